This is an optimization exercise on Yosys and OpenROAD, whose aim is small area and a short achievable clock period, not a production implementation. Where RTL was checked, it was by simulation tests only, not by an equivalence proof against the original. The runs stand in the order in which they began. Some may have run side by side, so a run need not build on the results above it, and the first need not be the original design. The series may have gaps, and a smaller design here may also do less where the tests do not look. For run 2, only the layout was checked, not whether the RTL still works.

==> flow/design.v <==
module ca_core (
    input  wire        clk,
    input  wire        rst,          
    input  wire        run,          
    input  wire        host_we,
    input  wire [6:0]  host_addr,    
    input  wire [7:0]  host_wdata,
    input  wire [6:0]  dbg_addr,     
    output wire [7:0]  dbg_rdata,
    output wire [9:0]  imem_addr,
    input  wire [15:0] imem_data,
    output wire [15:0] pc,
    output wire [7:0]  sreg,
    output wire        halted,
    output wire        diag_valid,
    output wire [9:0]  diag_pc,
    output wire [15:0] diag_word
);
    localparam OP_ADD  = 4'd0,  OP_SUB  = 4'd1,  OP_MUL = 4'd2,  OP_MOVI = 4'd3,
               OP_BEQZ = 4'd4,  OP_ANDI = 4'd5,  OP_EOR = 4'd6,  OP_BR   = 4'd7,
               OP_SAL  = 4'd8,  OP_SAR  = 4'd9,  OP_LDR = 4'd10, OP_STR  = 4'd11;
    reg [7:0]  regs [0:63];
    reg [7:0]  dmem [0:63];      
    reg [10:0] pc_q;             
    reg [4:0]  flags_q;          
    reg        eop_q;            
    reg        flush_q;          
    reg [10:0] flush_tgt_q;
    reg        d_active_q;
    reg [15:0] d_word_q;
    reg [9:0]  d_opc_q;
    reg        e_active_q;
    reg [15:0] e_word_q;
    reg [9:0]  e_opc_q;
    assign halted = eop_q & ~d_active_q & ~e_active_q;
    wire step = run & ~halted;
    wire        e_valid   = e_active_q & ~flush_q;
    wire        d_valid   = d_active_q & ~flush_q;
    wire [10:0] fetch_pc  = flush_q ? flush_tgt_q : pc_q;
    wire fetch_end = (fetch_pc >= 11'd1024) || (imem_data == 16'h0000);
    wire fetch_ok  = ~eop_q & ~fetch_end;
    assign imem_addr = fetch_pc[9:0];
    wire [3:0]  op  = e_word_q[15:12];
    wire [5:0]  r1  = e_word_q[11:6];
    wire [5:0]  r2  = e_word_q[5:0];
    wire [7:0]  a   = regs[r1];
    wire [7:0]  b   = regs[r2];
    wire [7:0]  imm = {{2{r2[5]}}, r2};
    wire [8:0]  sum  = {1'b0, a} + {1'b0, b};
    wire [8:0]  diff = {1'b0, a} - {1'b0, b};
    wire [15:0] prod = a * b;
    wire [7:0]  shl  = (r2 >= 6'd8) ? 8'h00 : (a << r2[2:0]);
    wire signed [7:0] a_s   = a;
    wire signed [7:0] sar_s = a_s >>> r2[2:0];
    wire [7:0]  shr  = (r2 >= 6'd8) ? {8{a[7]}} : sar_s;
    reg  [7:0] result;
    reg        wr_reg;
    reg        wr_flags;
    reg        c_flag;
    reg        v_flag;
    always @(*) begin
        result   = 8'h00;
        wr_reg   = 1'b0;
        wr_flags = 1'b0;
        c_flag   = 1'b0;
        v_flag   = 1'b0;
        case (op)
            OP_ADD: begin
                result = sum[7:0]; wr_reg = 1'b1; wr_flags = 1'b1;
                c_flag = sum[8];
                v_flag = (a[7] == b[7]) && (result[7] != a[7]);
            end
            OP_SUB: begin
                result = diff[7:0]; wr_reg = 1'b1; wr_flags = 1'b1;
                c_flag = (a < b);
                v_flag = (a[7] != b[7]) && (result[7] == b[7]);
            end
            OP_MUL:  begin result = prod[7:0]; wr_reg = 1'b1; wr_flags = 1'b1; end
            OP_MOVI: begin result = imm;       wr_reg = 1'b1; end
            OP_ANDI: begin result = a & imm;   wr_reg = 1'b1; wr_flags = 1'b1; end
            OP_EOR:  begin result = a ^ b;     wr_reg = 1'b1; wr_flags = 1'b1; end
            OP_SAL:  begin result = shl;       wr_reg = 1'b1; wr_flags = 1'b1; end
            OP_SAR:  begin result = shr;       wr_reg = 1'b1; wr_flags = 1'b1; end
            OP_LDR:  begin result = dmem[r2];  wr_reg = 1'b1; end
            default: ;
        endcase
    end
    wire z_flag = (result == 8'h00);
    wire n_flag = result[7];
    wire s_flag = n_flag ^ v_flag;
    wire [4:0] new_flags = {c_flag, v_flag, n_flag, s_flag, z_flag};
    wire        beqz_taken = (op == OP_BEQZ) && (a == 8'h00);
    wire        br_taken   = (op == OP_BR);
    wire [10:0] beqz_tgt   = {1'b0, e_opc_q} + 11'd1 + {5'b0, r2};
    wire [10:0] br_tgt     = {1'b0, a[3:2], a[1:0] | b[7:6], b[5:0]};
    wire        do_store   = (op == OP_STR);
    wire ex_fire = step & e_valid;
    assign diag_valid = ex_fire & (op[3:2] == 2'b11);
    assign diag_pc    = e_opc_q;
    assign diag_word  = e_word_q;
    assign dbg_rdata = dbg_addr[6] ? dmem[dbg_addr[5:0]] : regs[dbg_addr[5:0]];
    assign pc        = {5'b0, pc_q};
    assign sreg      = {3'b000, flags_q};
    integer i;
    always @(posedge clk) begin
        if (rst) begin
            for (i = 0; i < 64; i = i + 1) begin
                regs[i] <= 8'h00;
                dmem[i] <= 8'h00;
            end
            pc_q       <= 11'd0;
            flags_q    <= 5'd0;
            eop_q      <= 1'b0;
            flush_q    <= 1'b0;
            d_active_q <= 1'b0;
            e_active_q <= 1'b0;
        end else if (step) begin
            if (e_valid) begin
                if (wr_reg)   regs[r1] <= result;
                if (wr_flags) flags_q  <= new_flags;
                if (do_store) dmem[r2] <= a;
            end
            flush_q <= e_valid & (beqz_taken | br_taken);
            flush_tgt_q <= br_taken ? br_tgt : beqz_tgt;
            e_active_q <= d_valid;
            e_word_q   <= d_word_q;
            e_opc_q    <= d_opc_q;
            d_active_q <= fetch_ok;
            d_word_q   <= imem_data;
            d_opc_q    <= fetch_pc[9:0];
            if (fetch_ok)
                pc_q <= fetch_pc + 11'd1;
            else
                pc_q <= fetch_pc;
            if (~eop_q & fetch_end)
                eop_q <= 1'b1;
        end else if (host_we) begin
            if (host_addr[6]) dmem[host_addr[5:0]] <= host_wdata;
            else              regs[host_addr[5:0]] <= host_wdata;
        end
    end
endmodule
==> flow/run.sh <==
#!/bin/bash
# synth_recipe.tcl (not shown) runs the flow's synth.tcl, then flattens the netlist and writes it again
# the make line also repeats each setting of config.mk as NAME=value (left out here)
make -C /OpenROAD-flow-scripts/flow DESIGN_CONFIG=/design/flow/config.mk WORK_HOME=/design/flow/orfs CLKGATE_MAP_FILE= SYNTH_SCRIPT=/design/flow/synth_recipe.tcl finish
==> flow/config.mk <==
export PLATFORM = sky130hd
export DESIGN_NAME = ca_core
export DESIGN_NICKNAME = ca_core
export VERILOG_FILES = /design/flow/design.v
export SDC_FILE = /design/flow/constraint.sdc
export NUM_CORES = 4
export LEC_CHECK = 0
export CAP_MARGIN = 20
export CORE_MARGIN = 2
export CORE_UTILIZATION = 40
export SLEW_MARGIN = 20
==> flow/constraint.sdc <==
create_clock -name core_clock -period 10.0 [get_ports {clk}]
set_input_delay 2.0000 -clock core_clock [delete_from_list [all_inputs] [get_ports {clk}]]
set_output_delay 2.0000 -clock core_clock [all_outputs]
set_load 0.01 [all_outputs]
==> results.json, run 1 <==
{
  "cts_made_buffers": 120,
  "yosysUniqueCellTypes": 95,
  "wirelength_mm": 240,
  "cts_buffer_depth": 3,
  "synth_edf_count": 1087,
  "outcome": "no timing/DRC/antenna violations",
  "pin_count": 112,
  "postCtsHoldBufs": 0,
  "crit_type": "reg2reg",
  "drtPass1Iterations": 8,
  "worst_pin_slew_ps": 1180,
  "syn_inst": 4678,
  "dp_hpwl_mm": 167,
  "first_global_vias": 43548,
  "vias": 45324,
  "crit_path_cell_trace": "buf_4 > nor2b_1 > a22oi_1 > a21oi_1 > nor4_1 > o221a_2 > ha_1 > inv_1 > fa_1 > inv_1 > ha_1 > inv_1 > fa_1 > fa_1 > inv_1 > ha_1 > xor2_1 > o221ai_1 > a2111oi_0 > o2111ai_1 > a211oi_1 > a21o_2 > buf_4 > nor2_1",
  "syn_to_final_growth_pct": 10.9,
  "crit_top_cell": "inv_1",
  "wl_per_cell_um": 34.7,
  "postPlaceCellArea_um2": 67800,
  "grt_pass1_wl_mm": 336,
  "start_util_pct": 40.3,
  "synthTopCellsByArea": "edfxtp_1 (50%), mux4_2 (25%), nor2_1 (6.5%)",
  "max_freq_ghz": 0.113,
  "numPortBuffers": 103,
  "synth_top_cell_area_share_pct": 50.5,
  "htree_num_levels": 3,
  "period_share_pct": 88.8,
  "clockRootBuffer": "clkbuf_16",
  "rsz0062_at_grt": "no",
  "clk_latency_ps": 780,
  "drv_cap": 0,
  "critPathMaxStageDelay_ps": 880,
  "ant_nets": 0,
  "final_area_um2": 71700,
  "rows": 147,
  "hold_violations": 0,
  "ys_seq_area_share_pct": 51.5,
  "async_flop_share_pct": 0,
  "die-area_um2": 165000,
  "syn_area_per_cell_um2": 13.8,
  "crit_path_end_kind": "flop",
  "layout-drive-gt1-share_pct": 23.4,
  "relSlewSlack_pct": 21.2,
  "drc": 0,
  "fin_skew_ps": 43.8,
  "setup_viol": 0,
  "ys_seq_elements": 1119,
  "fin_crit_ps": 8880,
  "start_kind": "flop",
  "arrival_ps": 9370,
  "yosysWarnings": 1,
  "min_path_type": "reg2reg",
  "grt_start_max_net_pins": 88,
  "grt_use_total_pct": 28.9,
  "slew_viol_final": 0,
  "cts_resized": 0,
  "grt_antenna_before_repair": 13,
  "slowest_stage": "dfxtp_4",
  "via_per_inst": 6.56,
  "post_cts_buffers": 0,
  "initialDrtViolationCount": 7093,
  "critPathRequiredTime_ps": 10490,
  "nNetsFinal": 4744,
  "grt_overflow": 0,
  "worstPathMaxFanout": 42,
  "fin_setup_tns_ps": 0,
  "synth_top_area_cell": "edfxtp_1",
  "gp_congestion": 0.995,
  "worst_hold_slack_ps": 415,
  "cts_tree": "done",
  "path_clk_slew_ps": 60,
  "die_h_um": 406,
  "synth_ff_type": "edfxtp_1",
  "clock-sinks": 1119,
  "syn_area_um2": 64700,
  "core-area_um2": 161000,
  "die_w_um": 406,
  "rrSetupSlack_ps": 1120
}
[registers in the layout, indices dropped and copies added (netlist names), 5 cells and up, named ones only]
name         cells
d_word_q        16
regs           512
dmem           512
flush_tgt_q     11
flags_q          5
e_opc_q         10
pc_q            11
e_word_q        16
d_opc_q         10
[layout make-up]
type	instances	area [µm²]
fillers	14270	88900
flip-flops and latches	1119	33300
multi-input cells	3108	29400
clock buffers	157	3240
well taps	2160	2700
repair buffers	229	2150
clock inverters	65	626
inverters	70	264
diodes	3	7.51
[worst max-delay path, delay by kind of cell, from the launching register on]
| kind | cells | cell delay [ps] |
|---|---|---|
| compound gates | 8 | 2660 |
| flops | 1 | 880 |
| simple gates | 3 | 1180 |
| fa+ha+maj | 6 | 2300 |
| buf+inv | 6 | 1210 |
| xor+xnor | 1 | 260 |
[Yosys cell counts, drive strengths merged, types with 45 or more instances]
cell,instances
a21oi,69
a22oi,77
buf,199
clkbuf,189
edfxtp,1087
inv,67
mux2,46
mux2i,163
mux4,709
nand2,233
nand2b,149
nand3,45
nor2,1114
nor3,86
o21ai,50
[layout by cell type, fill, tap and decap left out, types with 11 or more instances in the layout]
master	netlist	final
nor2_1	1113	1109
edfxtp_1	1087	1087
mux4_2	705	705
nand2_1	233	233
mux2i_1	158	156
nand2b_1	149	149
clkbuf_16	0	123
buf_4	38	115
clkdlybuf4s50_1	0	98
nor3_1	86	86
a22oi_1	77	77
a21oi_1	69	69
inv_1	62	61
mux2_2	46	46
nand3_1	45	45
o21ai_0	42	42
ha_1	39	39
clkbuf_1	189	31
nor2b_1	29	29
clkinv_2	0	25
clkinv_1	3	24
dfxtp_1	32	23
xnor2_1	20	20
a31oi_1	20	19
and2_1	17	17
fa_1	15	15
buf_12	0	13
a211oi_1	11	11
a21o_1	12	11
o22ai_1	12	11
[logic make-up after synthesis]
kind of cell	after synthesis	synth area share, %
mux	918	28.1
fa+ha+maj	54	1.22
flops	1119	51.5
buf+inv	458	3.34
xor+xnor	32	0.497
compound gates	357	3.86
simple gates	1739	11.5
other cells	1	0.00580
[per-layer routing]
layer | routed length, µm | GRT usage (%)
met5 | 58 | 0
met1 | 87400 | 38.5
met2 | 110000 | 44.4
met4 | 13000 | 12.7
met3 | 29600 | 7.88
[path summary, 6_finish.rpt]
path / from / cells past startpoint / endpoint
worst max-delay path: flop / 24 / regs[20][6]$_SDFFCE_PN0P_
worst min-delay path: d_opc_q[3]$_DFFE_PP_ / 0 / e_opc_q[3]$_DFFE_PP_
worst max register to register: flop / 24 / regs[20][6]$_SDFFCE_PN0P_
worst min register to register: d_opc_q[3]$_DFFE_PP_ / 0 / e_opc_q[3]$_DFFE_PP_
[stage by stage]
stage	cells	utilization, %	setup slack, ps
global placement	6685	42.2	1340
global route	6908	44.7	761
finish	6911	44.7	1120
CTS	6907	44.6	1190
floorplan	4685	-	3110
detailed placement	6685	42.2	1180
Power of run 1 is not shown: the default activity estimate is doubtful for this run.
==> run 2: changes to the inputs <==
==> flow/design.v (replaced) <==
module ca_core (
    input  wire        clk,
    input  wire        rst,          
    input  wire        run,          
    input  wire        host_we,
    input  wire [6:0]  host_addr,    
    input  wire [7:0]  host_wdata,
    input  wire [6:0]  dbg_addr,     
    output wire [7:0]  dbg_rdata,
    output wire [9:0]  imem_addr,
    input  wire [15:0] imem_data,
    output wire [15:0] pc,
    output wire [7:0]  sreg,
    output wire        halted,
    output wire        diag_valid,
    output wire [9:0]  diag_pc,
    output wire [15:0] diag_word
);
    localparam OP_ADD  = 4'd0,  OP_SUB  = 4'd1,  OP_MUL = 4'd2,  OP_MOVI = 4'd3,
               OP_BEQZ = 4'd4,  OP_ANDI = 4'd5,  OP_EOR = 4'd6,  OP_BR   = 4'd7,
               OP_SAL  = 4'd8,  OP_SAR  = 4'd9,  OP_LDR = 4'd10, OP_STR  = 4'd11;
    reg [511:0] rf;              
    reg [511:0] dm;              
    reg [10:0] pc_q;             
    reg [4:0]  flags_q;          
    reg        eop_q;            
    reg        flush_q;          
    reg [10:0] flush_tgt_q;
    reg        d_active_q;
    reg [15:0] d_word_q;
    reg        e_active_q;
    reg [15:0] e_word_q;
    reg [7:0]  a_q;              
    reg [7:0]  b_q;
    assign halted = eop_q & ~d_active_q & ~e_active_q;
    wire step = run & ~halted;
    wire        e_valid   = e_active_q & ~flush_q;
    wire        d_valid   = d_active_q & ~flush_q;
    wire [10:0] fetch_pc  = flush_q ? flush_tgt_q : pc_q;
    wire fetch_end = fetch_pc[10] || (imem_data == 16'h0000);
    wire fetch_ok  = ~eop_q & ~fetch_end;
    assign imem_addr = fetch_pc[9:0];
    wire [5:0] d_r1  = d_word_q[11:6];
    wire [5:0] d_r2  = d_word_q[5:0];
    wire       d_ldr = (d_word_q[15:12] == OP_LDR);
    wire [7:0]  a_lo, a_hi, b_lo, d_lo;
    wire [15:0] b_hi, d_hi;
    ca_predec3n u_pa0 (.a(d_r1[2:0]),          .n(a_lo));
    ca_predec3n u_pa1 (.a(d_r1[5:3]),          .n(a_hi));
    ca_predec3n u_pb0 (.a(d_r2[2:0]),          .n(b_lo));
    ca_predec4n u_pb1 (.a({d_ldr, d_r2[5:3]}), .n(b_hi));
    ca_predec3n u_pd0 (.a(dbg_addr[2:0]),      .n(d_lo));
    ca_predec4n u_pd1 (.a(dbg_addr[6:3]),      .n(d_hi));
    wire [63:0]  a_hot;
    wire [127:0] b_hot, d_hot;
    genvar ge, gb;
    generate
        for (ge = 0; ge < 128; ge = ge + 1) begin : g_hot
            ca_nor2 u_b (.a(b_lo[ge % 8]), .b(b_hi[ge / 8]), .y(b_hot[ge]));
            ca_nor2 u_d (.a(d_lo[ge % 8]), .b(d_hi[ge / 8]), .y(d_hot[ge]));
            if (ge < 64) begin : g_a
                ca_nor2 u_a (.a(a_lo[ge % 8]), .b(a_hi[ge / 8]), .y(a_hot[ge]));
            end
        end
    endgenerate
    wire [7:0] rd_a, rd_b, rd_dbg;
    generate
        for (gb = 0; gb < 8; gb = gb + 1) begin : g_bit
            wire [127:0] col;
            for (ge = 0; ge < 64; ge = ge + 1) begin : g_col
                assign col[ge]      = rf[8*ge + gb];
                assign col[64 + ge] = dm[8*ge + gb];
            end
            ca_selbit #(.N(64))  u_a (.d(col[63:0]), .h(a_hot), .y(rd_a[gb]));
            ca_selbit #(.N(128)) u_b (.d(col),       .h(b_hot), .y(rd_b[gb]));
            ca_selbit_fast u_d (.d(col), .h(d_hot), .y(rd_dbg[gb]));
        end
    endgenerate
    wire [3:0]  op  = e_word_q[15:12];
    wire [5:0]  r1  = e_word_q[11:6];
    wire [5:0]  r2  = e_word_q[5:0];
    wire [7:0]  a   = a_q;
    wire [7:0]  b   = b_q;                       
    wire [7:0]  imm = {{2{r2[5]}}, r2};
    wire        is_sub = (op == OP_SUB);
    wire [7:0]  b_as   = b ^ {8{is_sub}};
    wire [8:0]  sum    = {1'b0, a} + {1'b0, b_as} + {8'd0, is_sub};
    wire        as_v   = (a[7] == b_as[7]) && (sum[7] != a[7]);
    wire [7:0]  prod;
    ca_mul8 u_mul (.a(a), .b(b), .p(prod));
    wire [7:0]  shl  = (r2[5:3] != 3'd0) ? 8'h00 : (a << r2[2:0]);
    wire signed [7:0] a_s   = a;
    wire signed [7:0] sar_s = a_s >>> r2[2:0];
    wire [7:0]  shr  = (r2[5:3] != 3'd0) ? {8{a[7]}} : sar_s;
    reg  [7:0] result;
    reg        wr_reg;
    reg        wr_flags;
    reg        c_flag;
    reg        v_flag;
    always @(*) begin
        result   = 8'h00;
        wr_reg   = 1'b0;
        wr_flags = 1'b0;
        c_flag   = 1'b0;
        v_flag   = 1'b0;
        case (op)
            OP_ADD: begin
                result = sum[7:0]; wr_reg = 1'b1; wr_flags = 1'b1;
                c_flag = sum[8];
                v_flag = as_v;
            end
            OP_SUB: begin
                result = sum[7:0]; wr_reg = 1'b1; wr_flags = 1'b1;
                c_flag = ~sum[8];            
                v_flag = as_v;
            end
            OP_MUL:  begin result = prod;      wr_reg = 1'b1; wr_flags = 1'b1; end
            OP_MOVI: begin result = imm;       wr_reg = 1'b1; end
            OP_ANDI: begin result = a & imm;   wr_reg = 1'b1; wr_flags = 1'b1; end
            OP_EOR:  begin result = a ^ b;     wr_reg = 1'b1; wr_flags = 1'b1; end
            OP_SAL:  begin result = shl;       wr_reg = 1'b1; wr_flags = 1'b1; end
            OP_SAR:  begin result = shr;       wr_reg = 1'b1; wr_flags = 1'b1; end
            OP_LDR:  begin result = b;         wr_reg = 1'b1; end
            default: ;
        endcase
    end
    wire z_flag = (result == 8'h00);
    wire n_flag = result[7];
    wire s_flag = n_flag ^ v_flag;
    wire [4:0] new_flags = {c_flag, v_flag, n_flag, s_flag, z_flag};
    wire [10:0] e_next     = pc_q - {10'd0, d_active_q};
    wire        beqz_taken = (op == OP_BEQZ) && (a == 8'h00);
    wire        br_taken   = (op == OP_BR);
    wire [10:0] beqz_tgt   = e_next + {5'b0, r2};
    wire [10:0] br_tgt     = {1'b0, a[3:2], a[1:0] | b[7:6], b[5:0]};
    wire        do_store   = (op == OP_STR);
    wire ex_fire = step & e_valid;
    wire fwd_a = e_valid & wr_reg & (r1 == d_r1);
    wire fwd_b = e_valid & (d_ldr ? (do_store & (r2 == d_r2))
                                  : (wr_reg & (r1 == d_r2)));
    assign diag_valid = ex_fire & (op[3:2] == 2'b11);
    assign diag_pc    = e_next[9:0] - 10'd1;
    assign diag_word  = e_word_q;
    assign dbg_rdata = rd_dbg;
    assign pc        = {5'b0, pc_q};
    assign sreg      = {3'b000, flags_q};
    wire       rf_we  = step ? (e_valid & wr_reg)   : (host_we & ~host_addr[6]);
    wire [5:0] rf_wa  = step ? r1 : host_addr[5:0];
    wire [7:0] rf_wd  = rst ? 8'h00 : (step ? result : host_wdata);
    wire       dm_we  = step ? (e_valid & do_store) : (host_we & host_addr[6]);
    wire [5:0] dm_wa  = step ? r2 : host_addr[5:0];
    wire [7:0] dm_wd  = rst ? 8'h00 : (step ? a : host_wdata);
    wire [63:0]  rf_en, rf_en_n, dm_en, dm_en_n;
    wire [511:0] rf_nx, dm_nx;
    ca_wdec u_rfw (.rst(rst), .we(rf_we), .wa(rf_wa), .en(rf_en), .en_n(rf_en_n));
    ca_wdec u_dmw (.rst(rst), .we(dm_we), .wa(dm_wa), .en(dm_en), .en_n(dm_en_n));
    generate
        for (ge = 0; ge < 64; ge = ge + 1) begin : g_wr
            ca_wcell8 u_rf (.en(rf_en[ge]), .en_n(rf_en_n[ge]), .d(rf_wd),
                            .q(rf[8*ge +: 8]), .y(rf_nx[8*ge +: 8]));
            ca_wcell8 u_dm (.en(dm_en[ge]), .en_n(dm_en_n[ge]), .d(dm_wd),
                            .q(dm[8*ge +: 8]), .y(dm_nx[8*ge +: 8]));
        end
    endgenerate
    always @(posedge clk) begin
        rf <= rf_nx;
        dm <= dm_nx;
    end
    wire       ld_a  = step & ~fwd_a;
    wire       fw_a  = step & fwd_a;
    wire       ld_b  = step & ~fwd_b;
    wire       fw_b  = step & fwd_b;
    wire [7:0] fwv_b = d_ldr ? a : result;
    wire [7:0] a_nx, b_nx;
    ca_opcell8 u_opa (.fw(fw_a), .ld(ld_a), .f(result), .r(rd_a), .q(a_q), .y(a_nx));
    ca_opcell8 u_opb (.fw(fw_b), .ld(ld_b), .f(fwv_b),  .r(rd_b), .q(b_q), .y(b_nx));
    always @(posedge clk) begin
        a_q <= a_nx;
        b_q <= b_nx;
    end
    always @(posedge clk) begin
        if (rst) begin
            pc_q       <= 11'd0;
            flags_q    <= 5'd0;
            eop_q      <= 1'b0;
            flush_q    <= 1'b0;
            d_active_q <= 1'b0;
            e_active_q <= 1'b0;
        end else if (step) begin
            if (e_valid & wr_flags) flags_q <= new_flags;
            flush_q     <= e_valid & (beqz_taken | br_taken);
            flush_tgt_q <= br_taken ? br_tgt : beqz_tgt;
            e_active_q  <= d_valid;
            e_word_q    <= d_word_q;
            d_active_q  <= fetch_ok;
            d_word_q    <= imem_data;
            pc_q        <= fetch_pc + {10'd0, fetch_ok};
            if (fetch_end) eop_q <= 1'b1;
        end
    end
endmodule
module ca_wcell8 (input wire en, input wire en_n, input wire [7:0] d,
                  input wire [7:0] q, output wire [7:0] y);
    genvar k;
    generate
        for (k = 0; k < 8; k = k + 1) begin : g_b
            ca_wcell u (.en(en), .en_n(en_n), .d(d[k]), .q(q[k]), .y(y[k]));
        end
    endgenerate
endmodule
module ca_opcell8 (input wire fw, input wire ld, input wire [7:0] f,
                   input wire [7:0] r, input wire [7:0] q, output wire [7:0] y);
    assign y = fw ? f : (ld ? r : q);
endmodule
module ca_wcell (input wire en, input wire en_n, input wire d, input wire q,
                 output wire y);
    assign y = (en & d) | (en_n & q);
endmodule
module ca_wdec (input wire rst, input wire we, input wire [5:0] wa,
                output wire [63:0] en, output wire [63:0] en_n);
    wire [7:0] lo, hi, lo_n, hi_n;
    ca_wpre u_pre (.rst(rst), .we(we), .wa(wa), .lo(lo), .hi(hi));
    ca_inv8 u_ilo (.a(lo), .y(lo_n));
    ca_inv8 u_ihi (.a(hi), .y(hi_n));
    genvar k;
    generate
        for (k = 0; k < 64; k = k + 1) begin : g_en
            ca_nor2  u_p (.a(lo_n[k % 8]), .b(hi_n[k / 8]), .y(en[k]));
            ca_nand2 u_n (.a(lo[k % 8]),   .b(hi[k / 8]),   .y(en_n[k]));
        end
    endgenerate
endmodule
module ca_wpre (input wire rst, input wire we, input wire [5:0] wa,
                output wire [7:0] lo, output wire [7:0] hi);
    assign lo = {8{rst}} | ({8{we}} & (8'd1 << wa[2:0]));
    assign hi = {8{rst}} | (8'd1 << wa[5:3]);
endmodule
module ca_inv8 (input wire [7:0] a, output wire [7:0] y);
    assign y = ~a;
endmodule
module ca_predec3n (input wire [2:0] a, output wire [7:0] n);
    assign n = ~(8'd1 << a);
endmodule
module ca_predec4n (input wire [3:0] a, output wire [15:0] n);
    assign n = ~(16'd1 << a);
endmodule
module ca_nor2 (input wire a, input wire b, output wire y);
    assign y = ~(a | b);
endmodule
module ca_nand2 (input wire a, input wire b, output wire y);
    assign y = ~(a & b);
endmodule
module ca_aoi222 (input wire a1, input wire b1, input wire a2, input wire b2,
                  input wire a3, input wire b3, output wire y);
    assign y = ~((a1 & b1) | (a2 & b2) | (a3 & b3));
endmodule
module ca_aoi22 (input wire a1, input wire b1, input wire a2, input wire b2,
                 output wire y);
    assign y = ~((a1 & b1) | (a2 & b2));
endmodule
module ca_selbit_fast (input wire [127:0] d, input wire [127:0] h, output wire y);
    wire [15:0] t2;
    genvar g;
    generate
        for (g = 0; g < 16; g = g + 1) begin : g_l2
            ca_sel8 u (.d(d[8*g +: 8]), .h(h[8*g +: 8]), .y(t2[g]));
        end
    endgenerate
    ca_or16 u_or (.a(t2), .y(y));
endmodule
module ca_sel8 (input wire [7:0] d, input wire [7:0] h, output wire y);
    assign y = |(d & h);
endmodule
module ca_or16 (input wire [15:0] a, output wire y);
    assign y = |a;
endmodule
module ca_nand_tree #(parameter N = 22) (input wire [N-1:0] a, output wire y);
    assign y = ~&a;
endmodule
module ca_selbit #(parameter N = 64) (input wire [N-1:0] d, input wire [N-1:0] h,
                                      output wire y);
    localparam G3 = N / 3;               
    localparam R  = N - 3 * G3;          
    localparam G  = G3 + (R != 0);
    wire [G-1:0] t;
    genvar g;
    generate
        for (g = 0; g < G3; g = g + 1) begin : g_aoi
            ca_aoi222 u (.a1(d[3*g]),   .b1(h[3*g]),
                         .a2(d[3*g+1]), .b2(h[3*g+1]),
                         .a3(d[3*g+2]), .b3(h[3*g+2]), .y(t[g]));
        end
        if (R == 1) begin : g_r1
            ca_nand2 u (.a(d[N-1]), .b(h[N-1]), .y(t[G-1]));
        end
        if (R == 2) begin : g_r2
            ca_aoi22 u (.a1(d[N-2]), .b1(h[N-2]), .a2(d[N-1]), .b2(h[N-1]), .y(t[G-1]));
        end
    endgenerate
    ca_nand_tree #(.N(G)) u_or (.a(t), .y(y));
endmodule
module ca_mul8 (input wire [7:0] a, input wire [7:0] b, output wire [7:0] p);
    wire pp0_0 = a[0] & b[0];
    wire pp0_1 = a[1] & b[0];
    wire pp0_2 = a[2] & b[0];
    wire pp0_3 = a[3] & b[0];
    wire pp0_4 = a[4] & b[0];
    wire pp0_5 = a[5] & b[0];
    wire pp0_6 = a[6] & b[0];
    wire pp0_7 = a[7] & b[0];
    wire pp1_0 = a[0] & b[1];
    wire pp1_1 = a[1] & b[1];
    wire pp1_2 = a[2] & b[1];
    wire pp1_3 = a[3] & b[1];
    wire pp1_4 = a[4] & b[1];
    wire pp1_5 = a[5] & b[1];
    wire pp1_6 = a[6] & b[1];
    wire pp2_0 = a[0] & b[2];
    wire pp2_1 = a[1] & b[2];
    wire pp2_2 = a[2] & b[2];
    wire pp2_3 = a[3] & b[2];
    wire pp2_4 = a[4] & b[2];
    wire pp2_5 = a[5] & b[2];
    wire pp3_0 = a[0] & b[3];
    wire pp3_1 = a[1] & b[3];
    wire pp3_2 = a[2] & b[3];
    wire pp3_3 = a[3] & b[3];
    wire pp3_4 = a[4] & b[3];
    wire pp4_0 = a[0] & b[4];
    wire pp4_1 = a[1] & b[4];
    wire pp4_2 = a[2] & b[4];
    wire pp4_3 = a[3] & b[4];
    wire pp5_0 = a[0] & b[5];
    wire pp5_1 = a[1] & b[5];
    wire pp5_2 = a[2] & b[5];
    wire pp6_0 = a[0] & b[6];
    wire pp6_1 = a[1] & b[6];
    wire pp7_0 = a[0] & b[7];
    wire s0, c0;
    assign s0 = pp0_6 ^ pp1_5;
    assign c0 = pp0_6 & pp1_5;
    wire s1, c1;
    assign s1 = pp0_7 ^ pp1_6 ^ pp2_5;
    assign c1 = (pp0_7 & pp1_6) | (pp0_7 & pp2_5) | (pp1_6 & pp2_5);
    wire s2, c2;
    assign s2 = pp3_4 ^ pp4_3;
    assign c2 = pp3_4 & pp4_3;
    wire s3, c3;
    assign s3 = pp0_4 ^ pp1_3;
    assign c3 = pp0_4 & pp1_3;
    wire s4, c4;
    assign s4 = pp0_5 ^ pp1_4 ^ pp2_3;
    assign c4 = (pp0_5 & pp1_4) | (pp0_5 & pp2_3) | (pp1_4 & pp2_3);
    wire s5, c5;
    assign s5 = pp3_2 ^ pp4_1;
    assign c5 = pp3_2 & pp4_1;
    wire s6, c6;
    assign s6 = pp2_4 ^ pp3_3 ^ pp4_2;
    assign c6 = (pp2_4 & pp3_3) | (pp2_4 & pp4_2) | (pp3_3 & pp4_2);
    wire s7, c7;
    assign s7 = pp5_1 ^ pp6_0 ^ s0;
    assign c7 = (pp5_1 & pp6_0) | (pp5_1 & s0) | (pp6_0 & s0);
    wire s8, c8;
    assign s8 = pp5_2 ^ pp6_1 ^ pp7_0;
    assign c8 = (pp5_2 & pp6_1) | (pp5_2 & pp7_0) | (pp6_1 & pp7_0);
    wire s9, c9;
    assign s9 = s1 ^ s2 ^ c0;
    assign c9 = (s1 & s2) | (s1 & c0) | (s2 & c0);
    wire s10, c10;
    assign s10 = pp0_3 ^ pp1_2;
    assign c10 = pp0_3 & pp1_2;
    wire s11, c11;
    assign s11 = pp2_2 ^ pp3_1 ^ pp4_0;
    assign c11 = (pp2_2 & pp3_1) | (pp2_2 & pp4_0) | (pp3_1 & pp4_0);
    wire s12, c12;
    assign s12 = pp5_0 ^ s4 ^ s5;
    assign c12 = (pp5_0 & s4) | (pp5_0 & s5) | (s4 & s5);
    wire s13, c13;
    assign s13 = s6 ^ s7 ^ c4;
    assign c13 = (s6 & s7) | (s6 & c4) | (s7 & c4);
    wire s14, c14;
    assign s14 = s8 ^ s9 ^ c6;
    assign c14 = (s8 & s9) | (s8 & c6) | (s9 & c6);
    wire s15, c15;
    assign s15 = pp0_2 ^ pp1_1;
    assign c15 = pp0_2 & pp1_1;
    wire s16, c16;
    assign s16 = pp2_1 ^ pp3_0 ^ s10;
    assign c16 = (pp2_1 & pp3_0) | (pp2_1 & s10) | (pp3_0 & s10);
    wire s17, c17;
    assign s17 = s3 ^ s11 ^ c10;
    assign c17 = (s3 & s11) | (s3 & c10) | (s11 & c10);
    wire s18, c18;
    assign s18 = c3 ^ s12 ^ c11;
    assign c18 = (c3 & s12) | (c3 & c11) | (s12 & c11);
    wire s19, c19;
    assign s19 = c5 ^ s13 ^ c12;
    assign c19 = (c5 & s13) | (c5 & c12) | (s13 & c12);
    wire s20, c20;
    assign s20 = c7 ^ s14 ^ c13;
    assign c20 = (c7 & s14) | (c7 & c13) | (s14 & c13);
    wire [7:0] r0 = {s20, s19, s18, s17, s16, pp2_0, pp0_1, pp0_0};
    wire [7:0] r1 = {c19, c18, c17, c16, c15, s15, pp1_0, 1'b0};
    assign p = r0 + r1;
endmodule
--- a/flow/config.mk
+++ b/flow/config.mk
@@ -7,5 +7,10 @@
 export LEC_CHECK = 0
 export CAP_MARGIN = 20
 export CORE_MARGIN = 2
-export CORE_UTILIZATION = 40
+export CORE_UTILIZATION = 50
+export CTS_CLUSTER_DIAMETER = 100
+export CTS_CLUSTER_SIZE = 30
+export MIN_ROUTING_LAYER = met2
+export SETUP_SLACK_MARGIN = 4.3
 export SLEW_MARGIN = 20
+export SYNTH_HIERARCHICAL = 1
==> run 2 against run 1 <==
Area after synthesis down 21%. Synthesized cell count up 7.1%. The run now fails in global routing.
==> results.json, run 2 <==
{
  "syn_area_per_cell_um2": 10.2,
  "cts_buffer_depth": 3,
  "rows": 117,
  "die_w_um": 324,
  "outcome": "aborted with a tool error",
  "start_util_pct": 50.3,
  "yosysWarnings": 7,
  "syn_inst": 5012,
  "async_flop_share_pct": 0,
  "gp_congestion": 1.78,
  "failing_step": "global routing",
  "yosysMostFrequentCell": "dfxtp_1",
  "synth_edf_count": 43,
  "syn_area_um2": 51000,
  "synthTopCellsByArea": "dfxtp_1 (42%), a22o_1 (18%), a222oi_1 (9.9%)",
  "clock-sinks": 1103,
  "synth_top_cell_area_share_pct": 41.6,
  "first_global_vias": 83466,
  "synth_top_area_cell": "dfxtp_1",
  "synthTopCellsByCount": "dfxtp_1 (1060), a22o_1 (1025), a22oi_1 (513)",
  "clockRootBuffer": "clkbuf_16",
  "ys_seq_area_share_pct": 44.1,
  "numPortBuffers": 103,
  "grt_overflow": 1112,
  "cts_made_buffers": 46,
  "yosysUniqueCellTypes": 82,
  "grt_pass1_wl_mm": 462,
  "htree_num_levels": 2,
  "synth_ff_type": "dfxtp_1",
  "grt_start_max_net_pins": 61,
  "ys_seq_elements": 1103,
  "pin_count": 112,
  "firstError": "[ERROR GRT-0116] Global routing finished with congestion. Check the congestion regions in the DRC Viewer.",
  "dp_hpwl_mm": 197,
  "grt_use_total_pct": 89.4,
  "die_h_um": 324
}
-- run 2: cell types whose count changed after synthesis, sizes merged, moves of 168 or more --
cell and change:
buf -168, nand4 +254, a22oi +444, nor2 -608, a222oi +504, mux4 -703
edfxtp -1044, a22o +1017, dfxtp +1028
-- run 2: metal layers --
metal / GRT usage, % / GRT overflow
met5: 85.6 / 142
met4: 76.2 / 109
met3: 97.1 / 680
met2: 90.0 / 181
met1: - / -
-- run 2: stage by stage --
stage	setup slack (ps)	util [%]	cell area, µm²	hold WS [ps]	cells
CTS	3580	56.2	57000	454	6608
detailed placement	1710	53.5	54300	429	6510
global placement	1660	53.5	54300	426	6509
floorplan	3290	-	51100	418	5019
-- run 2: logic make-up after synthesis --
family,share of synthesized area [%]
flops,44.1
mux,1.32
compound gates,37.8
fa+ha+maj,1.22
simple gates,12.8
buf+inv,1.29
xor+xnor,1.42
other cells,0.00735
-- run 2: what timing repair did --
| action | 4_1_cts |
|---|---|
| gates cloned | 0 |
| setup endpoints to repair | 191 |
| gates resized for setup | 292 |
| setup buffers | 33 |
| hold buffers | 0 |
| pin swaps | 60 |
-- run 2: how the worst max path moves through the flow --
stage,slack (ps),from,cells past startpoint,endpoint
2_1_floorplan,3290,run,6,rf[0]$_DFF_P_
3_3_place_gp,1660,dbg_addr[1],9,dbg_rdata[5]
4_1_cts,3580,dbg_addr[4],9,dbg_rdata[5]
3_5_place_dp,1710,dbg_addr[1],9,dbg_rdata[5]
-- run 2: Yosys stat by module (local to each module, per instance), a selection --
module       cells  cell area, µm²  flops+latches
ca_opcell8      26             173              0
ca_aoi22         1            12.5              0
ca_sel8          5            36.3              0
ca_wpre         26             184              0
ca_aoi222        1            10.0              0
ca_nand2         1            3.75              0
ca_nor2          1            3.75              0
ca_inv8          8            30.0              0
ca_predec3n      8            60.1              0
ca_core       1728           26500           1103
ca_mul8        100             817              0
ca_wcell         1            8.76              0
ca_predec4n     20             186              0
ca_or16          5            31.3              0
==> run 3: changes to the inputs <==
--- a/flow/design.v
+++ b/flow/design.v
@@ -44,13 +44,16 @@
     wire [5:0] d_r2  = d_word_q[5:0];
     wire       d_ldr = (d_word_q[15:12] == OP_LDR);
     wire [7:0]  a_lo, a_hi, b_lo, d_lo;
-    wire [15:0] b_hi, d_hi;
+    wire [15:0] b_hi;
+    wire [15:0] d_hi;
+    wire [3:0]  d_mid, d_top;
     ca_predec3n u_pa0 (.a(d_r1[2:0]),          .n(a_lo));
     ca_predec3n u_pa1 (.a(d_r1[5:3]),          .n(a_hi));
     ca_predec3n u_pb0 (.a(d_r2[2:0]),          .n(b_lo));
     ca_predec4n u_pb1 (.a({d_ldr, d_r2[5:3]}), .n(b_hi));
     ca_predec3n u_pd0 (.a(dbg_addr[2:0]),      .n(d_lo));
-    ca_predec4n u_pd1 (.a(dbg_addr[6:3]),      .n(d_hi));
+    ca_predec2 u_pd1 (.a(dbg_addr[4:3]), .h(d_mid));
+    ca_predec2 u_pd2 (.a(dbg_addr[6:5]), .h(d_top));
     wire [63:0]  a_hot;
     wire [127:0] b_hot, d_hot;
     genvar ge, gb;
@@ -58,6 +61,9 @@
         for (ge = 0; ge < 128; ge = ge + 1) begin : g_hot
             ca_nor2 u_b (.a(b_lo[ge % 8]), .b(b_hi[ge / 8]), .y(b_hot[ge]));
             ca_nor2 u_d (.a(d_lo[ge % 8]), .b(d_hi[ge / 8]), .y(d_hot[ge]));
+            if (ge < 16) begin : g_dhi
+                ca_nand2 u_h (.a(d_mid[ge % 4]), .b(d_top[ge / 4]), .y(d_hi[ge]));
+            end
             if (ge < 64) begin : g_a
                 ca_nor2 u_a (.a(a_lo[ge % 8]), .b(a_hi[ge / 8]), .y(a_hot[ge]));
             end
@@ -71,8 +77,8 @@
                 assign col[ge]      = rf[8*ge + gb];
                 assign col[64 + ge] = dm[8*ge + gb];
             end
-            ca_selbit #(.N(64))  u_a (.d(col[63:0]), .h(a_hot), .y(rd_a[gb]));
-            ca_selbit #(.N(128)) u_b (.d(col),       .h(b_hot), .y(rd_b[gb]));
+            ca_selbit64 u_a (.d(col[63:0]), .h(a_hot), .y(rd_a[gb]));
+            ca_selbit_fast u_b (.d(col), .h(b_hot), .y(rd_b[gb]));
             ca_selbit_fast u_d (.d(col), .h(d_hot), .y(rd_dbg[gb]));
         end
     endgenerate
@@ -92,38 +98,40 @@
     wire signed [7:0] a_s   = a;
     wire signed [7:0] sar_s = a_s >>> r2[2:0];
     wire [7:0]  shr  = (r2[5:3] != 3'd0) ? {8{a[7]}} : sar_s;
-    reg  [7:0] result;
+    reg  [7:0] res_other;        
+    wire [7:0] result;
     reg        wr_reg;
     reg        wr_flags;
     reg        c_flag;
     reg        v_flag;
     always @(*) begin
-        result   = 8'h00;
-        wr_reg   = 1'b0;
-        wr_flags = 1'b0;
-        c_flag   = 1'b0;
-        v_flag   = 1'b0;
+        res_other = 8'h00;
+        wr_reg    = 1'b0;
+        wr_flags  = 1'b0;
+        c_flag    = 1'b0;
+        v_flag    = 1'b0;
         case (op)
             OP_ADD: begin
-                result = sum[7:0]; wr_reg = 1'b1; wr_flags = 1'b1;
+                res_other = sum[7:0]; wr_reg = 1'b1; wr_flags = 1'b1;
                 c_flag = sum[8];
                 v_flag = as_v;
             end
             OP_SUB: begin
-                result = sum[7:0]; wr_reg = 1'b1; wr_flags = 1'b1;
+                res_other = sum[7:0]; wr_reg = 1'b1; wr_flags = 1'b1;
                 c_flag = ~sum[8];            
                 v_flag = as_v;
             end
-            OP_MUL:  begin result = prod;      wr_reg = 1'b1; wr_flags = 1'b1; end
-            OP_MOVI: begin result = imm;       wr_reg = 1'b1; end
-            OP_ANDI: begin result = a & imm;   wr_reg = 1'b1; wr_flags = 1'b1; end
-            OP_EOR:  begin result = a ^ b;     wr_reg = 1'b1; wr_flags = 1'b1; end
-            OP_SAL:  begin result = shl;       wr_reg = 1'b1; wr_flags = 1'b1; end
-            OP_SAR:  begin result = shr;       wr_reg = 1'b1; wr_flags = 1'b1; end
-            OP_LDR:  begin result = b;         wr_reg = 1'b1; end
+            OP_MUL:  begin                        wr_reg = 1'b1; wr_flags = 1'b1; end
+            OP_MOVI: begin res_other = imm;     wr_reg = 1'b1; end
+            OP_ANDI: begin res_other = a & imm; wr_reg = 1'b1; wr_flags = 1'b1; end
+            OP_EOR:  begin res_other = a ^ b;   wr_reg = 1'b1; wr_flags = 1'b1; end
+            OP_SAL:  begin res_other = shl;     wr_reg = 1'b1; wr_flags = 1'b1; end
+            OP_SAR:  begin res_other = shr;     wr_reg = 1'b1; wr_flags = 1'b1; end
+            OP_LDR:  begin res_other = b;       wr_reg = 1'b1; end
             default: ;
         endcase
     end
+    ca_mux8 u_res (.s(op == OP_MUL), .a1(prod), .a0(res_other), .y(result));
     wire z_flag = (result == 8'h00);
     wire n_flag = result[7];
     wire s_flag = n_flag ^ v_flag;
@@ -146,10 +154,10 @@
     assign sreg      = {3'b000, flags_q};
     wire       rf_we  = step ? (e_valid & wr_reg)   : (host_we & ~host_addr[6]);
     wire [5:0] rf_wa  = step ? r1 : host_addr[5:0];
-    wire [7:0] rf_wd  = rst ? 8'h00 : (step ? result : host_wdata);
+    wire [7:0] rf_wd  = step ? result : host_wdata;
     wire       dm_we  = step ? (e_valid & do_store) : (host_we & host_addr[6]);
     wire [5:0] dm_wa  = step ? r2 : host_addr[5:0];
-    wire [7:0] dm_wd  = rst ? 8'h00 : (step ? a : host_wdata);
+    wire [7:0] dm_wd  = step ? a : host_wdata;
     wire [63:0]  rf_en, rf_en_n, dm_en, dm_en_n;
     wire [511:0] rf_nx, dm_nx;
     ca_wdec u_rfw (.rst(rst), .we(rf_we), .wa(rf_wa), .en(rf_en), .en_n(rf_en_n));
@@ -218,22 +226,26 @@
 endmodule
 module ca_wdec (input wire rst, input wire we, input wire [5:0] wa,
                 output wire [63:0] en, output wire [63:0] en_n);
-    wire [7:0] lo, hi, lo_n, hi_n;
-    ca_wpre u_pre (.rst(rst), .we(we), .wa(wa), .lo(lo), .hi(hi));
-    ca_inv8 u_ilo (.a(lo), .y(lo_n));
-    ca_inv8 u_ihi (.a(hi), .y(hi_n));
+    wire [7:0] lo_p, hi_p, lo_rn, hi_n;
+    ca_wpre u_pre (.rst(rst), .we(we), .wa(wa), .lo_p(lo_p), .hi_p(hi_p),
+                   .lo_rn(lo_rn), .hi_n(hi_n));
     genvar k;
     generate
         for (k = 0; k < 64; k = k + 1) begin : g_en
-            ca_nor2  u_p (.a(lo_n[k % 8]), .b(hi_n[k / 8]), .y(en[k]));
-            ca_nand2 u_n (.a(lo[k % 8]),   .b(hi[k / 8]),   .y(en_n[k]));
+            ca_nor2  u_p (.a(lo_rn[k % 8]), .b(hi_n[k / 8]), .y(en[k]));
+            ca_nand2 u_n (.a(lo_p[k % 8]),  .b(hi_p[k / 8]), .y(en_n[k]));
         end
     endgenerate
 endmodule
 module ca_wpre (input wire rst, input wire we, input wire [5:0] wa,
-                output wire [7:0] lo, output wire [7:0] hi);
-    assign lo = {8{rst}} | ({8{we}} & (8'd1 << wa[2:0]));
-    assign hi = {8{rst}} | (8'd1 << wa[5:3]);
+                output wire [7:0] lo_p, output wire [7:0] hi_p,
+                output wire [7:0] lo_rn, output wire [7:0] hi_n);
+    wire [7:0] lo = {8{we}} & (8'd1 << wa[2:0]);
+    wire [7:0] hi = 8'd1 << wa[5:3];
+    assign lo_p  = lo | {8{rst}};
+    assign hi_p  = hi | {8{rst}};
+    assign lo_rn = ~(lo & {8{~rst}});
+    assign hi_n  = ~hi;
 endmodule
 module ca_inv8 (input wire [7:0] a, output wire [7:0] y);
     assign y = ~a;
@@ -241,6 +253,13 @@
 module ca_predec3n (input wire [2:0] a, output wire [7:0] n);
     assign n = ~(8'd1 << a);
 endmodule
+module ca_mux8 (input wire s, input wire [7:0] a1, input wire [7:0] a0,
+                output wire [7:0] y);
+    assign y = s ? a1 : a0;
+endmodule
+module ca_predec2 (input wire [1:0] a, output wire [3:0] h);
+    assign h = 4'd1 << a;
+endmodule
 module ca_predec4n (input wire [3:0] a, output wire [15:0] n);
     assign n = ~(16'd1 << a);
 endmodule
@@ -250,14 +269,6 @@
 module ca_nand2 (input wire a, input wire b, output wire y);
     assign y = ~(a & b);
 endmodule
-module ca_aoi222 (input wire a1, input wire b1, input wire a2, input wire b2,
-                  input wire a3, input wire b3, output wire y);
-    assign y = ~((a1 & b1) | (a2 & b2) | (a3 & b3));
-endmodule
-module ca_aoi22 (input wire a1, input wire b1, input wire a2, input wire b2,
-                 output wire y);
-    assign y = ~((a1 & b1) | (a2 & b2));
-endmodule
 module ca_selbit_fast (input wire [127:0] d, input wire [127:0] h, output wire y);
     wire [15:0] t2;
     genvar g;
@@ -268,36 +279,39 @@
     endgenerate
     ca_or16 u_or (.a(t2), .y(y));
 endmodule
-module ca_sel8 (input wire [7:0] d, input wire [7:0] h, output wire y);
-    assign y = |(d & h);
+module ca_selbit64 (input wire [63:0] d, input wire [63:0] h, output wire y);
+    wire [7:0] t2;
+    genvar g;
+    generate
+        for (g = 0; g < 8; g = g + 1) begin : g_l2
+            ca_sel8 u (.d(d[8*g +: 8]), .h(h[8*g +: 8]), .y(t2[g]));
+        end
+    endgenerate
+    ca_or8 u_or (.a(t2), .y(y));
 endmodule
-module ca_or16 (input wire [15:0] a, output wire y);
+module ca_or8 (input wire [7:0] a, output wire y);
     assign y = |a;
 endmodule
-module ca_nand_tree #(parameter N = 22) (input wire [N-1:0] a, output wire y);
-    assign y = ~&a;
+module ca_sel8 (input wire [7:0] d, input wire [7:0] h, output wire y);
+    assign y = |(d & h);
 endmodule
-module ca_selbit #(parameter N = 64) (input wire [N-1:0] d, input wire [N-1:0] h,
-                                      output wire y);
-    localparam G3 = N / 3;               
-    localparam R  = N - 3 * G3;          
-    localparam G  = G3 + (R != 0);
-    wire [G-1:0] t;
-    genvar g;
+module ca_or16 (input wire [15:0] a, output wire y);
+    wire [7:0] l1;
+    wire [3:0] l2;
+    wire [1:0] l3;
+    genvar k;
     generate
-        for (g = 0; g < G3; g = g + 1) begin : g_aoi
-            ca_aoi222 u (.a1(d[3*g]),   .b1(h[3*g]),
-                         .a2(d[3*g+1]), .b2(h[3*g+1]),
-                         .a3(d[3*g+2]), .b3(h[3*g+2]), .y(t[g]));
+        for (k = 0; k < 8; k = k + 1) begin : g_l1
+            ca_nor2 u (.a(a[2*k]), .b(a[2*k+1]), .y(l1[k]));
         end
-        if (R == 1) begin : g_r1
-            ca_nand2 u (.a(d[N-1]), .b(h[N-1]), .y(t[G-1]));
+        for (k = 0; k < 4; k = k + 1) begin : g_l2
+            ca_nand2 u (.a(l1[2*k]), .b(l1[2*k+1]), .y(l2[k]));
         end
-        if (R == 2) begin : g_r2
-            ca_aoi22 u (.a1(d[N-2]), .b1(h[N-2]), .a2(d[N-1]), .b2(h[N-1]), .y(t[G-1]));
+        for (k = 0; k < 2; k = k + 1) begin : g_l3
+            ca_nor2 u (.a(l2[2*k]), .b(l2[2*k+1]), .y(l3[k]));
         end
     endgenerate
-    ca_nand_tree #(.N(G)) u_or (.a(t), .y(y));
+    ca_nand2 u_l4 (.a(l3[0]), .b(l3[1]), .y(y));
 endmodule
 module ca_mul8 (input wire [7:0] a, input wire [7:0] b, output wire [7:0] p);
     wire pp0_0 = a[0] & b[0];
--- a/flow/config.mk
+++ b/flow/config.mk
@@ -7,10 +7,10 @@
 export LEC_CHECK = 0
 export CAP_MARGIN = 20
 export CORE_MARGIN = 2
-export CORE_UTILIZATION = 50
+export CORE_UTILIZATION = 45
 export CTS_CLUSTER_DIAMETER = 100
 export CTS_CLUSTER_SIZE = 30
-export MIN_ROUTING_LAYER = met2
-export SETUP_SLACK_MARGIN = 4.3
+export GPL_ROUTABILITY_DRIVEN = 1
+export SETUP_SLACK_MARGIN = 4.6
 export SLEW_MARGIN = 20
 export SYNTH_HIERARCHICAL = 1
==> run 3 against run 2 <==
Now clean on timing, DRC and antenna. Synthesized cell count up 9.7%. Area after synthesis up 2.8%.
==> results.json, run 3 <==
{
  "synthTopCellsByArea": "dfxtp_1 (40%), a22oi_1 (18%), a22o_1 (17%)",
  "max_freq_ghz": 0.164,
  "path_clk_slew_ps": 100,
  "drc": 0,
  "arrival_ps": 4100,
  "slowest_stage": "nor2_4",
  "critPathRequiredTime_ps": 8000,
  "worstPathMaxFanout": 8,
  "fin_skew_ps": 45.3,
  "ys_seq_area_share_pct": 42.9,
  "synth_ff_type": "dfxtp_1",
  "gp_congestion": 1.05,
  "critPathTopFamily": "simple AND/OR/NAND/NOR gates",
  "ant_nets": 0,
  "htree_num_levels": 2,
  "cts_tree": "done",
  "nNetsFinal": 5815,
  "numPortBuffers": 103,
  "grt_antenna_before_repair": 13,
  "layout-drive-gt1-share_pct": 10.4,
  "initialDrtViolationCount": 9221,
  "core-area_um2": 116000,
  "yosysWarnings": 7,
  "ys_seq_elements": 1103,
  "synth_top_cell_area_share_pct": 40.4,
  "synth_top_area_cell": "dfxtp_1",
  "period_share_pct": 61.0,
  "syn_inst": 5499,
  "clockRootBuffer": "clkbuf_16",
  "wl_per_cell_um": 37.0,
  "worst_pin_slew_ps": 1310,
  "synthTopCellsByCount": "a22oi_1 (1281), dfxtp_1 (1060), a22o_1 (1024)",
  "yosysMostFrequentCell": "a22oi_1",
  "grt_pass1_wl_mm": 376,
  "drv_cap": 0,
  "outcome": "no timing/DRC/antenna violations",
  "grt_use_total_pct": 43.0,
  "cts_made_buffers": 50,
  "post-place-cells": 7138,
  "syn_area_um2": 52500,
  "final_cell_mix": "a22oi_1 (1213), dfxtp_1 (1056), a22o_1 (1024), nor2_1 (483), nand2_1 (353)",
  "layout.cells.non_filler": 7284,
  "rows": 125,
  "crit_path_cell_trace": "buf_2 > nor2_1 > buf_6 > nand2_8 > nor2_4 > a22oi_1 > nand4_1 > nor2_2 > nand2_1 > nor2_4 > nand2_2 > buf_6",
  "reg_top3": "dm: 512 flops, rf: 512 flops",
  "setup_viol": 0,
  "start_util_pct": 45.3,
  "first_global_vias": 49899,
  "final_common_cell": "a22oi_1",
  "min_path_type": "reg2reg",
  "relSlewSlack_pct": 12.3,
  "yosysUniqueCellTypes": 76,
  "rsz0062_at_grt": "yes",
  "clk_latency_ps": 720,
  "async_flop_share_pct": 0,
  "start_kind": "input pin",
  "clock-sinks": 1103,
  "slew_viol_final": 0,
  "die_w_um": 346,
  "die_h_um": 346,
  "num-fill-cells": 10743,
  "worst-path-buf-inv": 3,
  "fin_crit_ps": 6100,
  "grt_start_max_net_pins": 65,
  "hold_violations": 0,
  "vias": 54619,
  "syn_to_final_growth_pct": 14.3,
  "postCtsHoldBufs": 0,
  "drtPass1Iterations": 10,
  "via_per_inst": 7.50,
  "pin_count": 112,
  "critPathMaxStageDelay_ps": 270,
  "synth_edf_count": 43,
  "die-area_um2": 119000,
  "grt_overflow": 0,
  "cts_buffer_depth": 3,
  "dp_hpwl_mm": 189,
  "crit_type": "in2out",
  "fin_setup_tns_ps": 0,
  "wirelength_mm": 270,
  "syn_area_per_cell_um2": 9.54,
  "crit_path_end_kind": "output pin"
}
[run 3: changes by cell type after synthesis, moves of 18 or more]
cell / change
a21oi_1: -18
a222oi_1: -505
a22oi_1: +768
inv_1: -45
nand2_1: +132
nand4_1: +61
nor2_1: +152
nor4_1: -39
[run 3: layout make-up]
| class | count | area (µm²) | share of cell area, % |
|---|---|---|---|
| Antenna cell | 8 | 20.0 | 0.0334 |
| Clock buffer | 55 | 1290 | 2.15 |
| Clock inverter | 20 | 348 | 0.580 |
| Inverter | 31 | 116 | 0.194 |
| Multi-Input combinational cell | 4305 | 31200 | 52.1 |
| Sequential cell | 1103 | 22500 | 37.5 |
| Tap cell | 1524 | 1910 | 3.18 |
| Timing Repair Buffer | 238 | 2540 | 4.24 |
[run 3: timing repair]
action                                  CTS  global route
endpoints found under the setup margin   79           165
gates cloned                              1             0
setup buffers                            47            15
resized for setup                       474            54
pin swaps                                88            69
[run 3: worst reg2reg max path: stages (launching register included)]
cell and delay (ps):
dfxtp_2 610, and2_1 200, ha_1 230, inv_1 80, fa_1 420, fa_1 510, inv_1 50, fa_1 400
xnor2_1 190, xnor2_1 160, xnor2_1 140, xnor3_1 420, xnor2_1 170, mux2_4 270, nand2_1 120, nand2_4 400
buf_8 410, a22o_1 310
[run 3: stage by stage]
step | instance area, µm² | setup slack, ps | utilization [%] | hold slack, ps
global placement | 55800 | 2040 | 48.1 | 441
global route | 59900 | 3880 | 51.7 | 492
detailed placement | 55800 | 2110 | 48.2 | 445
CTS | 59500 | 3920 | 51.4 | 470
floorplan | 52500 | 3540 | - | 417
finish | 60000 | 3900 | 51.7 | 467
[run 3: kinds of logic (layout without fill, tap and decap cells)]
kind of cell    Yosys count  in the layout  share of synthesized area (%)
compound gates         2474           2474                           37.4
simple gates           1637           1637                           14.7
flops                  1103           1103                           42.9
buf+inv                  98            344                          0.887
xor+xnor                 82             82                           1.39
mux                      60             60                           1.39
fa+ha+maj                44             44                           1.23
other cells               1             16                        0.00715
[run 3: worst paths after layout]
check | from | endpoint | slack, ps | depth (start not counted)
max | dbg_addr[3] | dbg_rdata[6] | 3900 | 12
min | flags_q[3]$_SDFFE_PP0P_ | flags_q[3]$_SDFFE_PP0P_ | 470 | 2
max reg2reg | a_q[5]$_DFF_P_ | rf[511]$_DFF_P_ | 4810 | 17
min reg2reg | flags_q[3]$_SDFFE_PP0P_ | flags_q[3]$_SDFFE_PP0P_ | 470 | 2
[run 3: metal layers]
layer | wire [µm] | share of wire [%] | track usage [%] | vias up
met3 | 29600 | 11 | 9.49 | 1033
met5 | 42 | 0.016 | 0 | -
met2 | 114000 | 42 | 64.2 | 3945
li1 | - | - | - | 22990
met4 | 23200 | 8.6 | 29.8 | 8
met1 | 103000 | 38 | 55.3 | 26643
[run 3: modules after synthesis (local to each module, per instance), a selection]
module | cells | flip-flops and latches
ca_core | 1716 | 1103
ca_wpre | 41 | 0
ca_predec4n | 20 | 0
ca_opcell8 | 26 | 0
ca_sel8 | 5 | 0
ca_or8 | 3 | 0
ca_wcell | 1 | 0
ca_nor2 | 1 | 0
ca_nand2 | 1 | 0
Power of run 3 is not shown: the default activity estimate is doubtful for this run.
==> run 4: changes to the inputs <==
--- a/flow/design.v
+++ b/flow/design.v
@@ -51,7 +51,7 @@
     ca_predec3n u_pa1 (.a(d_r1[5:3]),          .n(a_hi));
     ca_predec3n u_pb0 (.a(d_r2[2:0]),          .n(b_lo));
     ca_predec4n u_pb1 (.a({d_ldr, d_r2[5:3]}), .n(b_hi));
-    ca_predec3n u_pd0 (.a(dbg_addr[2:0]),      .n(d_lo));
+    ca_predec3n_fast u_pd0 (.a(dbg_addr[2:0]), .n(d_lo));
     ca_predec2 u_pd1 (.a(dbg_addr[4:3]), .h(d_mid));
     ca_predec2 u_pd2 (.a(dbg_addr[6:5]), .h(d_top));
     wire [63:0]  a_hot;
@@ -253,6 +253,25 @@
 module ca_predec3n (input wire [2:0] a, output wire [7:0] n);
     assign n = ~(8'd1 << a);
 endmodule
+module ca_predec3n_fast (input wire [2:0] a, output wire [7:0] n);
+    wire [2:0] a_n;
+    genvar k;
+    generate
+        for (k = 0; k < 3; k = k + 1) begin : g_inv
+            ca_inv u (.a(a[k]), .y(a_n[k]));
+        end
+        for (k = 0; k < 8; k = k + 1) begin : g_line
+            ca_nand3 u (.a(k[0] ? a[0] : a_n[0]), .b(k[1] ? a[1] : a_n[1]),
+                        .c(k[2] ? a[2] : a_n[2]), .y(n[k]));
+        end
+    endgenerate
+endmodule
+module ca_inv (input wire a, output wire y);
+    assign y = ~a;
+endmodule
+module ca_nand3 (input wire a, input wire b, input wire c, output wire y);
+    assign y = ~(a & b & c);
+endmodule
 module ca_mux8 (input wire s, input wire [7:0] a1, input wire [7:0] a0,
                 output wire [7:0] y);
     assign y = s ? a1 : a0;
--- a/flow/config.mk
+++ b/flow/config.mk
@@ -11,6 +11,6 @@
 export CTS_CLUSTER_DIAMETER = 100
 export CTS_CLUSTER_SIZE = 30
 export GPL_ROUTABILITY_DRIVEN = 1
-export SETUP_SLACK_MARGIN = 4.6
+export SETUP_SLACK_MARGIN = 4.3
 export SLEW_MARGIN = 20
 export SYNTH_HIERARCHICAL = 1
==> run 4 against run 3 <==
Worst hold slack improved by 4.7 ps. Clock skew increased by 17 ps. Maximum frequency decreased by 1.6%. Cell count decreased by 0.16%. Via count decreased by 0.79%. Setup slack got worse by 100 ps. First-iteration DRC count decreased by 20%. Core utilization decreased by 0.10 points. Largest cell class unchanged. Final area decreased by 0.20%.
==> results.json, run 4 <==
{
  "syn_inst": 5493,
  "synth_ff_type": "dfxtp_1",
  "async_flop_share_pct": 0,
  "drtPass1Iterations": 7,
  "period_share_pct": 62.0,
  "critPathMaxStageDelay_ps": 280,
  "wl_per_cell_um": 36.5,
  "critPathTopFamily": "simple AND/OR/NAND/NOR gates",
  "syn_to_final_growth_pct": 14.3,
  "rsz0062_at_grt": "yes",
  "layout.cells.non_filler": 7272,
  "htree_num_levels": 2,
  "fin_setup_tns_ps": 0,
  "synth_top_cell_area_share_pct": 40.5,
  "setup_viol": 0,
  "crit_path_cell_trace": "buf_2 > and2b_4 > nand2_8 > nor2_4 > a22oi_2 > nand4_1 > nor2_4 > nand2_1 > nor2_4 > nand2_2 > buf_6",
  "ys_seq_area_share_pct": 43.0,
  "worst_pin_slew_ps": 1450,
  "r2r-start": "a_q[6]$_DFF_P_",
  "start_util_pct": 45.2,
  "synthTopCellsByCount": "a22oi_1 (1282), dfxtp_1 (1060), a22o_1 (1024)",
  "clock-sinks": 1103,
  "synthTopCellsByArea": "dfxtp_1 (41%), a22oi_1 (18%), a22o_1 (17%)",
  "ys_seq_elements": 1103,
  "relSlewSlack_pct": 3.02,
  "grt_pass1_wl_mm": 370,
  "worst-path-buf-inv": 2,
  "synth_edf_count": 43,
  "wirelength_mm": 266,
  "reg2reg_to": "rf[23]$_DFF_P_",
  "num-fill-cells": 10801,
  "rows": 125,
  "worstPathMaxFanout": 8,
  "final_cell_mix": "a22oi_1 (1198), dfxtp_1 (1055), a22o_1 (1024), nor2_1 (481), nand2_1 (330)",
  "die_w_um": 345,
  "max_freq_ghz": 0.161,
  "grt_antenna_before_repair": 4,
  "core-area_um2": 116000,
  "first_global_vias": 49074,
  "grt_start_max_net_pins": 65,
  "drc": 0,
  "fin_skew_ps": 62.4,
  "crit_path_end_kind": "output pin",
  "crit_type": "in2out",
  "worst_hold_slack_ps": 471,
  "path_clk_slew_ps": 110,
  "layout-drive-gt1-share_pct": 10.9,
  "hold_violations": 0,
  "clk_latency_ps": 730,
  "slew_viol_final": 0,
  "ant_nets": 0,
  "min_path_type": "reg2reg",
  "grt_use_total_pct": 42.1,
  "cts_tree": "done",
  "start_kind": "input pin",
  "die-area_um2": 119000,
  "rrSetupSlack_ps": 4580,
  "vias": 54185,
  "drv_cap": 0,
  "nNetsFinal": 5802,
  "gp_congestion": 1.05,
  "crit_top_cell": "nor2_4",
  "hold_end": "e_word_q[15]$_DFFE_PP_",
  "critPathRequiredTime_ps": 8000,
  "dp_hpwl_mm": 184,
  "arrival_ps": 4200,
  "clockRootBuffer": "clkbuf_16",
  "cts_made_buffers": 49,
  "hold_depth": 0,
  "via_per_inst": 7.45,
  "numPortBuffers": 103,
  "pin_count": 112,
  "final_common_cell": "a22oi_1",
  "reg2reg_depth": 18,
  "slowest_stage": "nand4_1",
  "cts_buffer_depth": 3,
  "syn_area_per_cell_um2": 9.53,
  "min_from": "d_word_q[15]$_DFFE_PP_",
  "synth_top_area_cell": "dfxtp_1",
  "die_h_um": 345,
  "post-place-cells": 7126,
  "fin_crit_ps": 6200,
  "yosysWarnings": 7,
  "yosysUniqueCellTypes": 84,
  "postCtsHoldBufs": 0,
  "syn_area_um2": 52400,
  "initialDrtViolationCount": 7360,
  "grt_overflow": 0,
  "outcome": "no timing/DRC/antenna violations",
  "yosysMostFrequentCell": "a22oi_1",
  "reg_top3": "dm: 512 flops, rf: 512 flops"
}
==> run 4: cell types whose count changed after synthesis, moves of 5 or more <==
cell	change
mux2i_1	-5
o21ai_0	+5
a21oi_1	+7
nor2_1	+8
buf_2	-6
nand3b_1	-7
nand3_1	+7
inv_1	+12
xor2_1	-8
nand2_1	-21
==> run 4: worst max-delay path by stage <==
stage,start,cells after the start,slack (ps),endpoint
2_1_floorplan,run,6,3560,dm[101]$_DFF_P_
3_3_place_gp,dbg_addr[4],11,1810,dbg_rdata[3]
3_5_place_dp,dbg_addr[0],11,1840,dbg_rdata[3]
4_1_cts,dbg_addr[0],13,3940,dbg_rdata[3]
5_1_grt,dbg_addr[1],14,3800,dbg_rdata[3]
6_report,dbg_addr[5],11,3800,dbg_rdata[3]
==> run 4: per-module statistics from Yosys, one instance, submodules excluded, excerpt <==
module | cell area, µm² | times used | cells inside | flip-flops and latches
ca_predec4n | 186 | 1 | 20 | 0
ca_mul8 | 817 | 1 | 100 | 0
ca_sel8 | 36.3 | 320 | 5 | 0
ca_wpre | 263 | 2 | 41 | 0
ca_mux8 | 131 | 1 | 9 | 0
ca_predec2 | 26.3 | 2 | 4 | 0
ca_nand3 | 5.00 | 8 | 1 | 0
ca_predec3n | 60.1 | 3 | 8 | 0
ca_nor2 | 3.75 | 608 | 1 | 0
ca_inv | 3.75 | 3 | 1 | 0
ca_opcell8 | 173 | 2 | 26 | 0
ca_core | 26300 | 1 | 1707 | 1103
ca_wcell | 8.76 | 1024 | 1 | 0
ca_or8 | 16.3 | 8 | 3 | 0
==> run 4: metrics by stage <==
stage / util [%] / setup slack, ps / cell area [µm²]
after global placement: 48.1 / 1810 / 55700
after CTS: 51.2 / 3940 / 59400
after floorplan: - / 3560 / 52400
after detailed placement: 48.1 / 1840 / 55700
final: 51.6 / 3800 / 59800
after global routing: 51.6 / 3800 / 59800
==> run 4: worst reg2reg max path: stages, from the launching register on <==
cell and delay (ps):
dfxtp_2 440, and2_1 210, ha_1 260, inv_1 50, fa_1 510, fa_1 520
inv_1 50, fa_1 400, xnor2_1 150, xnor2_1 200, xnor2_1 140, xnor3_1 420
xnor2_1 230, mux2_4 240, inv_1 140, o21ai_4 180, buf_6 430, buf_6 510
a22o_1 240
==> run 4: cell type report <==
class	count	area, µm²	area share [%]
clock inverter	20	322	0.537
multi-input combinational	4293	31400	52.4
inverter	43	173	0.289
timing repair buffer	226	2300	3.84
tap	1524	1910	3.19
antenna	12	30.0	0.0502
sequential	1103	22500	37.6
clock buffer	51	1230	2.06
==> run 4: cells by family after synthesis <==
kind of cell / count (synthesis) / synth area share [%]
DFF: 1103 / 43.0
xor gates and xnor gates: 73 / 1.26
AOI/OAI and AO/OA: 2498 / 37.8
muxes: 55 / 1.24
other: 1 / 0.00716
buffers and inverters: 104 / 0.946
and+or+nand+nor: 1615 / 14.5
adders and majority gates: 44 / 1.24
==> run 4: routing by layer <==
layer | track usage, % | share of wire (%) | vias to the layer above
met3 | 9.56 | 10 | 943
met4 | 30.7 | 8.5 | 4
met2 | 62.9 | 42 | 3737
met1 | 53.5 | 38 | 26508
met5 | 0.640 | 0.015 | -
li1 | - | - | 22993
==> run 4: what timing repair did <==
item | 4_1_cts | 5_1_grt
pin swaps | 106 | 59
gates cloned | 1 | 1
setup buffers | 52 | 9
endpoints found under the setup margin | 41 | 222
resized for setup | 486 | 76
Power of run 4 is not shown: the default activity estimate is doubtful for this run.
==> run 5: changes to the inputs <==
--- a/flow/config.mk
+++ b/flow/config.mk
@@ -7,7 +7,7 @@
 export LEC_CHECK = 0
 export CAP_MARGIN = 20
 export CORE_MARGIN = 2
-export CORE_UTILIZATION = 45
+export CORE_UTILIZATION = 55
 export CTS_CLUSTER_DIAMETER = 100
 export CTS_CLUSTER_SIZE = 30
 export GPL_ROUTABILITY_DRIVEN = 1
==> run 5 against run 4 <==
Worst hold slack worse by 5.9 ps. Die area down 18%. Largest cell class unchanged. Still clean on timing, DRC and antenna. Area after synthesis unchanged. Final area down 0.72%. Critical path depth up 1. Global-route usage up 6.9 points. Critical endpoint is now dbg_rdata[2].
==> results.json, run 5 <==
{
  "worstPathMaxFanout": 8,
  "ys_seq_area_share_pct": 43.0,
  "via_per_inst": 7.97,
  "htree_num_levels": 2,
  "m1WireLength_mm": 91.5,
  "cts_made_buffers": 46,
  "wl_met3_mm": 35.9,
  "nNetsFinal": 5798,
  "postCtsHoldBufs": 0,
  "clock-sinks": 1103,
  "wirelength_mm": 251,
  "rsz0062_at_grt": "yes",
  "final_common_cell": "a22oi_1",
  "drc": 0,
  "drtPass1Iterations": 11,
  "crit_path_end_kind": "output pin",
  "reg2reg_to": "rf[343]$_DFF_P_",
  "rows": 113,
  "vias": 55812,
  "ant_nets": 0,
  "outcome": "no timing/DRC/antenna violations",
  "fin_skew_ps": 39.4,
  "grt_start_max_net_pins": 65,
  "yosysMostFrequentCell": "a22oi_1",
  "final_cell_mix": "a22oi_1 (1182), dfxtp_1 (1059), a22o_1 (1024), nor2_1 (486), nand2_1 (327)",
  "grt_pass1_wl_mm": 356,
  "syn_area_um2": 52400,
  "die_w_um": 313,
  "reg2reg_depth": 16,
  "start_kind": "input pin",
  "synth_ff_type": "dfxtp_1",
  "start_util_pct": 55.3,
  "period_share_pct": 62.7,
  "grt_use_total_pct": 49.1,
  "hold_end": "e_word_q[15]$_DFFE_PP_",
  "arrival_ps": 4270,
  "path_clk_slew_ps": 100,
  "dp_hpwl_mm": 168,
  "clk_latency_ps": 730,
  "rrSetupSlack_ps": 4430,
  "fin_setup_tns_ps": 0,
  "ys_seq_elements": 1103,
  "r2r-start": "a_q[3]$_DFF_P_",
  "slew_viol_final": 0,
  "numPortBuffers": 103,
  "critPathRequiredTime_ps": 8000,
  "relSlewSlack_pct": 16.2,
  "hold_depth": 0,
  "setup_viol": 0,
  "die_h_um": 313,
  "wl_met2_mm": 99.5,
  "min_from": "d_word_q[15]$_DFFE_PP_",
  "wl_per_cell_um": 35.9,
  "layout-drive-gt1-share_pct": 10.8,
  "hold_violations": 0,
  "grt_overflow": 0,
  "fin_crit_ps": 6270,
  "worst_pin_slew_ps": 1260,
  "yosysUniqueCellTypes": 84,
  "synthTopCellsByArea": "dfxtp_1 (41%), a22oi_1 (18%), a22o_1 (17%)",
  "clockRootBuffer": "clkbuf_16",
  "reg_top3": "dm: 512 flops, rf: 512 flops",
  "synth_top_area_cell": "dfxtp_1",
  "max_freq_ghz": 0.160,
  "gp_congestion": 1.11,
  "async_flop_share_pct": 0,
  "syn_area_per_cell_um2": 9.53,
  "cts_buffer_depth": 3,
  "synthTopCellsByCount": "a22oi_1 (1282), dfxtp_1 (1060), a22o_1 (1024)",
  "synth_edf_count": 43,
  "yosysWarnings": 7,
  "initialDrtViolationCount": 10964,
  "core-area_um2": 94700,
  "routed.top_layer": "met5",
  "die-area_um2": 97700,
  "synth_top_cell_area_share_pct": 40.5,
  "first_global_vias": 49795,
  "min_path_type": "reg2reg",
  "syn_inst": 5493,
  "pin_count": 112,
  "drv_cap": 0,
  "grt_antenna_before_repair": 14,
  "syn_to_final_growth_pct": 13.4,
  "cts_tree": "done",
  "crit_type": "in2out"
}
[run 5: cell counts after synthesis]
Identical to the previous run, type by type.
[run 5: kinds of logic after synthesis]
group / after synthesis / synth area share (%)
other cells: 1 / 0.00716
simple gates: 1615 / 14.5
mux: 55 / 1.24
compound gates: 2498 / 37.8
fa+ha+maj: 44 / 1.24
xor+xnor: 73 / 1.26
buf+inv: 104 / 0.946
flops: 1103 / 43.0
[run 5: routing by layer]
layer / global-route usage, % / vias up
li1: - / 22977
met1: 62.8 / 26569
met2: 68.5 / 4877
met3: 16.2 / 1377
met4: 36.6 / 12
met5: 0 / -
[run 5: worst max path at each step]
| stage | depth (start not counted) | slack, ps | end | startpoint |
|---|---|---|---|---|
| after floorplan | 6 | 3560 | dm[101]$_DFF_P_ | run |
| after global placement | 11 | 2130 | dbg_rdata[0] | dbg_addr[0] |
| after detailed placement | 11 | 2110 | dbg_rdata[0] | dbg_addr[0] |
| after CTS | 13 | 4020 | dbg_rdata[1] | dbg_addr[0] |
| after global routing | 13 | 3830 | dbg_rdata[0] | dbg_addr[2] |
| final | 12 | 3730 | dbg_rdata[2] | dbg_addr[2] |
[run 5: final cells by class]
cell class / count / area (µm²)
multi-input cells: 4293 / 31400
diodes: 13 / 32.5
well taps: 1265 / 1580
clock inverters: 13 / 200
inverters: 43 / 173
fillers: 8035 / 35300
repair buffers: 225 / 2310
flip-flops and latches: 1103 / 22500
clock buffers: 51 / 1190
[run 5: worst max-delay path, cell delays in order]
cell and delay (ps):
buf_12 90, clkinvlp_4 190, nand3_4 170, buf_12 230, nor2_4 100, a22oi_2 220
nand4_1 290, nor2_4 320, nand2_2 110, nor2_4 250, nand2_2 130, buf_6 140
[run 5: what timing repair did]
item	CTS	global route
setup endpoints to repair	46	144
pin swaps	128	63
gates resized for setup	531	62
setup buffers	51	18
[run 5: per-module statistics from Yosys, one instance, submodules excluded, excerpt]
module,flip-flops and latches,cell area (µm²),cells,times used
ca_nand3,0,5.00,1,8
ca_mux8,0,131,9,1
ca_predec2,0,26.3,4,2
ca_predec4n,0,186,20,1
ca_mul8,0,817,100,1
ca_nand2,0,3.75,1,224
ca_opcell8,0,173,26,2
ca_wcell,0,8.76,1,1024
ca_core,1103,26300,1707,1
[run 5: stage by stage]
stage / hold WS (ps) / instances / util (%) / cell area, µm² / worst slack, ps
detailed placement: 441 / 6859 / 58.4 / 55300 / 2110
finish: 466 / 7006 / 62.7 / 59400 / 3730
floorplan: 417 / 5500 / - / 52400 / 3560
CTS: 465 / 6974 / 62.2 / 58900 / 4020
global placement: 434 / 6858 / 58.4 / 55300 / 2130
global route: 480 / 6993 / 62.7 / 59400 / 3830
Power of run 5 is not shown: the default activity estimate is doubtful for this run.
==> run 6: changes to the inputs <==
--- a/flow/config.mk
+++ b/flow/config.mk
@@ -7,10 +7,10 @@
 export LEC_CHECK = 0
 export CAP_MARGIN = 20
 export CORE_MARGIN = 2
-export CORE_UTILIZATION = 55
+export CORE_UTILIZATION = 50
 export CTS_CLUSTER_DIAMETER = 100
 export CTS_CLUSTER_SIZE = 30
 export GPL_ROUTABILITY_DRIVEN = 1
-export SETUP_SLACK_MARGIN = 4.3
+export SETUP_SLACK_MARGIN = 5.0
 export SLEW_MARGIN = 20
 export SYNTH_HIERARCHICAL = 1
==> run 6 against run 5 <==
Still clean. Critical path depth did not move. Maximum frequency rose by 1.3%. Clock skew rose by 17 ps. Sequential cell count did not move. Core utilization fell by 4.7 points. Die area rose by 9.9%. Count of clock-buffer cells in the layout rose by 2. Setup slack improved by 79 ps. Synthesized cell count did not move. Global-route usage fell by 3.4 points.
==> results.json, run 6 <==
{
  "rrSetupSlack_ps": 5120,
  "synthAdderAreaFrac_pct": 1.24,
  "numPortBuffers": 103,
  "rsz0062_at_grt": "yes",
  "layout-drive-gt1-share_pct": 12.0,
  "outcome": "no timing/DRC/antenna violations",
  "relSlewSlack_pct": 6.47,
  "async_flop_share_pct": 0,
  "fin_setup_tns_ps": 0,
  "worstPathMaxFanout": 8,
  "reg2reg_depth": 18,
  "first_global_vias": 50492,
  "final_cell_mix": "a22oi_1 (1176), dfxtp_1 (1052), a22o_1 (1024), nor2_1 (476), nand2_1 (328)",
  "gp_congestion": 1.12,
  "crit_type": "in2out",
  "syn_area_per_cell_um2": 9.53,
  "slew_viol_final": 0,
  "synthTopCellsByArea": "dfxtp_1 (41%), a22oi_1 (18%), a22o_1 (17%)",
  "die_w_um": 328,
  "via_per_inst": 7.80,
  "start_kind": "input pin",
  "synth_edf_count": 43,
  "nNetsFinal": 5814,
  "cts_buffer_depth": 3,
  "worst_pin_slew_ps": 1390,
  "drv_cap": 0,
  "die_h_um": 328,
  "setup_viol": 0,
  "vias": 55801,
  "synth_top_cell_area_share_pct": 40.5,
  "wl_per_cell_um": 35.9,
  "period_share_pct": 61.9,
  "postCtsHoldBufs": 0,
  "final_common_cell": "a22oi_1",
  "fin_crit_ps": 6190,
  "cts_made_buffers": 47,
  "syn_to_final_growth_pct": 14.9,
  "drc": 0,
  "synth.area.mux_share_pct": 1.24,
  "hold_violations": 0,
  "grt_pass1_wl_mm": 362,
  "pin_count": 112,
  "path_clk_slew_ps": 110,
  "synth_compound_area_share_pct": 37.8,
  "hold_depth": 0,
  "clock-sinks": 1103,
  "max_freq_ghz": 0.162,
  "synth-xor-area-share_pct": 1.26,
  "arrival_ps": 4190,
  "grt_overflow": 0,
  "initialDrtViolationCount": 9365,
  "synth_ff_type": "dfxtp_1",
  "dp_hpwl_mm": 174,
  "critPathRequiredTime_ps": 8000,
  "crit_path_end_kind": "output pin",
  "min_path_type": "reg2reg",
  "grt_use_total_pct": 45.6,
  "synthSimpleGateAreaFrac_pct": 14.5,
  "synthTopCellsByCount": "a22oi_1 (1282), dfxtp_1 (1060), a22o_1 (1024)",
  "worst_hold_slack_ps": 470,
  "drtPass1Iterations": 8,
  "wirelength_mm": 257,
  "syn_area_um2": 52400,
  "clk_latency_ps": 720,
  "yosysUniqueCellTypes": 84,
  "htree_num_levels": 2,
  "synth_top_area_cell": "dfxtp_1",
  "ys_seq_area_share_pct": 43.0,
  "synth_comb_area_leader": "compound AO/OA/AOI/OAI gates",
  "cts_tree": "done",
  "ant_nets": 0,
  "reg_top3": "dm: 512 flops, rf: 512 flops",
  "final_util_pct": 58.0,
  "core-area_um2": 104000,
  "syn_inst": 5493,
  "clockRootBuffer": "clkbuf_16",
  "fin_skew_ps": 56.6,
  "die-area_um2": 107000,
  "ys_seq_elements": 1103,
  "start_util_pct": 50.5,
  "grt_antenna_before_repair": 11,
  "yosysMostFrequentCell": "a22oi_1",
  "grt_start_max_net_pins": 65,
  "rows": 118,
  "yosysWarnings": 7
}
## run 6: repair_timing
item | in CTS | in global routing
cloned | 0 | 1
gates resized for setup | 612 | 73
pin swaps | 126 | 80
endpoints found under the setup margin | 935 | 187
setup buffers | 47 | 18
## run 6: routing by layer
metal,global-route usage [%],up-vias,share of wire (%)
li1,-,23030,-
met1,59.0,26826,37
met2,64.4,4706,41
met3,12.5,1231,13
met4,34.8,8,8.9
met5,0.399,-,0.050
## run 6: kinds of logic after synthesis
family,after synthesis
AND/OR/NAND/NOR,1615
multiplexers,55
buffers and inverters,104
other,1
adder cells (fa/ha/maj),44
XOR/XNOR,73
flip-flops,1103
AO/OA/AOI/OAI,2498
## run 6: path summary, 6_finish.rpt
kind | startpoint | end
max reg2reg | b_q[1]$_DFF_P_ | rf[415]$_DFF_P_
min reg2reg | d_word_q[13]$_DFFE_PP_ | e_word_q[13]$_DFFE_PP_
max | dbg_addr[6] | dbg_rdata[6]
min | d_word_q[13]$_DFFE_PP_ | e_word_q[13]$_DFFE_PP_
## run 6: metrics by stage
stage / cells / area (µm²) / setup WS (ps)
floorplan: 5500 / 52400 / 4730
global placement: 6993 / 55600 / 2140
detailed placement: 6993 / 55600 / 2110
CTS: 7111 / 59600 / 3990
global route: 7131 / 60100 / 3870
finish: 7156 / 60200 / 3810
## run 6: modules after synthesis (local to each module, per instance), a selection
module       times used  cell area, µm²  flops+latches  cells
ca_nor2             608            3.75              0      1
ca_opcell8            2             173              0     26
ca_predec2            2            26.3              0      4
ca_predec3n           3            60.1              0      8
ca_predec4n           1             186              0     20
ca_sel8             320            36.3              0      5
ca_wcell           1024            8.76              0      1
## run 6: final cells by class
cell class	count	area (µm²)
diodes	26	65.1
clock buffers	53	1240
clock inverters	18	279
fillers	9247	43500
inverters	43	176
multi-input cells	4293	31700
flip-flops and latches	1103	22500
well taps	1380	1730
repair buffers	240	2470
## run 6: critical path, cell delays in order
cell and delay (ps):
buf_2 170, and2b_4 270, buf_12 140, nand2_8 100
nor2_2 110, a22oi_1 310, nand4_1 260, nor2_1 200
nand2_2 90, nor2_4 250, nand2_2 130, buf_6 140
Power of run 6 is not shown: the default activity estimate is doubtful for this run.
==> run 7: changes to the inputs <==
--- a/flow/design.v
+++ b/flow/design.v
@@ -51,7 +51,7 @@
     ca_predec3n u_pa1 (.a(d_r1[5:3]),          .n(a_hi));
     ca_predec3n u_pb0 (.a(d_r2[2:0]),          .n(b_lo));
     ca_predec4n u_pb1 (.a({d_ldr, d_r2[5:3]}), .n(b_hi));
-    ca_predec3n_fast u_pd0 (.a(dbg_addr[2:0]), .n(d_lo));
+    ca_predec3n u_pd0 (.a(dbg_addr[2:0]),      .n(d_lo));
     ca_predec2 u_pd1 (.a(dbg_addr[4:3]), .h(d_mid));
     ca_predec2 u_pd2 (.a(dbg_addr[6:5]), .h(d_top));
     wire [63:0]  a_hot;
@@ -253,25 +253,6 @@
 module ca_predec3n (input wire [2:0] a, output wire [7:0] n);
     assign n = ~(8'd1 << a);
 endmodule
-module ca_predec3n_fast (input wire [2:0] a, output wire [7:0] n);
-    wire [2:0] a_n;
-    genvar k;
-    generate
-        for (k = 0; k < 3; k = k + 1) begin : g_inv
-            ca_inv u (.a(a[k]), .y(a_n[k]));
-        end
-        for (k = 0; k < 8; k = k + 1) begin : g_line
-            ca_nand3 u (.a(k[0] ? a[0] : a_n[0]), .b(k[1] ? a[1] : a_n[1]),
-                        .c(k[2] ? a[2] : a_n[2]), .y(n[k]));
-        end
-    endgenerate
-endmodule
-module ca_inv (input wire a, output wire y);
-    assign y = ~a;
-endmodule
-module ca_nand3 (input wire a, input wire b, input wire c, output wire y);
-    assign y = ~(a & b & c);
-endmodule
 module ca_mux8 (input wire s, input wire [7:0] a1, input wire [7:0] a0,
                 output wire [7:0] y);
     assign y = s ? a1 : a0;
==> flow/flow/run.sh (new file) <==
#!/bin/bash
# The standard layout (standard.sh: the standard flow's synthesis and ORFS flow), except
# that the port buffers are placed as buf_1; the flow's repair steps still
# size them as timing and slew need. All of make's output goes to
# standard.log here; ORFS keeps each step's own log under orfs/logs/.
set -euo pipefail
export BUFFER_PORTS_ARGS="-buffer_cell sky130_fd_sc_hd__buf_1"
bash standard.sh > standard.log 2>&1
==> flow/standard.sh (new file) <==
#!/bin/bash
# synth_recipe.tcl (not shown) runs the flow's synth.tcl, then flattens the netlist and writes it again
# the make line also repeats each setting of config.mk as NAME=value (left out here)
make -C /OpenROAD-flow-scripts/flow DESIGN_CONFIG=/design/flow/config.mk WORK_HOME=/design/flow/orfs CLKGATE_MAP_FILE= SYNTH_SCRIPT=/design/flow/synth_recipe.tcl "${@:-finish}"
--- a/flow/config.mk
+++ b/flow/config.mk
@@ -7,10 +7,10 @@
 export LEC_CHECK = 0
 export CAP_MARGIN = 20
 export CORE_MARGIN = 2
-export CORE_UTILIZATION = 50
+export CORE_UTILIZATION = 45
 export CTS_CLUSTER_DIAMETER = 100
 export CTS_CLUSTER_SIZE = 30
 export GPL_ROUTABILITY_DRIVEN = 1
-export SETUP_SLACK_MARGIN = 5.0
+export SETUP_SLACK_MARGIN = 4.6
 export SLEW_MARGIN = 20
 export SYNTH_HIERARCHICAL = 1
removed: flow/run.sh
==> run 7 against run 6 <==
Sequential cell count is the same. Still clean. First-iteration DRC count shrank 12%. Setup slack improved by 88 ps. Count of clock-buffer cells in the layout unchanged. Routed wire length is 3.4% higher. Critical path depth unchanged. Global-route usage fell by 3.2 points. Register-to-register slack got worse by 260 ps. Die area is 11% higher. Synthesized cell count grew 0.11%. Sequential share of layout area up 0.29 points.
==> results.json, run 7 <==
{
  "outcome": "no timing/DRC/antenna violations",
  "syn_to_final_growth_pct": 13.7,
  "clk_latency_ps": 730,
  "syn_area_per_cell_um2": 9.54,
  "fin_skew_ps": 46.6,
  "syn_inst": 5499,
  "first_global_vias": 49435,
  "worst_pin_slew_ps": 1410,
  "yosysUniqueCellTypes": 76,
  "via_per_inst": 7.47,
  "grt_antenna_before_repair": 7,
  "relSlewSlack_pct": 6.08,
  "core-area_um2": 116000,
  "start_kind": "input pin",
  "nNetsFinal": 5826,
  "wl_per_cell_um": 36.4,
  "fin_crit_ps": 6100,
  "crit_path_end_kind": "output pin",
  "synth_top_cell_area_share_pct": 40.4,
  "arrival_ps": 4100,
  "worst-path-buf-inv": 3,
  "die_h_um": 346,
  "critPathRequiredTime_ps": 8000,
  "grt_overflow": 0,
  "drtPass1Iterations": 10,
  "final_common_cell": "a22oi_1",
  "slew_viol_final": 0,
  "path_clk_slew_ps": 110,
  "setup_viol": 0,
  "crit_type": "in2out",
  "max_freq_ghz": 0.164,
  "synth_edf_count": 43,
  "drv_cap": 0,
  "syn_area_um2": 52500,
  "synth_ff_type": "dfxtp_1",
  "initialDrtViolationCount": 8255,
  "yosysMostFrequentCell": "a22oi_1",
  "crit_top_cell": "nor2_4",
  "clock-sinks": 1103,
  "ant_nets": 0,
  "wirelength_mm": 266,
  "critPathMaxStageDelay_ps": 290,
  "cts_buffer_depth": 3,
  "grt_pass1_wl_mm": 372,
  "vias": 54525,
  "numPortBuffers": 103,
  "die_w_um": 346,
  "dp_hpwl_mm": 183,
  "critPathTopFamily": "simple AND/OR/NAND/NOR gates",
  "start_util_pct": 45.3,
  "synth_top_area_cell": "dfxtp_1",
  "ys_seq_area_share_pct": 42.9,
  "worstPathMaxFanout": 8,
  "htree_num_levels": 2,
  "crit_path_cell_trace": "buf_6 > and2b_4 > nand2_8 > nor2_4 > buf_4 > a22oi_2 > nand4_1 > nor2_4 > nand2_2 > nor2_4 > nand2_2 > buf_6",
  "final_cell_mix": "a22oi_1 (1192), dfxtp_1 (1058), a22o_1 (1024), nor2_1 (473), nand2_1 (351)",
  "clockRootBuffer": "clkbuf_16",
  "rows": 125,
  "yosysWarnings": 7,
  "cts_tree": "done",
  "async_flop_share_pct": 0,
  "reg_top3": "dm: 512 flops, rf: 512 flops",
  "layout-drive-gt1-share_pct": 11.1,
  "rsz0062_at_grt": "yes",
  "dp_slack_ps": 2720,
  "slowest_stage": "nand4_1",
  "setup_ws_ps": 3900,
  "synthTopCellsByCount": "a22oi_1 (1281), dfxtp_1 (1060), a22o_1 (1024)",
  "ys_seq_elements": 1103,
  "gp_congestion": 1.10,
  "die-area_um2": 119000,
  "grt_use_total_pct": 42.4,
  "cts_made_buffers": 48,
  "grt_start_max_net_pins": 65,
  "hold_violations": 0,
  "synthTopCellsByArea": "dfxtp_1 (40%), a22oi_1 (18%), a22o_1 (17%)",
  "period_share_pct": 61.0,
  "fin_setup_tns_ps": 0,
  "drc": 0,
  "pin_count": 112,
  "min_path_type": "reg2reg"
}
-- run 7: final timing paths --
path | startpoint | end | slack [ps] | cells past startpoint
setup / recovery | dbg_addr[3] | dbg_rdata[2] | 3900 | 12
hold / removal | d_word_q[13]$_DFFE_PP_ | e_word_q[13]$_DFFE_PP_ | 460 | 0
setup reg to reg | b_q[0]$_DFF_P_ | rf[367]$_DFF_P_ | 4860 | 17
hold reg to reg | d_word_q[13]$_DFFE_PP_ | e_word_q[13]$_DFFE_PP_ | 460 | 0
-- run 7: worst reg2reg max path, delay by kind of cell (launching register included) --
family | cells | cell delay [ps]
adder cells (fa/ha/maj) | 4 | 1570
XOR/XNOR | 5 | 1090
AND/OR/NAND/NOR | 3 | 710
buffers and inverters | 3 | 570
flip-flops | 1 | 550
AO/OA/AOI/OAI | 1 | 310
multiplexers | 1 | 280
-- run 7: repair_timing --
| action | in CTS | in global routing |
|---|---|---|
| hold buffers | 0 | 0 |
| gates resized for setup | 457 | 63 |
| setup buffers | 45 | 31 |
| endpoints found under the setup margin | 43 | 152 |
| pin swaps | 100 | 49 |
| cloned | 3 | 0 |
| endpoints found under the hold margin | 0 | 0 |
-- run 7: modules after synthesis, one instance, submodules excluded, excerpt --
module | times used | cells inside | flip-flops and latches
ca_predec2 | 2 | 4 | 0
ca_nand2 | 224 | 1 | 0
ca_predec4n | 1 | 20 | 0
ca_wcell | 1024 | 1 | 0
ca_core | 1 | 1716 | 1103
ca_mul8 | 1 | 100 | 0
ca_opcell8 | 2 | 26 | 0
ca_wpre | 2 | 41 | 0
ca_predec3n | 4 | 8 | 0
ca_mux8 | 1 | 9 | 0
ca_sel8 | 320 | 5 | 0
ca_or8 | 8 | 3 | 0
ca_nor2 | 608 | 1 | 0
-- run 7: stage by stage --
step / instances / utilization, % / area [µm²] / hold WS (ps)
CTS: 7259 / 51.0 / 59100 / 470
global route: 7290 / 51.4 / 59600 / 488
detailed placement: 7135 / 47.6 / 55200 / 439
finish: 7301 / 51.5 / 59600 / 462
global placement: 7134 / 47.6 / 55100 / 436
floorplan: 5506 / - / 52500 / 417
-- run 7: cell families (layout without fill, tap and decap cells) --
logic type,Yosys count,in the layout,synth area share [%]
multiplexers,60,60,1.39
AO/OA/AOI/OAI,2474,2474,37.4
flip-flops,1103,1103,42.9
other,1,19,0.00715
XOR/XNOR,82,82,1.39
AND/OR/NAND/NOR,1637,1637,14.7
adder cells (fa/ha/maj),44,44,1.23
buffers and inverters,98,358,0.887
-- run 7: routing by layer --
| layer | vias up | wire length [µm] | track usage (%) |
|---|---|---|---|
| li1 | 23017 | - | - |
| met1 | 26573 | 100000 | 53.6 |
| met2 | 3894 | 111000 | 62.4 |
| met3 | 1041 | 31100 | 11.7 |
| met4 | 0 | 22900 | 30.0 |
| met5 | - | 0 | 0 |
-- run 7: area by class of cell --
| cell class | instances | area, µm² |
|---|---|---|
| fillers | 10727 | 56200 |
| multi-input cells | 4305 | 31300 |
| flip-flops and latches | 1103 | 22500 |
| repair buffers | 251 | 2190 |
| well taps | 1524 | 1910 |
| clock buffers | 53 | 1250 |
| clock inverters | 23 | 297 |
| inverters | 31 | 116 |
| diodes | 11 | 27.5 |
Power of run 7 is not shown: the default activity estimate is doubtful for this run.
==> run 8: changes to the inputs <==
--- a/flow/design.v
+++ b/flow/design.v
@@ -51,7 +51,7 @@
     ca_predec3n u_pa1 (.a(d_r1[5:3]),          .n(a_hi));
     ca_predec3n u_pb0 (.a(d_r2[2:0]),          .n(b_lo));
     ca_predec4n u_pb1 (.a({d_ldr, d_r2[5:3]}), .n(b_hi));
-    ca_predec3n u_pd0 (.a(dbg_addr[2:0]),      .n(d_lo));
+    ca_predec3n_fast u_pd0 (.a(dbg_addr[2:0]), .n(d_lo));
     ca_predec2 u_pd1 (.a(dbg_addr[4:3]), .h(d_mid));
     ca_predec2 u_pd2 (.a(dbg_addr[6:5]), .h(d_top));
     wire [63:0]  a_hot;
@@ -253,6 +253,25 @@
 module ca_predec3n (input wire [2:0] a, output wire [7:0] n);
     assign n = ~(8'd1 << a);
 endmodule
+module ca_predec3n_fast (input wire [2:0] a, output wire [7:0] n);
+    wire [2:0] a_n;
+    genvar k;
+    generate
+        for (k = 0; k < 3; k = k + 1) begin : g_inv
+            ca_inv u (.a(a[k]), .y(a_n[k]));
+        end
+        for (k = 0; k < 8; k = k + 1) begin : g_line
+            ca_nand3 u (.a(k[0] ? a[0] : a_n[0]), .b(k[1] ? a[1] : a_n[1]),
+                        .c(k[2] ? a[2] : a_n[2]), .y(n[k]));
+        end
+    endgenerate
+endmodule
+module ca_inv (input wire a, output wire y);
+    assign y = ~a;
+endmodule
+module ca_nand3 (input wire a, input wire b, input wire c, output wire y);
+    assign y = ~(a & b & c);
+endmodule
 module ca_mux8 (input wire s, input wire [7:0] a1, input wire [7:0] a0,
                 output wire [7:0] y);
     assign y = s ? a1 : a0;
--- a/flow/config.mk
+++ b/flow/config.mk
@@ -7,7 +7,7 @@
 export LEC_CHECK = 0
 export CAP_MARGIN = 20
 export CORE_MARGIN = 2
-export CORE_UTILIZATION = 45
+export CORE_UTILIZATION = 55
 export CTS_CLUSTER_DIAMETER = 100
 export CTS_CLUSTER_SIZE = 30
 export GPL_ROUTABILITY_DRIVEN = 1
==> run 8 against run 7 <==
Cell count is 4.2% lower. Critical endpoint unchanged. Area after synthesis is 0.20% lower. Global-route usage is 6.6 points higher. Final area is 2.5% lower. Still clean on timing, DRC and antenna. Critical path type unchanged. Largest cell class unchanged. Core utilization is 9.9 points higher.
==> results.json, run 8 <==
{
  "syn_area_per_cell_um2": 9.53,
  "drv_cap": 0,
  "crit_type": "in2out",
  "arrival_ps": 4210,
  "period_share_pct": 62.1,
  "wl_per_cell_um": 35.9,
  "htree_num_levels": 2,
  "max_freq_ghz": 0.161,
  "drc": 0,
  "die_w_um": 313,
  "wirelength_mm": 251,
  "cts_tree": "done",
  "relSlewSlack_pct": 8.36,
  "rows": 113,
  "worstPathMaxFanout": 8,
  "synth_edf_count": 43,
  "crit_path_end_kind": "output pin",
  "start_util_pct": 55.3,
  "min_path_type": "reg2reg",
  "final_cell_mix": "a22oi_1 (1240), dfxtp_1 (1056), a22o_1 (1024), nor2_1 (487), nand2_1 (339)",
  "final_area_um2": 58200,
  "layout.cells.non_filler": 6998,
  "clk_latency_ps": 710,
  "worst_pin_slew_ps": 1370,
  "critPathTopFamily": "simple AND/OR/NAND/NOR gates",
  "ys_seq_area_share_pct": 43.0,
  "grt_use_total_pct": 49.0,
  "grt_pass1_wl_mm": 353,
  "ant_nets": 0,
  "path_clk_slew_ps": 100,
  "die_h_um": 313,
  "crit_top_cell": "buf_12",
  "final_common_cell": "a22oi_1",
  "reg_top3": "dm: 512 flops, rf: 512 flops",
  "async_flop_share_pct": 0,
  "critPathRequiredTime_ps": 8000,
  "fin_crit_ps": 6210,
  "synth_top_area_cell": "dfxtp_1",
  "synth_ff_type": "dfxtp_1",
  "vias": 56044,
  "postCtsHoldBufs": 0,
  "post-place-cells": 6867,
  "nNetsFinal": 5788,
  "synthTopCellsByArea": "dfxtp_1 (41%), a22oi_1 (18%), a22o_1 (17%)",
  "dp_hpwl_mm": 165,
  "slew_viol_final": 0,
  "first_global_vias": 49520,
  "start_kind": "input pin",
  "syn_inst": 5493,
  "initialDrtViolationCount": 11071,
  "crit_path_cell_trace": "buf_12 > clkinvlp_4 > buf_4 > nand3_4 > buf_12 > buf_6 > nor2_2 > a22oi_1 > nand4_1 > nor2_1 > nand2_2 > nor2_4 > nand2_1 > buf_1",
  "final_util_pct": 61.4,
  "syn_to_final_growth_pct": 11.0,
  "num-fill-cells": 8204,
  "critPathMaxStageDelay_ps": 260,
  "hold_violations": 0,
  "fin_skew_ps": 27.5,
  "layout-drive-gt1-share_pct": 9.32,
  "core-area_um2": 94700,
  "die-area_um2": 97700,
  "grt_overflow": 0,
  "setup_viol": 0,
  "fin_setup_tns_ps": 0,
  "ys_seq_elements": 1103,
  "gp_congestion": 1.12,
  "cts_made_buffers": 45,
  "grt_start_max_net_pins": 65,
  "cts_buffer_depth": 3,
  "via_per_inst": 8.01,
  "synth_top_cell_area_share_pct": 40.5,
  "yosysUniqueCellTypes": 84,
  "yosysWarnings": 7,
  "yosysMostFrequentCell": "a22oi_1",
  "grt_antenna_before_repair": 14,
  "postPlaceCellArea_um2": 54700,
  "syn_area_um2": 52400,
  "clock-sinks": 1103,
  "pin_count": 112,
  "drtPass1Iterations": 12,
  "rsz0062_at_grt": "yes",
  "slowest_stage": "nor2_4",
  "worst-path-buf-inv": 6,
  "clockRootBuffer": "clkbuf_16",
  "synthTopCellsByCount": "a22oi_1 (1282), dfxtp_1 (1060), a22o_1 (1024)",
  "numPortBuffers": 103,
  "outcome": "no timing/DRC/antenna violations"
}
[run 8: changes by cell type after synthesis, sizes merged, moves of 5 or more]
cell / delta
a21oi: +7
buf: -6
inv: +12
mux2i: -5
nand2: -21
nand3: +7
nand3b: -7
nor2: +8
xor2: -8
[run 8: path summary, 6_finish.rpt]
path                          start                     end  slack, ps  depth (start not counted)
min reg2reg  d_word_q[15]$_DFFE_PP_  e_word_q[15]$_DFFE_PP_        460                          0
max reg2reg          a_q[5]$_DFF_P_         rf[375]$_DFF_P_       4740                         18
min          d_word_q[15]$_DFFE_PP_  e_word_q[15]$_DFFE_PP_        460                          0
max                     dbg_addr[0]            dbg_rdata[2]       3790                         14
[run 8: modules after synthesis, one instance, submodules excluded, a selection]
module / cell area, µm² / times used / cells / flops+latches
ca_core: 26300 / 1 / 1707 / 1103
ca_mul8: 817 / 1 / 100 / 0
ca_wpre: 263 / 2 / 41 / 0
ca_predec4n: 186 / 1 / 20 / 0
ca_opcell8: 173 / 2 / 26 / 0
ca_mux8: 131 / 1 / 9 / 0
ca_predec3n: 60.1 / 3 / 8 / 0
ca_sel8: 36.3 / 320 / 5 / 0
ca_predec2: 26.3 / 2 / 4 / 0
ca_or8: 16.3 / 8 / 3 / 0
ca_wcell: 8.76 / 1024 / 1 / 0
ca_nand3: 5.00 / 8 / 1 / 0
ca_inv: 3.75 / 3 / 1 / 0
ca_nand2: 3.75 / 224 / 1 / 0
ca_nor2: 3.75 / 608 / 1 / 0
[run 8: layer usage]
metal	track usage, %	vias up	part of all wire (%)
li1	-	22968	-
met1	62.4	26521	36
met2	67.6	5084	39
met3	17.0	1449	14
met4	37.0	22	10
met5	1.79	-	0.13
[run 8: per-stage QoR]
stage	worst slack [ps]	hold slack (ps)
2_1_floorplan	3560	417
3_3_place_gp	2760	440
3_5_place_dp	2730	436
4_1_cts	4020	459
5_1_grt	3800	462
6_report	3790	458
[run 8: logic make-up (layout without fill, tap and decap cells)]
kind of cell | Yosys count | count (layout) | synth area share, %
compound gates | 2498 | 2498 | 37.8
simple gates | 1615 | 1615 | 14.5
flops | 1103 | 1103 | 43.0
buf+inv | 104 | 320 | 0.946
xor+xnor | 73 | 73 | 1.26
mux | 55 | 55 | 1.24
fa+ha+maj | 44 | 44 | 1.24
other cells | 1 | 25 | 0.00716
[run 8: area by class of cell]
cell class	instances	area, µm²	share of cell area, %
Clock inverter	12	133	0.228
Multi-Input combinational cell	4293	30900	53.1
Inverter	43	173	0.297
Clock buffer	49	1160	2.00
Antenna cell	17	42.5	0.0731
Timing Repair Buffer	216	1650	2.83
Tap cell	1265	1580	2.72
Sequential cell	1103	22500	38.7
[run 8: timing repair]
action / 4_1_cts / 5_1_grt
pin swaps: 64 / 50
setup endpoints to repair: 41 / 57
resized for setup: 354 / 72
setup buffers: 46 / 4
gates cloned: 1 / 0
Power of run 8 is not shown: the default activity estimate is doubtful for this run.
==> run 9: changes to the inputs <==
--- a/flow/config.mk
+++ b/flow/config.mk
@@ -7,7 +7,7 @@
 export LEC_CHECK = 0
 export CAP_MARGIN = 20
 export CORE_MARGIN = 2
-export CORE_UTILIZATION = 55
+export CORE_UTILIZATION = 45
 export CTS_CLUSTER_DIAMETER = 100
 export CTS_CLUSTER_SIZE = 30
 export GPL_ROUTABILITY_DRIVEN = 1
==> run 9 against run 8 <==
First-iteration DRC count decreased by 26%. Worst hold slack improved by 21 ps. Core utilization fell by 10 points. Maximum frequency grew 0.13%. Count of clock-buffer cells in the layout grew 3. Critical path type unchanged. Final area rose by 2.1%. Global-route usage shrank 6.1 points. Sequential cell count is the same.
==> results.json, run 9 <==
{
  "htree_num_levels": 2,
  "path_clk_slew_ps": 120,
  "syn_to_final_growth_pct": 13.4,
  "rrSetupSlack_ps": 4850,
  "start_util_pct": 45.2,
  "core-area_um2": 116000,
  "worst-path-buf-inv": 4,
  "reg_top3": "dm: 512 flops, rf: 512 flops",
  "clock-sinks": 1103,
  "wl_per_cell_um": 36.9,
  "num-fill-cells": 10787,
  "drtPass1Iterations": 7,
  "synth_top_area_cell": "dfxtp_1",
  "drv_cap": 0,
  "async_flop_share_pct": 0,
  "critPathRequiredTime_ps": 8000,
  "cts_made_buffers": 47,
  "grt_overflow": 0,
  "setup_viol": 0,
  "gp_congestion": 1.06,
  "crit_type": "in2out",
  "critPathMaxStageDelay_ps": 290,
  "ys_seq_area_share_pct": 43.0,
  "synth_top_cell_area_share_pct": 40.5,
  "final_cell_mix": "a22oi_1 (1197), dfxtp_1 (1055), a22o_1 (1024), nor2_1 (485), nand2_1 (327)",
  "outcome": "no timing/DRC/antenna violations",
  "slew_viol_final": 0,
  "final_common_cell": "a22oi_1",
  "postPlaceCellArea_um2": 55100,
  "path_depth": 12,
  "crit_top_cell": "nor2_4",
  "reg2reg_depth": 18,
  "syn_area_per_cell_um2": 9.53,
  "crit_path_cell_trace": "buf_12 > clkinvlp_4 > nand3_4 > buf_12 > nor2_4 > a22oi_1 > nand4_1 > nor2_4 > nand2_2 > nor2_4 > nand2_2 > buf_1",
  "regArea_um2": 22500,
  "nNetsFinal": 5809,
  "crit_end": "dbg_rdata[4]",
  "final_area_um2": 59400,
  "ant_nets": 0,
  "initialDrtViolationCount": 8205,
  "synth_ff_type": "dfxtp_1",
  "rows": 125,
  "multiInputGateArea_um2": 31300,
  "dp_slack_ps": 2590,
  "dp_hpwl_mm": 187,
  "yosysWarnings": 7,
  "setup_ws_ps": 3800,
  "max_freq_ghz": 0.161,
  "layout-drive-gt1-share_pct": 10.8,
  "via_per_inst": 7.47,
  "wirelength_mm": 269,
  "worst_hold_slack_ps": 479,
  "arrival_ps": 4200,
  "startpoint": "dbg_addr[2]",
  "rsz0062_at_grt": "yes",
  "hold_violations": 0,
  "clk_latency_ps": 720,
  "fin_crit_ps": 6200,
  "grt_pass1_wl_mm": 375,
  "syn_area_um2": 52400,
  "worstPathMaxFanout": 8,
  "reg2reg_to": "rf[415]$_DFF_P_",
  "numPortBuffers": 103,
  "synthTopCellsByCount": "a22oi_1 (1282), dfxtp_1 (1060), a22o_1 (1024)",
  "first_global_vias": 49651,
  "r2r-start": "a_q[6]$_DFF_P_",
  "die-area_um2": 119000,
  "yosysMostFrequentCell": "a22oi_1",
  "yosysUniqueCellTypes": 84,
  "die_w_um": 345,
  "synth_edf_count": 43,
  "cts_buffer_depth": 3,
  "grt_use_total_pct": 42.8,
  "period_share_pct": 62.0,
  "grt_start_max_net_pins": 65,
  "ys_seq_elements": 1103,
  "critPathTopFamily": "simple AND/OR/NAND/NOR gates",
  "syn_inst": 5493,
  "vias": 54381,
  "die_h_um": 345,
  "worst_pin_slew_ps": 1270,
  "fin_setup_tns_ps": 0,
  "slowest_stage": "nand4_1",
  "clockRootBuffer": "clkbuf_16",
  "start_kind": "input pin",
  "grt_antenna_before_repair": 13,
  "crit_path_end_kind": "output pin",
  "relSlewSlack_pct": 14.8,
  "pin_count": 112,
  "fin_skew_ps": 48.5,
  "drc": 0,
  "min_path_type": "reg2reg",
  "cts_tree": "done",
  "synthTopCellsByArea": "dfxtp_1 (41%), a22oi_1 (18%), a22o_1 (17%)"
}
==> run 9: per-stage QoR <==
stage	std cells	util, %
5_1_grt	7268	51.2
4_1_cts	7261	51.0
3_5_place_dp	7131	47.5
2_1_floorplan	5500	-
3_3_place_gp	7131	47.5
6_report	7277	51.3
==> run 9: layout make-up <==
cell class | instances | area share, %
Multi-Input combinational cell | 4293 | 52.8
Sequential cell | 1103 | 37.9
Timing Repair Buffer | 235 | 3.30
Tap cell | 1524 | 3.21
Clock buffer | 52 | 2.03
Clock inverter | 18 | 0.442
Inverter | 43 | 0.291
Antenna cell | 9 | 0.0379
==> run 9: routing by layer <==
layer	track usage, %	up-vias	routed length, µm
met2	64.1	3860	113000
met5	0	-	73
met4	31.7	12	24600
li1	-	22990	-
met1	54.0	26446	102000
met3	9.75	1073	28800
==> run 9: cell families (layout without fill, tap and decap cells) <==
family | count (synthesis) | after routing | share of synthesized area (%)
AOI/OAI and AO/OA | 2498 | 2498 | 37.8
xor gates and xnor gates | 73 | 73 | 1.26
adders and majority gates | 44 | 44 | 1.24
buffers and inverters | 104 | 348 | 0.946
DFF | 1103 | 1103 | 43.0
muxes | 55 | 55 | 1.24
other | 1 | 17 | 0.00716
and+or+nand+nor | 1615 | 1615 | 14.5
==> run 9: worst reg2reg max path: stages, from the launching register on <==
cell and delay [ps]:
dfxtp_2 430, and2_1 200, ha_1 270, inv_1 50, fa_1 500, fa_1 510, inv_1 50, fa_1 400
xnor2_1 150, xnor2_1 190, xnor2_1 140, xnor3_1 420, xnor2_1 210, mux2_4 230, inv_1 160, o21ai_4 180
buf_6 390, buf_12 370, a22o_1 210
==> run 9: repair_timing <==
| action | in CTS | in global routing |
|---|---|---|
| endpoints found under the setup margin | 47 | 49 |
| pin swaps | 102 | 50 |
| gates resized for setup | 476 | 52 |
| hold buffers | 0 | 0 |
| setup buffers | 56 | 6 |
| cloned | 4 | 0 |
==> run 9: how the worst min path moves through the flow <==
stage / startpoint / end / slack [ps] / depth (start not counted)
6_report: d_word_q[15]$_DFFE_PP_ / e_word_q[15]$_DFFE_PP_ / 480 / 0
5_1_grt: d_word_q[15]$_DFFE_PP_ / e_word_q[15]$_DFFE_PP_ / 480 / 0
4_1_cts: d_word_q[15]$_DFFE_PP_ / e_word_q[15]$_DFFE_PP_ / 470 / 0
3_5_place_dp: d_word_q[15]$_DFFE_PP_ / e_word_q[15]$_DFFE_PP_ / 440 / 0
3_3_place_gp: d_word_q[13]$_DFFE_PP_ / e_word_q[13]$_DFFE_PP_ / 440 / 0
2_1_floorplan: d_word_q[13]$_DFFE_PP_ / e_word_q[13]$_DFFE_PP_ / 420 / 0
==> run 9: modules after synthesis (local to each module, per instance), a selection <==
module,area [µm²],times used,cells
ca_predec2,26.3,2,4
ca_mul8,817,1,100
ca_nand2,3.75,224,1
ca_wpre,263,2,41
ca_core,26300,1,1707
ca_wcell,8.76,1024,1
Power of run 9 is not shown: the default activity estimate is doubtful for this run.

[static timing again, ports no longer ideal]
No port has a modelled driver above. Below, the same layouts with a new extraction and two added sets of constraints. Step 1, drivers: a clkbuf_16 drives clk and a buf_2 each remaining input, both assumed. Step 2 also shifts input and output timing later by t, the mid clock arrival at the registers, as if the neighbouring blocks saw the same clock. Three values: ideal, step 1, step 2; two values: the first two.
run | t, ns | setup WS [ns] | worst hold slack (ns) | clock arrival spread, ns | pins driven straight from the clock port
run 1 | 0.833 | 1.122 / 1.122 / 1.122 | 0.415 / 0.415 / 0.415 | 0.044 / 0.044 | 1
run 3 | 0.784 | 3.898 / 3.874 / 3.789 | 0.467 / 0.467 / 0.467 | 0.055 / 0.055 | 1
run 4 | 0.783 | 3.796 / 3.732 / 3.510 | 0.471 / 0.471 / 0.471 | 0.070 / 0.070 | 1
run 5 | 0.787 | 3.733 / 3.656 / 3.445 | 0.466 / 0.466 / 0.466 | 0.040 / 0.040 | 1
run 6 | 0.770 | 3.812 / 3.768 / 3.768 | 0.470 / 0.470 / 0.470 | 0.062 / 0.061 | 1
run 7 | 0.781 | 3.900 / 3.826 / 3.776 | 0.462 / 0.462 / 0.462 | 0.047 / 0.048 | 1
run 8 | 0.776 | 3.795 / 3.710 / 3.710 | 0.458 / 0.458 / 0.458 | 0.035 / 0.035 | 1
run 9 | 0.777 | 3.803 / 3.731 / 3.731 | 0.479 / 0.479 / 0.479 | 0.060 / 0.060 | 1
After both steps setup and hold are still met in every run listed. The setup slack of run 5, which loses most, moves by -0.077 ns with the drivers and by -0.288 ns with both steps.
